From an optimization exercise on the open Yosys and OpenROAD flow, aimed at small area, a short achievable clock period and few clock cycles; shortcuts taken in it are not production practice. At most, simulation tests tie the RTL to the original design; equivalence was not proved. Runs are listed by start time; runs that overlapped did not see each other's results, and the first one shown may already differ from the original design. Some runs may be left out. An edit can pass the tests and still lose a function that they never use. Function not checked in runs 4 and 6: the RTL went through the layout flow alone. No activity file was given, so power comes from the tool's default toggle rates.

`design/flow/design.v`:
```
module xbee_fifo #(
    parameter AW = 5                   
) (
    input  wire       clk,
    input  wire       rst,
    input  wire       push,            
    input  wire [7:0] din,
    input  wire       pop,             
    output wire [7:0] dout,
    output wire       empty,
    output wire       full,
    output wire       full_nx          
);
    localparam DEPTH = 1 << AW;
    reg [7:0]  mem [0:DEPTH-1];
    reg [AW:0] wr;
    reg [AW:0] rd;
    reg        ov;
    reg [7:0]  oreg;
    reg        full_r;
    wire          sne   = (wr != rd);
    wire          load  = sne && (!ov || pop);
    wire [AW:0]   wr_n  = wr + {{AW{1'b0}}, push};
    wire [AW:0]   rd_n  = rd + {{AW{1'b0}}, load};
    wire [AW:0]   cnt_n = wr_n - rd_n;
    assign full_nx = cnt_n[AW];
    assign full    = full_r;
    assign empty   = !ov;
    assign dout    = oreg;
    always @(posedge clk) begin
        if (push)
            mem[wr[AW-1:0]] <= din;
        if (load)
            oreg <= mem[rd[AW-1:0]];
    end
    always @(posedge clk) begin
        if (rst) begin
            wr     <= 0;
            rd     <= 0;
            ov     <= 1'b0;
            full_r <= 1'b0;
        end else begin
            wr     <= wr_n;
            rd     <= rd_n;
            ov     <= load || (ov && !pop);
            full_r <= full_nx;
        end
    end
endmodule
module xbee_cmd #(
    parameter REG_CAP = 16
) (
    input  wire                 clk,
    input  wire                 rst,
    input  wire                 cmd_valid,
    input  wire [127:0]         cmd_hdr,
    output wire                 cmd_ready,
    input  wire                 cmd_dvalid,
    input  wire [7:0]           cmd_data,
    output wire                 cmd_dready,
    output wire                 resp_valid,
    output wire [35:0]          resp,
    input  wire                 resp_ready,
    output reg                  tx_push,
    output reg  [7:0]           tx_byte,
    input  wire                 tx_full,
    input  wire                 tx_full_nx,
    output reg  [8*REG_CAP-1:0] reg_key,
    output reg  [8*REG_CAP-1:0] reg_hid,
    output wire [REG_CAP-1:0]   reg_used,
    output wire [7:0]           reg_count,
    output reg                  errh_valid,
    output reg  [7:0]           errh_hid,
    output reg  [7:0]           fid
);
    localparam [3:0] ST_OK = 4'd0, ST_BAD_ADDR = 4'd1, ST_BAD_CMD = 4'd2,
                     ST_TOO_LONG = 4'd3, ST_REG_FULL = 4'd4, ST_BAD_OP = 4'd5;
    localparam [2:0] C_IDLE = 3'd0, C_DRAIN = 3'd1, C_HEAD = 3'd2,
                     C_PAY  = 3'd3, C_CHK   = 3'd4, C_RESP = 3'd5;
    reg [2:0]   state;
    reg         rdy_r;        
    reg         drdy_r;       
    reg         rv_r;         
    reg [63:0]  a64;
    reg [15:0]  w16;          
    reg         a16v;
    reg [7:0]   opt;
    reg [15:0]  remain;       
    reg [4:0]   hidx;         
    reg         is_at;        
    reg [7:0]   afid;         
    reg [15:0]  flen;         
    reg [7:0]   sum;          
    reg [3:0]   r_status;
    reg [4:0]   rcnt;
    wire [3:0]  h_op     = cmd_hdr[3:0];
    wire [3:0]  h_a64len = cmd_hdr[7:4];
    wire [1:0]  h_atlen  = cmd_hdr[10:9];
    wire [7:0]  h_b8     = cmd_hdr[23:16];
    wire [7:0]  h_hid    = cmd_hdr[31:24];
    wire [15:0] h_dlen   = cmd_hdr[47:32];
    assign cmd_ready  = rdy_r;
    assign cmd_dready = drdy_r;
    assign resp_valid = rv_r;
    assign resp       = {sum, flen, afid, r_status};
    genvar g;
    generate
        for (g = 0; g < REG_CAP; g = g + 1) begin : g_used
            assign reg_used[g] = (rcnt > g);
        end
    endgenerate
    assign reg_count = {3'd0, rcnt};
    reg [7:0] head_byte;
    always @* begin
        head_byte = 8'h00;
        if (is_at) begin
            case (hidx)
                5'd0: head_byte = 8'h7E;
                5'd1: head_byte = flen[15:8];
                5'd2: head_byte = flen[7:0];
                5'd3: head_byte = 8'h08;
                5'd4: head_byte = afid;
                5'd5: head_byte = w16[15:8];
                5'd6: head_byte = w16[7:0];
                default: head_byte = 8'h00;
            endcase
        end else begin
            case (hidx)
                5'd0:  head_byte = 8'h7E;
                5'd1:  head_byte = flen[15:8];
                5'd2:  head_byte = flen[7:0];
                5'd3:  head_byte = 8'h10;
                5'd4:  head_byte = 8'h00;
                5'd5:  head_byte = a64[63:56];
                5'd6:  head_byte = a64[55:48];
                5'd7:  head_byte = a64[47:40];
                5'd8:  head_byte = a64[39:32];
                5'd9:  head_byte = a64[31:24];
                5'd10: head_byte = a64[23:16];
                5'd11: head_byte = a64[15:8];
                5'd12: head_byte = a64[7:0];
                5'd13: head_byte = a16v ? w16[15:8] : 8'hFF;
                5'd14: head_byte = a16v ? w16[7:0]  : 8'hFE;
                5'd15: head_byte = 8'h00;
                5'd16: head_byte = opt;
                default: head_byte = 8'h00;
            endcase
        end
    end
    wire head_last = is_at ? (hidx == 5'd6) : (hidx == 5'd16);
    always @* begin
        tx_push = 1'b0;
        tx_byte = 8'h00;
        case (state)
            C_HEAD: begin
                tx_push = !tx_full;
                tx_byte = head_byte;
            end
            C_PAY: begin
                tx_push = cmd_dvalid && !tx_full;
                tx_byte = cmd_data;
            end
            C_CHK: begin
                tx_push = !tx_full;
                tx_byte = ~sum;
            end
            default: ;
        endcase
    end
    reg [2:0]  state_n;
    reg [15:0] remain_n;
    always @* begin
        state_n  = state;
        remain_n = remain;
        case (state)
            C_IDLE: begin
                if (cmd_valid) begin
                    remain_n = h_dlen;
                    state_n  = C_DRAIN;
                    if (h_op == 4'h3 && h_a64len == 4'd8 && h_dlen <= 16'd65521)
                        state_n = C_HEAD;
                    if (h_op == 4'h4 && h_atlen == 2'd2 && h_dlen <= 16'd65531)
                        state_n = C_HEAD;
                end
            end
            C_DRAIN: begin
                if (remain == 16'd0)
                    state_n = C_RESP;
                else if (cmd_dvalid)
                    remain_n = remain - 16'd1;
            end
            C_HEAD: begin
                if (!tx_full && head_last)
                    state_n = (remain == 16'd0) ? C_CHK : C_PAY;
            end
            C_PAY: begin
                if (cmd_dvalid && !tx_full) begin
                    remain_n = remain - 16'd1;
                    if (remain == 16'd1)
                        state_n = C_CHK;
                end
            end
            C_CHK: begin
                if (!tx_full)
                    state_n = C_RESP;
            end
            C_RESP: begin
                if (resp_ready)
                    state_n = C_IDLE;
            end
            default: state_n = C_IDLE;
        endcase
    end
    integer k;
    always @(posedge clk) begin
        if (rst) begin
            state      <= C_IDLE;
            rdy_r      <= 1'b1;
            drdy_r     <= 1'b0;
            rv_r       <= 1'b0;
            remain     <= 16'd0;
            rcnt       <= 5'd0;
            errh_valid <= 1'b0;
            errh_hid   <= 8'd0;
            fid        <= 8'h01;
        end else begin
            state  <= state_n;
            remain <= remain_n;
            rdy_r  <= (state_n == C_IDLE);
            rv_r   <= (state_n == C_RESP);
            drdy_r <= ((state_n == C_DRAIN) && (remain_n != 16'd0)) ||
                      ((state_n == C_PAY) && !tx_full_nx);
            if (state == C_IDLE && cmd_valid) begin
                case (h_op)
                    4'h1: if (rcnt != REG_CAP) rcnt <= rcnt + 5'd1;
                    4'h2: begin
                        errh_valid <= 1'b1;
                        errh_hid   <= h_hid;
                    end
                    4'h4: if (h_atlen == 2'd2 && h_dlen <= 16'd65531)
                        fid <= fid + 8'd1;
                    default: ;
                endcase
            end
        end
    end
    always @(posedge clk) begin
        if (state == C_IDLE && cmd_valid) begin
            a64      <= cmd_hdr[127:64];
            w16      <= cmd_hdr[63:48];
            a16v     <= cmd_hdr[8];
            opt      <= h_b8;
            hidx     <= 5'd0;
            sum      <= 8'd0;
            afid     <= 8'd0;
            flen     <= 16'd0;
            is_at    <= (h_op == 4'h4);
            r_status <= ST_OK;
            case (h_op)
                4'h1: if (rcnt == REG_CAP) r_status <= ST_REG_FULL;
                4'h2: ;
                4'h3: begin
                    if (h_a64len != 4'd8)
                        r_status <= ST_BAD_ADDR;
                    else if (h_dlen > 16'd65521)
                        r_status <= ST_TOO_LONG;
                    else
                        flen <= h_dlen + 16'd14;
                end
                4'h4: begin
                    if (h_atlen != 2'd2)
                        r_status <= ST_BAD_CMD;
                    else if (h_dlen > 16'd65531)
                        r_status <= ST_TOO_LONG;
                    else begin
                        afid <= fid;
                        flen <= h_dlen + 16'd4;
                    end
                end
                default: r_status <= ST_BAD_OP;
            endcase
        end else if (state == C_HEAD) begin
            if (!tx_full) begin
                if (hidx >= 5'd3)
                    sum <= sum + head_byte;
                hidx <= hidx + 5'd1;
            end
        end else if (state == C_PAY) begin
            if (cmd_dvalid && !tx_full)
                sum <= sum + cmd_data;
        end else if (state == C_CHK) begin
            if (!tx_full)
                sum <= ~sum;
        end
    end
    always @(posedge clk) begin
        if (!rst && state == C_IDLE && cmd_valid && h_op == 4'h1) begin
            for (k = 0; k < REG_CAP; k = k + 1) begin
                if (k == rcnt) begin
                    reg_key[8*k +: 8] <= h_b8;
                    reg_hid[8*k +: 8] <= h_hid;
                end
            end
        end
    end
endmodule
module xbee_rx #(
    parameter REG_CAP = 16
) (
    input  wire                 clk,
    input  wire                 rst,
    input  wire                 run,
    input  wire                 rx_valid,
    input  wire [7:0]           rx_data,
    output wire                 rx_ready,
    input  wire [8*REG_CAP-1:0] reg_key,
    input  wire [8*REG_CAP-1:0] reg_hid,
    input  wire [REG_CAP-1:0]   reg_used,
    input  wire                 errh_valid,
    input  wire [7:0]           errh_hid,
    output wire                 evt_valid,
    output wire [209:0]         evt_hdr,
    input  wire                 evt_ready,
    output wire                 evt_dvalid,
    output wire [7:0]           evt_data,
    input  wire                 evt_dready
);
    localparam [1:0] K_HANDLER = 2'd0, K_NOHANDLER = 2'd1,
                     K_ERRH    = 2'd2, K_ERRDROP   = 2'd3;
    localparam [2:0] E_NONE = 3'd0, E_SHORT = 3'd3, E_CHECKSUM = 3'd4,
                     E_UNSUPPORTED = 3'd5;
    function supported;
        input [7:0] t;
        begin
            case (t)
                8'h08, 8'h10, 8'h88, 8'h8A, 8'h8B, 8'h90, 8'h91: supported = 1'b1;
                default: supported = 1'b0;
            endcase
        end
    endfunction
    function [4:0] min_len;
        input [7:0] t;
        begin
            case (t)
                8'h08:   min_len = 5'd4;
                8'h10:   min_len = 5'd14;
                8'h88:   min_len = 5'd5;
                8'h8A:   min_len = 5'd2;
                8'h8B:   min_len = 5'd7;
                8'h90:   min_len = 5'd12;
                8'h91:   min_len = 5'd18;
                default: min_len = 5'd0;
            endcase
        end
    endfunction
    function has_payload;
        input [7:0] t;
        begin
            has_payload = (t != 8'h8A) && (t != 8'h8B);
        end
    endfunction
    reg [7:0] mem [0:63];
    reg [6:0] wp;
    reg [6:0] ra;
    reg       rdy;
    assign rx_ready = run && rdy;
    wire push = rx_valid && rx_ready;
    wire [7:0] b = rx_data;
    always @(posedge clk) begin
        if (push)
            mem[wp[5:0]] <= b;
    end
    wire [7:0] rdata = mem[ra[5:0]];
    localparam [2:0] P_SEEK = 3'd0, P_LHI = 3'd1, P_LLO = 3'd2, P_TYPE = 3'd3,
                     P_BODY = 3'd4, P_CHK = 3'd5, P_STALL = 3'd6;
    reg [2:0] ps;
    reg [6:0] psync;      
    reg       lhi_nz;     
    reg [5:0] plen;       
    reg [7:0] ptype;
    reg [7:0] psum;
    reg [5:0] pcnt;       
    reg [1:0] pbad;       
    reg [4:0] pmin;
    reg [2:0] pend8;      
    reg         hit;
    reg [7:0]   hit_hid;
    integer     i;
    always @* begin
        hit = 1'b0;
        hit_hid = 8'd0;
        for (i = REG_CAP - 1; i >= 0; i = i - 1) begin
            if (reg_used[i] && reg_key[8*i +: 8] == ptype) begin
                hit = 1'b1;
                hit_hid = reg_hid[8*i +: 8];
            end
        end
    end
    wire [4:0] t_min   = min_len(b);
    wire       t_sup   = supported(b);
    wire [1:0] t_bad   = !t_sup ? 2'd3 : ({1'b0, plen} < {1'b0, t_min}) ? 2'd1 : 2'd0;
    wire       fin_type = (ps == P_TYPE) && (plen == 6'd0);
    wire       fin_chk  = (ps == P_CHK);
    wire       fin      = push && (fin_type || fin_chk);
    reg [1:0]  n_err;     
    reg [7:0]  n_type;
    reg [7:0]  n_ea;
    reg [7:0]  n_eb;
    reg [1:0]  n_kind;
    reg [7:0]  n_hid;
    reg [5:0]  n_dlen;
    always @* begin
        n_type = fin_type ? b : ptype;
        n_ea   = 8'd0;
        n_eb   = 8'd0;
        n_dlen = 6'd0;
        if (fin_type) begin
            n_err = t_sup ? 2'd1 : 2'd3;
            n_eb  = t_sup ? {3'd0, t_min} : 8'd0;
        end else if (pbad != 2'd0) begin
            n_err = pbad;
            if (pbad == 2'd1) begin
                n_ea = {2'd0, plen};
                n_eb = {3'd0, pmin};
            end
        end else if (b != ~psum) begin
            n_err = 2'd2;
            n_ea  = ~psum;
            n_eb  = b;
        end else begin
            n_err  = 2'd0;
            n_dlen = has_payload(ptype) ? (plen - {1'b0, pmin}) : 6'd0;
        end
        if (n_err == 2'd0) begin
            n_kind = hit ? K_HANDLER : K_NOHANDLER;
            n_hid  = hit ? hit_hid : 8'd0;
        end else begin
            n_kind = errh_valid ? K_ERRH : K_ERRDROP;
            n_hid  = errh_valid ? errh_hid : 8'd0;
        end
    end
    reg [6:0] q_p    [0:1];
    reg [1:0] q_err  [0:1];
    reg [7:0] q_type [0:1];
    reg [7:0] q_ea   [0:1];
    reg [7:0] q_eb   [0:1];
    reg [1:0] q_kind [0:1];
    reg [7:0] q_hid  [0:1];
    reg [5:0] q_dlen [0:1];
    reg       q_rd;
    reg       q_wr;
    reg [1:0] q_cnt;
    wire       q_ne    = (q_cnt != 2'd0);
    wire       q_ready = q_ne && !(q_cnt == 2'd1 && pend8 != 3'd0);
    wire [6:0] h_p    = q_p[q_rd];
    wire [1:0] h_err  = q_err[q_rd];
    wire [7:0] h_type = q_type[q_rd];
    wire [7:0] h_ea   = q_ea[q_rd];
    wire [7:0] h_eb   = q_eb[q_rd];
    wire [1:0] h_kind = q_kind[q_rd];
    wire [7:0] h_hid  = q_hid[q_rd];
    wire [5:0] h_dlen = q_dlen[q_rd];
    wire [4:0] h_nfix = (h_err == 2'd0) ? (min_len(h_type) - 5'd1) : 5'd0;
    reg         es_load, es_hdr, es_data;    
    reg [4:0]   ej;                           
    reg [5:0]   dcnt;                         
    reg [7:0]   dreg;
    reg [1:0]   o_kind;
    reg [7:0]   o_hid;
    reg [7:0]   o_type;
    reg [2:0]   o_err;
    reg [7:0]   o_ea;
    reg [7:0]   o_eb;
    reg [4:0]   o_nfix;
    reg [5:0]   o_dlen;
    reg [7:0]   fixb [0:16];
    reg [4:0]   fj;                           
    wire es_idle  = !es_load && !es_hdr && !es_data;
    wire hdr_take = es_hdr && evt_ready;
    wire dat_take = es_data && evt_dready;
    wire ev_end   = (hdr_take && (o_dlen == 6'd0)) || (dat_take && (dcnt == 6'd1));
    wire pop      = (es_idle || ev_end) && q_ready && run;
    wire [6:0] wp_n  = wp + {6'd0, push};
    wire [6:0] cnt_n = wp_n - ra;
    reg  [2:0] ps_n;
    reg  [5:0] plen_n;
    reg  [5:0] pcnt_n;
    always @* begin
        ps_n   = ps;
        plen_n = plen;
        pcnt_n = pcnt;
        if (push) begin
            case (ps)
                P_SEEK: if (b == 8'h7E) ps_n = P_LHI;
                P_LHI:  ps_n = P_LLO;
                P_LLO: begin
                    if (lhi_nz || b > 8'd60) begin
                        ps_n = P_STALL;
                    end else begin
                        plen_n = b[5:0];
                        ps_n   = P_TYPE;
                    end
                end
                P_TYPE: begin
                    pcnt_n = plen - 6'd1;
                    if (plen == 6'd0)      ps_n = P_SEEK;
                    else if (plen == 6'd1) ps_n = P_CHK;
                    else                   ps_n = P_BODY;
                end
                P_BODY: begin
                    pcnt_n = pcnt - 6'd1;
                    if (pcnt == 6'd1) ps_n = P_CHK;
                end
                P_CHK: ps_n = P_SEEK;
                default: ps_n = ps;
            endcase
        end
    end
    wire [1:0] q_cnt_n = q_cnt + {1'b0, fin} - {1'b0, pop};
    wire       last_n  = (ps_n == P_CHK) || (ps_n == P_TYPE && plen_n == 6'd0);
    integer j;
    always @(posedge clk) begin
        if (rst) begin
            wp     <= 7'd0;
            ra     <= 7'd0;
            rdy    <= 1'b1;
            ps     <= P_SEEK;
            psync  <= 7'd0;
            lhi_nz <= 1'b0;
            plen   <= 6'd0;
            pcnt   <= 6'd0;
            pend8  <= 3'd0;
            q_rd   <= 1'b0;
            q_wr   <= 1'b0;
            q_cnt  <= 2'd0;
            es_load <= 1'b0;
            es_hdr  <= 1'b0;
            es_data <= 1'b0;
        end else begin
            wp    <= wp_n;
            rdy   <= (cnt_n[6] == 1'b0) && !(last_n && q_cnt_n == 2'd2);
            ps    <= ps_n;
            plen  <= plen_n;
            pcnt  <= pcnt_n;
            q_cnt <= q_cnt_n;
            if (push) begin
                if (pend8 != 3'd0)
                    pend8 <= pend8 - 3'd1;
                case (ps)
                    P_SEEK: if (b != 8'h7E) psync <= wp + 7'd1;
                    P_LHI:  lhi_nz <= (b != 8'd0);
                    default: ;
                endcase
                if (fin) begin
                    psync <= wp + 7'd1;
                    pend8 <= (plen[5:2] == 4'd0) ? (3'd4 - {1'b0, plen[1:0]}) : 3'd0;
                end
            end
            if (fin) q_wr <= ~q_wr;
            if (pop) q_rd <= ~q_rd;
            if (pop) begin
                ra      <= h_p + 7'd4;
                es_load <= (h_nfix != 5'd0);
                es_hdr  <= (h_nfix == 5'd0);
                es_data <= 1'b0;
            end else if (es_idle) begin
                ra <= q_ne ? h_p : psync;
            end else if (es_load) begin
                ra <= ra + 7'd1;
                if (ej == 5'd1) begin
                    es_load <= 1'b0;
                    es_hdr  <= 1'b1;
                end
            end else if (es_hdr) begin
                if (evt_ready) begin
                    es_hdr <= 1'b0;
                    if (o_dlen != 6'd0) begin
                        ra      <= ra + 7'd1;
                        es_data <= 1'b1;
                    end
                end
            end else if (es_data) begin
                if (evt_dready) begin
                    if (dcnt == 6'd1)
                        es_data <= 1'b0;
                    else
                        ra <= ra + 7'd1;
                end
            end
        end
    end
    always @(posedge clk) begin
        if (push && ps == P_TYPE) begin
            ptype <= b;
            psum  <= b;
            pbad  <= t_bad;
            pmin  <= t_min;
        end else if (push && ps == P_BODY) begin
            psum  <= psum + b;
        end
    end
    always @(posedge clk) begin
        if (fin) begin
            q_p[q_wr]    <= psync;
            q_err[q_wr]  <= n_err;
            q_type[q_wr] <= n_type;
            q_ea[q_wr]   <= n_ea;
            q_eb[q_wr]   <= n_eb;
            q_kind[q_wr] <= n_kind;
            q_hid[q_wr]  <= n_hid;
            q_dlen[q_wr] <= n_dlen;
        end
    end
    wire [7:0] fix_d = rdata & {8{!(rst || pop)}};
    always @(posedge clk) begin
        if (pop) begin
            o_kind <= h_kind;
            o_hid  <= h_hid;
            o_type <= h_type;
            o_err  <= (h_err == 2'd0) ? E_NONE : (h_err == 2'd1) ? E_SHORT :
                      (h_err == 2'd2) ? E_CHECKSUM : E_UNSUPPORTED;
            o_ea   <= h_ea;
            o_eb   <= h_eb;
            o_nfix <= h_nfix;
            o_dlen <= h_dlen;
            ej     <= h_nfix;
            fj     <= 5'd0;
            dcnt   <= h_dlen;
        end else begin
            if (es_load) begin
                ej <= ej - 5'd1;
                fj <= fj + 5'd1;
            end
            if (dat_take)
                dcnt <= dcnt - 6'd1;
        end
        if (es_hdr || dat_take)
            dreg <= rdata;
        for (j = 0; j < 17; j = j + 1)
            if (rst || pop || (es_load && fj == j))
                fixb[j] <= fix_d;
    end
    wire [135:0] fixed_bits;
    genvar g;
    generate
        for (g = 0; g < 17; g = g + 1) begin : g_fixed
            assign fixed_bits[135 - 8*g -: 8] = fixb[g];
        end
    endgenerate
    assign evt_valid  = es_hdr;
    assign evt_hdr    = {fixed_bits, 10'd0, o_dlen, o_nfix, 8'd0, o_eb, 8'd0, o_ea,
                         o_err, o_type, o_hid, o_kind};
    assign evt_dvalid = es_data;
    assign evt_data   = dreg;
endmodule
module xbee_core (
    input  wire         clk,
    input  wire         rst,
    input  wire         transport_ok,
    input  wire         ctl_valid,
    input  wire [1:0]   ctl_op,
    input  wire         rx_valid,
    input  wire [7:0]   rx_data,
    output wire         rx_ready,
    output wire         tx_valid,
    output wire [7:0]   tx_data,
    input  wire         tx_ready,
    input  wire         cmd_valid,
    input  wire [127:0] cmd_hdr,
    output wire         cmd_ready,
    input  wire         cmd_dvalid,
    input  wire [7:0]   cmd_data,
    output wire         cmd_dready,
    output wire         resp_valid,
    output wire [35:0]  resp,
    input  wire         resp_ready,
    output wire         evt_valid,
    output wire [209:0] evt_hdr,
    input  wire         evt_ready,
    output wire         evt_dvalid,
    output wire [7:0]   evt_data,
    input  wire         evt_dready,
    output wire [31:0]  status
);
    localparam REG_CAP = 16;
    reg run;
    always @(posedge clk) begin
        if (rst)
            run <= 1'b0;
        else if (ctl_valid && ctl_op == 2'd1 && transport_ok)
            run <= 1'b1;
        else if (ctl_valid && ctl_op == 2'd2)
            run <= 1'b0;
    end
    wire [8*REG_CAP-1:0] reg_key;
    wire [8*REG_CAP-1:0] reg_hid;
    wire [REG_CAP-1:0]   reg_used;
    wire [7:0]           reg_count;
    wire                 errh_valid;
    wire [7:0]           errh_hid;
    wire [7:0]           fid;
    wire                 tx_push;
    wire [7:0]           tx_byte;
    wire                 txq_full;
    wire                 txq_full_nx;
    wire                 txq_empty;
    xbee_cmd #(.REG_CAP(REG_CAP)) u_cmd (
        .clk        (clk),
        .rst        (rst),
        .cmd_valid  (cmd_valid),
        .cmd_hdr    (cmd_hdr),
        .cmd_ready  (cmd_ready),
        .cmd_dvalid (cmd_dvalid),
        .cmd_data   (cmd_data),
        .cmd_dready (cmd_dready),
        .resp_valid (resp_valid),
        .resp       (resp),
        .resp_ready (resp_ready),
        .tx_push    (tx_push),
        .tx_byte    (tx_byte),
        .tx_full    (txq_full),
        .tx_full_nx (txq_full_nx),
        .reg_key    (reg_key),
        .reg_hid    (reg_hid),
        .reg_used   (reg_used),
        .reg_count  (reg_count),
        .errh_valid (errh_valid),
        .errh_hid   (errh_hid),
        .fid        (fid)
    );
    xbee_fifo #(.AW(5)) u_txq (
        .clk     (clk),
        .rst     (rst),
        .push    (tx_push),
        .din     (tx_byte),
        .pop     (tx_valid && tx_ready),
        .dout    (tx_data),
        .empty   (txq_empty),
        .full    (txq_full),
        .full_nx (txq_full_nx)
    );
    assign tx_valid = run && !txq_empty;
    xbee_rx #(.REG_CAP(REG_CAP)) u_rx (
        .clk        (clk),
        .rst        (rst),
        .run        (run),
        .rx_valid   (rx_valid),
        .rx_data    (rx_data),
        .rx_ready   (rx_ready),
        .reg_key    (reg_key),
        .reg_hid    (reg_hid),
        .reg_used   (reg_used),
        .errh_valid (errh_valid),
        .errh_hid   (errh_hid),
        .evt_valid  (evt_valid),
        .evt_hdr    (evt_hdr),
        .evt_ready  (evt_ready),
        .evt_dvalid (evt_dvalid),
        .evt_data   (evt_data),
        .evt_dready (evt_dready)
    );
    assign status = {errh_hid, reg_count, fid, 5'd0, errh_valid, transport_ok, run};
endmodule
```
`design/flow/run.sh`:
```
#!/bin/bash
# synth_recipe.tcl (not shown) runs the flow's synth.tcl, then flattens the netlist and writes it again
# the make line also repeats each setting of config.mk as NAME=value (left out here)
make -C /OpenROAD-flow-scripts/flow DESIGN_CONFIG=/design/flow/config.mk WORK_HOME=/design/flow/orfs CLKGATE_MAP_FILE= SYNTH_SCRIPT=/design/flow/synth_recipe.tcl finish
```
`design/flow/config.mk`:
```
export PLATFORM = sky130hd
export DESIGN_NAME = xbee_core
export DESIGN_NICKNAME = xbee_core
export VERILOG_FILES = /design/flow/design.v
export SDC_FILE = /design/flow/constraint.sdc
export NUM_CORES = 4
export LEC_CHECK = 0
export CAP_MARGIN = 20
export CORE_MARGIN = 2
export CORE_UTILIZATION = 40
export PLACE_DENSITY = 0.6
export SLEW_MARGIN = 20
```
`design/flow/constraint.sdc`:
```
create_clock -name core_clock -period 8.0 [get_ports {clk}]
set_input_delay 1.6000 -clock core_clock [delete_from_list [all_inputs] [get_ports {clk}]]
set_output_delay 1.6000 -clock core_clock [all_outputs]
set_load 0.01 [all_outputs]
```
==> qor.yml, run 1 <==
global_routing:
  antenna_found_initial: 18
  grt_first_pass_wirelength_um: 250000
  track_usage_pct: 19.8
  grt_overflow: 0
  grt_pass1_vias: 37238
  grt_max_degree: 117
die:
  start_util_pct: 40.3
  die-area_um2: 170000
  die_w_um: 412
  dieHeight_um: 412
  ios: 458
  num_rows: 149
  core_um2: 165000
synthesis:
  ys_seq_area_share_pct: 70.5
  synth_seq_cells: 1605
  mappedNetlistArea_um2: 66500
  yosys_warnings: 5
  synth_cells: 4216
  synthTopCellsByArea: "edfxtp_1 67%, mux4_2 6.8%, dfxtp_1 4.0%"
  synth_cell_type_count: 91
  synth_top_area_share_pct: 66.5
  synth_edf_count: 1473
  yosys.area.top_type: "edfxtp_1"
  synth.avg_cell_area_um2: 15.8
  ys_async_sr_fraction_pct: 0
  synth_ff_type: "edfxtp_1"
power:
  leakage_nw: 25.4
  pwr_density_cell_nw_per_um2: 232
  power_mw: 18.3
  vdd_drop_max_mv: 0.242
worst_setup_path:
  crit_buf_inv: 0
  critical_path_class: "reg2reg"
  critical-path-slowest-cell: "dfxtp_1"
  crit_chain: "nand2_1 -> nor3_1 -> a21oi_1 -> nand4_1 -> nor2_1 -> o21ai_0 -> ha_1 -> a21oi_1 -> o211ai_1 -> o41ai_1 -> or2_2 -> mux2i_1 -> o41a_1 -> a21oi_1"
  cp-start-kind: "flip-flop"
  cpMostUsedCell: "a21oi_1"
  cp_top_family: "compound AO/OA/AOI/OAI gates"
  crit_required_ns: 8.72
  slowest_delay_ns: 0.93
  crit_fanout: 21
  end_kind: "flip-flop"
  worstPathArrival_ns: 5.75
timing:
  worst_pin_slew_ns: 1.10
  post-route-min-period_ns: 5.03
  finalCritPeriodShare_pct: 62.9
  setup_viol: 0
  finalWorstSetupSlack_ns: 2.97
  slew_headroom_pct: 26.3
  finalSetupTns_ns: 0
  holdWs_ns: 0.487
  fmax_ghz: 0.199
  final_hold_viol_count: 0
  grt_setup_unrepaired: "no"
  finClkSkew_ns: 0.0402
  maxSlewViolCount: 0
routing:
  vias: 38379
  drt_iter0_markers: 3462
  first_pass_iters: 5
  post-route-drc-count: 0
  vias_per_cell: 5.46
  drtAntennaViolNets: 0
  wire_per_inst_um: 24.4
  wl_um: 172000
placement:
  dpl_worst_slack_ns: 2.26
  gp_congestion: 0.899
  portBuffers: 417
  hpwl_um: 115000
  placed_area_um2: 73300
  placed_cells: 6709
final_layout:
  drive_above_1_share_pct: 13.6
  finish.utilization_pct: 47.8
  layout_common_cells: "1473 x edfxtp_1, 408 x clkdlybuf4s50_1, 354 x nor2_1"
  nets: 4933
  fin_cells: 7024
  final_common_cell: "edfxtp_1"
  syn_to_final_growth_pct: 18.6
  post-route-cell-area_um2: 78800
flow_run:
  maxCapViolCount: 0
clock_tree:
  cts_made_buffers: 167
  clockBufferDepth: 3
  cts_resized: 0
  cts.sinks: 1605
  holdBufCountCts: 0
  cts-root-buf: "clkbuf_16"
  cts_tree: "done"
  cts_setup_buffers: 0
  clkTransAtPathRegs_ns: 0.06
  cts-htree-levels: 4
  clk_latency_ns: 0.81
outcome:
  status: "finished clean"
worst_hold_path:
  hold_class: "reg2reg"
## metal layers
metal,up-vias,global-route usage (%),part of all wire [%]
met5,-,0,0.0076
met4,2,5.51,2.3
met3,223,3.22,6.3
met2,1344,31.8,48
met1,19492,28.0,44
li1,17318,-,-
## state kept, by name, summed over array words and instances, names as in the netlist, 64 cells and up, named ones only
name and count:
u_rx.fixb 136, u_rx.mem 512, u_cmd.reg_hid 128, u_txq.mem 256, u_cmd.reg_key 128, u_cmd.a64 64
## area by class of cell
class	count	area, µm²
fill	14107	86100
sequential	1605	46900
multi-input combinational	2323	18500
timing repair buffer	510	4860
clock buffer	217	4470
tap	2189	2740
clock inverter	87	998
inverter	83	317
antenna	10	25.0
## cells in the mapped netlist (34+ instances only)
library cell,n
ha_1,82
mux2i_1,118
nand2_1,228
edfxtp_1,1473
nor3_1,72
nand4_1,46
a21oi_1,116
mux2_2,45
buf_4,48
inv_1,78
xor2_1,78
o21ai_0,136
buf_1,45
xnor2_1,144
mux4_2,200
clkbuf_1,123
nor2b_1,34
dfxtp_1,132
a22oi_1,41
nor2_1,357
nand3_1,66
o22ai_1,35
## cell families (layout without fill, tap and decap cells)
family / Yosys count / after routing / share of synthesized area [%]
buffers and inverters: 322 / 897 / 2.14
flip-flops: 1605 / 1605 / 70.5
AND/OR/NAND/NOR: 1012 / 1012 / 7.36
adder cells (fa/ha/maj): 86 / 86 / 1.66
multiplexers: 363 / 363 / 9.31
XOR/XNOR: 222 / 222 / 2.92
AO/OA/AOI/OAI: 605 / 605 / 6.11
other: 1 / 45 / 0.00564
## worst paths after layout
kind | start | to | slack (ns) | depth (start not counted)
worst max register to register | u_cmd.hidx[3] | u_cmd.sum[7] | 2.97 | 14
worst min register to register | u_rx.psync[5] | u_rx.q_p[1][5] | 0.49 | 0
worst min-delay path | u_rx.psync[5] | u_rx.q_p[1][5] | 0.49 | 0
worst max-delay path | u_cmd.hidx[3] | u_cmd.sum[7] | 2.97 | 14
## where the power goes
group / internal, mW / total (mW) / switching [mW]
Sequential: 9.29 / 9.42 / 0.126
Clock: 4.51 / 7.76 / 3.25
Combinational: 0.466 / 1.07 / 0.607
Total: 14.3 / 18.3 / 3.99
Testbench counts, summed over its fixed seeds: cycles 21,342.
==> run 2, diff against run 1 <==
--- a/design/flow/config.mk
+++ b/design/flow/config.mk
@@ -10,3 +10,4 @@
 export CORE_UTILIZATION = 40
 export PLACE_DENSITY = 0.6
+export SETUP_SLACK_MARGIN = 4.5
 export SLEW_MARGIN = 20
==> qor.yml, run 2 <==
die:
  die-area_um2: 170000  # unchanged
  num_rows: 149  # unchanged
  core_um2: 165000  # unchanged
  start_util_pct: 40.3  # unchanged
  dieHeight_um: 412  # unchanged
  ios: 458  # unchanged
  die_w_um: 412  # unchanged
synthesis:
  synth_common_cells: "1473 x edfxtp_1, 357 x nor2_1, 228 x nand2_1"
  synth_edf_count: 1473  # unchanged
  synth_ff_type: "edfxtp_1"
  synthTopCellsByArea: "edfxtp_1 67%, mux4_2 6.8%, dfxtp_1 4.0%"
  ys_async_sr_fraction_pct: 0  # unchanged
  synth_top_area_share_pct: 66.5  # unchanged
  ys_seq_area_share_pct: 70.5  # unchanged
  yosysMostFrequentCell: "edfxtp_1"
  synth.avg_cell_area_um2: 15.8  # unchanged
  mappedNetlistArea_um2: 66500  # unchanged
  yosys.area.top_type: "edfxtp_1"
  synth_seq_cells: 1605  # unchanged
  synth_cells: 4216  # unchanged
  yosys_warnings: 5  # unchanged
  synth_cell_type_count: 91  # unchanged
timing:
  final_hold_viol_count: 0  # unchanged
  maxSlewViolCount: 0  # unchanged
  finalSetupTns_ns: 0  # unchanged
  worst_pin_slew_ns: 1.03  # -0.0754 ns
  post-route-min-period_ns: 3.73  # -1.30 ns
  slew_headroom_pct: 31.3  # +5.0 points
  finalWorstSetupSlack_ns: 4.27  # +1.30 ns
  grt_setup_unrepaired: "yes"
  finClkSkew_ns: 0.0234  # -0.0168 ns
  setup_viol: 0  # unchanged
  fmax_ghz: 0.268  # +35%
  finalCritPeriodShare_pct: 46.7  # -16 points
final_layout:
  syn_to_final_growth_pct: 20.8
  final_common_cell: "edfxtp_1"
  layout_common_cells: "1473 x edfxtp_1, 370 x clkdlybuf4s50_1, 303 x nor2_1"
  largest_reg_flops: 512  # unchanged
  drive_above_1_share_pct: 18.4  # +4.8 points
  post-route-cell-area_um2: 80300  # +1.9%
  nets: 5000  # +1.4%
  num-fill-cells: 13985  # -0.86%
  multi_input_area_um2: 19400  # +4.8%
  seqCellArea_um2: 46900  # about the same
placement:
  dpl_worst_slack_ns: 2.91  # +0.651 ns
  placed_area_um2: 73500  # +0.19%
  hpwl_um: 116000  # +0.58%
  portBuffers: 417  # unchanged
  gp_congestion: 0.903  # +0.45%
routing:
  drtAntennaViolNets: 0  # unchanged
  wl_um: 176000  # +2.7%
  drt_iter0_markers: 3830  # +11%
  vias_per_cell: 5.49  # +0.55%
  wire_per_inst_um: 24.9  # +1.7%
  first_pass_iters: 6  # +1
  post-route-drc-count: 0  # unchanged
  vias: 38947  # +1.5%
clock_tree:
  cts_tree: "done"
  cts.sinks: 1605  # unchanged
  holdBufCountCts: 0  # unchanged
  clkTransAtPathRegs_ns: 0.06  # about the same
  cts_made_buffers: 165  # -1.2%
  clockBufferDepth: 3  # unchanged
  cts-root-buf: "clkbuf_16"
  cts-htree-levels: 4  # unchanged
  clk_latency_ns: 0.80  # about the same
worst_hold_path:
  hold_class: "reg2reg"
power:
  internal_power_mw: 14.0  # -1.7%
  seq_power_share_pct: 52.1  # +0.5 points
  p_sw_mw: 4.00  # +0.38%
  swShare_pct: 22.2  # +0.35 points
  combinationalPowerShare_pct: 6.4  # +0.5 points
  vdd_drop_max_mv: 0.222  # -8.0%
  leakage_nw: 26.0  # +2.5%
  clockPowerShare_pct: 41.4  # -1.1 points
  pwr_density_cell_nw_per_um2: 224  # -3.1%
  power_mw: 18.0  # -1.2%
global_routing:
  grt_max_degree: 76  # -35%
  grt_first_pass_wirelength_um: 254000  # +1.4%
  grt_overflow: 0  # unchanged
  track_usage_pct: 20.3  # +0.45 points
  grt_pass1_vias: 37292  # +0.15%
  antenna_found_initial: 17  # -1
worst_setup_path:
  end_kind: "flip-flop"
  crit_chain: "inv_2 -> ha_4 -> and4b_4 -> a222oi_1 -> o2111ai_1 -> a211oi_2 -> o21ai_2 -> ha_4 -> nand3_1 -> o211ai_1 -> o41ai_2 -> or2_4 -> mux2i_1 -> o41a_1 -> a21oi_1"
  cpMostUsedCell: "ha_4"
  slowest_delay_ns: 0.50  # -0.43 ns
  crit_required_ns: 8.71  # about the same
  worstPathArrival_ns: 4.45  # -1.30 ns
  cp-start-kind: "flip-flop"
  critical-path-slowest-cell: "a222oi_1"
  crit_fanout: 8  # -62%
  critical_path_class: "reg2reg"
flow_run:
  maxCapViolCount: 0  # unchanged
outcome:
  status: "finished clean"
## run 2: cell counts after synthesis
Identical to the previous run, type by type.
## run 2: critical path, delay by kind of cell (launching register included)
kind / cells / cell delay [ns]
AND/OR/NAND/NOR: 3 / 0.53
multiplexers: 1 / 0.07
adder cells (fa/ha/maj): 2 / 0.47
AO/OA/AOI/OAI: 8 / 2.13
flip-flops: 1 / 0.38
buffers and inverters: 1 / 0.07
## run 2: area by class of cell
class | instances | share of cell area [%]
clock inverters | 95 | 1.04
inverters | 83 | 0.411
repair buffers | 578 | 6.98
flip-flops and latches | 1605 | 58.4
diodes | 10 | 0.0311
repair inverters | 1 | 0.0109
well taps | 2189 | 3.41
clock buffers | 205 | 5.51
multi-input cells | 2323 | 24.2
## run 2: cell families after synthesis
group	after synthesis	share of synthesized area, %
other cells	1	0.00564
buf+inv	322	2.14
simple gates	1012	7.36
flops	1605	70.5
compound gates	605	6.11
mux	363	9.31
xor+xnor	222	2.92
fa+ha+maj	86	1.66
## run 2: stage by stage
stage	utilization (%)	hold slack (ns)	std cells
finish	48.7	0.505	7089
global route	48.7	0.524	7086
CTS	48.3	0.503	7045
detailed placement	44.5	0.492	6701
global placement	44.5	0.486	6701
floorplan	-	0.442	4250
## run 2: path summary, 6_finish.rpt
path | startpoint | end | slack (ns) | depth (start not counted)
worst max-delay path | u_cmd.hidx[0] | u_cmd.sum[7] | 4.27 | 15
worst min-delay path | u_rx.ra[6] | u_rx.ra[6] | 0.51 | 2
worst min register to register | u_rx.ra[6] | u_rx.ra[6] | 0.51 | 2
worst max register to register | u_cmd.hidx[0] | u_cmd.sum[7] | 4.27 | 15
## run 2: power by group through the flow
stage / Combinational [mW] / Sequential [mW] / Clock, mW
after global routing: 1.24 / 9.41 / 7.94
after global placement: 1.07 / 9.59 / 0
after floorplan: 0.602 / 9.55 / 0
final: 1.16 / 9.40 / 7.47
after CTS: 1.14 / 9.40 / 7.63
after detailed placement: 1.08 / 9.60 / 0
## run 2: routing by layer
metal | track usage [%] | share of wire (%)
met1 | 28.6 | 43
met2 | 32.2 | 47
met4 | 5.89 | 2.8
met3 | 3.54 | 6.9
met5 | 0 | 0.0074
## run 2: timing repair
action / 4_1_cts / 5_1_grt
gates resized for setup: 213 / 68
hold endpoints to repair: 0 / 0
pin swaps: 28 / 50
setup buffers: 42 / 31
endpoints found under the setup margin: 1400 / 445
cloned: 2 / 2
==> run 3, diff against run 2 <==
--- a/design/flow/design.v
+++ b/design/flow/design.v
@@ -66,7 +66,6 @@
     input  wire                 tx_full,
     input  wire                 tx_full_nx,
-    output reg  [8*REG_CAP-1:0] reg_key,
-    output reg  [8*REG_CAP-1:0] reg_hid,
-    output wire [REG_CAP-1:0]   reg_used,
+    output reg  [6:0]           rt_v,
+    output reg  [55:0]          rt_hid,
     output wire [7:0]           reg_count,
     output reg                  errh_valid,
@@ -104,48 +103,45 @@
     assign resp_valid = rv_r;
     assign resp       = {sum, flen, afid, r_status};
-    genvar g;
-    generate
-        for (g = 0; g < REG_CAP; g = g + 1) begin : g_used
-            assign reg_used[g] = (rcnt > g);
-        end
-    endgenerate
     assign reg_count = {3'd0, rcnt};
-    reg [7:0] head_byte;
-    always @* begin
-        head_byte = 8'h00;
-        if (is_at) begin
-            case (hidx)
-                5'd0: head_byte = 8'h7E;
-                5'd1: head_byte = flen[15:8];
-                5'd2: head_byte = flen[7:0];
-                5'd3: head_byte = 8'h08;
-                5'd4: head_byte = afid;
-                5'd5: head_byte = w16[15:8];
-                5'd6: head_byte = w16[7:0];
-                default: head_byte = 8'h00;
-            endcase
-        end else begin
-            case (hidx)
-                5'd0:  head_byte = 8'h7E;
-                5'd1:  head_byte = flen[15:8];
-                5'd2:  head_byte = flen[7:0];
-                5'd3:  head_byte = 8'h10;
-                5'd4:  head_byte = 8'h00;
-                5'd5:  head_byte = a64[63:56];
-                5'd6:  head_byte = a64[55:48];
-                5'd7:  head_byte = a64[47:40];
-                5'd8:  head_byte = a64[39:32];
-                5'd9:  head_byte = a64[31:24];
-                5'd10: head_byte = a64[23:16];
-                5'd11: head_byte = a64[15:8];
-                5'd12: head_byte = a64[7:0];
-                5'd13: head_byte = a16v ? w16[15:8] : 8'hFF;
-                5'd14: head_byte = a16v ? w16[7:0]  : 8'hFE;
-                5'd15: head_byte = 8'h00;
-                5'd16: head_byte = opt;
-                default: head_byte = 8'h00;
-            endcase
+    function [7:0] hbyte;
+        input [4:0] n;
+        begin
+            hbyte = 8'h00;
+            if (is_at) begin
+                case (n)
+                    5'd0: hbyte = 8'h7E;
+                    5'd1: hbyte = flen[15:8];
+                    5'd2: hbyte = flen[7:0];
+                    5'd3: hbyte = 8'h08;
+                    5'd4: hbyte = afid;
+                    5'd5: hbyte = w16[15:8];
+                    5'd6: hbyte = w16[7:0];
+                    default: hbyte = 8'h00;
+                endcase
+            end else begin
+                case (n)
+                    5'd0:  hbyte = 8'h7E;
+                    5'd1:  hbyte = flen[15:8];
+                    5'd2:  hbyte = flen[7:0];
+                    5'd3:  hbyte = 8'h10;
+                    5'd4:  hbyte = 8'h00;
+                    5'd5:  hbyte = a64[63:56];
+                    5'd6:  hbyte = a64[55:48];
+                    5'd7:  hbyte = a64[47:40];
+                    5'd8:  hbyte = a64[39:32];
+                    5'd9:  hbyte = a64[31:24];
+                    5'd10: hbyte = a64[23:16];
+                    5'd11: hbyte = a64[15:8];
+                    5'd12: hbyte = a64[7:0];
+                    5'd13: hbyte = a16v ? w16[15:8] : 8'hFF;
+                    5'd14: hbyte = a16v ? w16[7:0]  : 8'hFE;
+                    5'd15: hbyte = 8'h00;
+                    5'd16: hbyte = opt;
+                    default: hbyte = 8'h00;
+                endcase
+            end
         end
-    end
+    endfunction
+    reg [7:0] head_byte;
     wire head_last = is_at ? (hidx == 5'd6) : (hidx == 5'd16);
     always @* begin
@@ -212,4 +208,12 @@
         endcase
     end
+    wire [6:0] key_sel;
+    assign key_sel[0] = (h_b8 == 8'h08);
+    assign key_sel[1] = (h_b8 == 8'h10);
+    assign key_sel[2] = (h_b8 == 8'h88);
+    assign key_sel[3] = (h_b8 == 8'h8A);
+    assign key_sel[4] = (h_b8 == 8'h8B);
+    assign key_sel[5] = (h_b8 == 8'h90);
+    assign key_sel[6] = (h_b8 == 8'h91);
     integer k;
     always @(posedge clk) begin
@@ -221,4 +225,5 @@
             remain     <= 16'd0;
             rcnt       <= 5'd0;
+            rt_v       <= 7'd0;
             errh_valid <= 1'b0;
             errh_hid   <= 8'd0;
@@ -233,5 +238,8 @@
             if (state == C_IDLE && cmd_valid) begin
                 case (h_op)
-                    4'h1: if (rcnt != REG_CAP) rcnt <= rcnt + 5'd1;
+                    4'h1: if (rcnt != REG_CAP) begin
+                        rcnt <= rcnt + 5'd1;
+                        rt_v <= rt_v | key_sel;
+                    end
                     4'h2: begin
                         errh_valid <= 1'b1;
@@ -252,4 +260,5 @@
             opt      <= h_b8;
             hidx     <= 5'd0;
+            head_byte <= 8'h7E;
             sum      <= 8'd0;
             afid     <= 8'd0;
@@ -285,4 +294,5 @@
                     sum <= sum + head_byte;
                 hidx <= hidx + 5'd1;
+                head_byte <= hbyte(hidx + 5'd1);
             end
         end else if (state == C_PAY) begin
@@ -295,12 +305,8 @@
     end
     always @(posedge clk) begin
-        if (!rst && state == C_IDLE && cmd_valid && h_op == 4'h1) begin
-            for (k = 0; k < REG_CAP; k = k + 1) begin
-                if (k == rcnt) begin
-                    reg_key[8*k +: 8] <= h_b8;
-                    reg_hid[8*k +: 8] <= h_hid;
-                end
-            end
-        end
+        for (k = 0; k < 7; k = k + 1)
+            if (state == C_IDLE && cmd_valid && h_op == 4'h1 && rcnt != REG_CAP &&
+                key_sel[k] && !rt_v[k])
+                rt_hid[8*k +: 8] <= h_hid;
     end
 endmodule
@@ -314,7 +320,6 @@
     input  wire [7:0]           rx_data,
     output wire                 rx_ready,
-    input  wire [8*REG_CAP-1:0] reg_key,
-    input  wire [8*REG_CAP-1:0] reg_hid,
-    input  wire [REG_CAP-1:0]   reg_used,
+    input  wire [6:0]           rt_v,
+    input  wire [55:0]          rt_hid,
     input  wire                 errh_valid,
     input  wire [7:0]           errh_hid,
@@ -384,4 +389,12 @@
     reg [4:0] pmin;
     reg [2:0] pend8;      
+    wire [6:0] tsel;
+    assign tsel[0] = (ptype == 8'h08);
+    assign tsel[1] = (ptype == 8'h10);
+    assign tsel[2] = (ptype == 8'h88);
+    assign tsel[3] = (ptype == 8'h8A);
+    assign tsel[4] = (ptype == 8'h8B);
+    assign tsel[5] = (ptype == 8'h90);
+    assign tsel[6] = (ptype == 8'h91);
     reg         hit;
     reg [7:0]   hit_hid;
@@ -390,9 +403,7 @@
         hit = 1'b0;
         hit_hid = 8'd0;
-        for (i = REG_CAP - 1; i >= 0; i = i - 1) begin
-            if (reg_used[i] && reg_key[8*i +: 8] == ptype) begin
-                hit = 1'b1;
-                hit_hid = reg_hid[8*i +: 8];
-            end
+        for (i = 0; i < 7; i = i + 1) begin
+            hit     = hit | (tsel[i] & rt_v[i]);
+            hit_hid = hit_hid | ({8{tsel[i]}} & rt_hid[8*i +: 8]);
         end
     end
@@ -693,7 +704,6 @@
             run <= 1'b0;
     end
-    wire [8*REG_CAP-1:0] reg_key;
-    wire [8*REG_CAP-1:0] reg_hid;
-    wire [REG_CAP-1:0]   reg_used;
+    wire [6:0]           rt_v;
+    wire [55:0]          rt_hid;
     wire [7:0]           reg_count;
     wire                 errh_valid;
@@ -721,7 +731,6 @@
         .tx_full    (txq_full),
         .tx_full_nx (txq_full_nx),
-        .reg_key    (reg_key),
-        .reg_hid    (reg_hid),
-        .reg_used   (reg_used),
+        .rt_v       (rt_v),
+        .rt_hid     (rt_hid),
         .reg_count  (reg_count),
         .errh_valid (errh_valid),
@@ -748,7 +757,6 @@
         .rx_data    (rx_data),
         .rx_ready   (rx_ready),
-        .reg_key    (reg_key),
-        .reg_hid    (reg_hid),
-        .reg_used   (reg_used),
+        .rt_v       (rt_v),
+        .rt_hid     (rt_hid),
         .errh_valid (errh_valid),
         .errh_hid   (errh_hid),
==> qor.yml, run 3 <==
clock_tree:
  clkTransAtPathRegs_ns: 0.05  # about the same
  clk_latency_ns: 0.80  # about the same
  cts_tree: "done"
  cts-htree-levels: 4  # unchanged
  cts_made_buffers: 151  # -8.5%
  cts.sinks: 1420  # -12%
  cts-root-buf: "clkbuf_16"
  clockBufferDepth: 3  # unchanged
synthesis:
  synth_common_cells: "1273 x edfxtp_1, 349 x nor2_1, 221 x nand2_1"
  synth_ff_type: "edfxtp_1"
  synth_cells: 3770  # -11%
  synthAdderAreaFrac_pct: 1.88  # +0.22 points
  synth-compound-area-share_pct: 6.31  # +0.20 points
  mappedNetlistArea_um2: 58800  # -12%
  synthXorXnorAreaFrac_pct: 1.55  # -1.4 points
  synth_comb_area_leader: "multiplexers"
  synth_edf_count: 1273  # -14%
  synth_seq_cells: 1420  # -12%
  synth_top_area_share_pct: 65.0  # -1.5 points
  ys_async_sr_fraction_pct: 0  # unchanged
  synth_mux_area_share_pct: 10.6  # +1.3 points
  synthTopCellsByArea: "edfxtp_1 65%, mux4_2 7.7%, dfxtp_1 5.0%"
  yosys.area_share.simple_pct: 7.37  # +0.0090 points
  yosys.area.top_type: "edfxtp_1"
  yosysMostFrequentCell: "edfxtp_1"
  synth_cell_type_count: 91  # unchanged
  ys_seq_area_share_pct: 70.0  # -0.49 points
  yosys_warnings: 5  # unchanged
  synth.avg_cell_area_um2: 15.6  # -1.1%
worst_setup_path:
  r2r_end: "u_rx.fixb[4][5]"
  end_kind: "flip-flop"
  critical-path-slowest-cell: "clkdlybuf4s50_1"
  cp_top_family: "compound AO/OA/AOI/OAI gates"
  crit_fanout: 2  # -6
  rrSetupSlack_ns: 4.58  # +0.31 ns
  worstPathArrival_ns: 4.10  # -0.35 ns
  critical_path_class: "in2reg"
  r2r_cells: 5  # -10
  crit_chain: "clkdlybuf4s50_1 -> nand2_2 -> a21oi_4 -> ha_2 -> ha_2 -> inv_1 -> ha_1 -> a21oi_1 -> nor2b_1 -> o21ai_1 -> a21oi_2 -> xnor2_2 -> o211ai_1 -> a21oi_1"
  crit_required_ns: 8.64  # -0.07 ns
  cp-start-kind: "input port"
  crit_buf_inv: 2  # +1
  slowest_delay_ns: 0.48  # -0.02 ns
timing:
  finalSetupTns_ns: 0  # unchanged
  finClkSkew_ns: 0.0470  # +0.0236 ns
  setup_viol: 0  # unchanged
  worst_pin_slew_ns: 1.14  # +0.110 ns
  slew_headroom_pct: 24.0  # -7.3 points
  maxSlewViolCount: 0  # unchanged
  grt_setup_unrepaired: "yes"
  post-route-min-period_ns: 3.46  # -0.275 ns
  fmax_ghz: 0.289  # +8.0%
  finalWorstSetupSlack_ns: 4.54  # +0.275 ns
  finalCritPeriodShare_pct: 43.2  # -3.4 points
  final_hold_viol_count: 0  # unchanged
power:
  vdd_drop_max_mv: 0.208  # -6.6%
  pwr_density_cell_nw_per_um2: 233  # +3.8%
  leakage_nw: 22.9  # -12%
routing:
  wl_um: 156000  # -12%
  vias: 34425  # -12%
  post-route-drc-count: 0  # unchanged
  wire_per_inst_um: 24.8  # -0.15%
  vias_per_cell: 5.48  # -0.19%
  drtAntennaViolNets: 0  # unchanged
  drt_iter0_markers: 3268  # -15%
  first_pass_iters: 6  # unchanged
die:
  die_w_um: 387  # -5.9%
  dieHeight_um: 387  # -5.9%
  die-area_um2: 150000  # -11%
  core_um2: 146000  # -12%
  num_rows: 140  # -6.0%
  start_util_pct: 40.4  # +0.050 points
  ios: 458  # unchanged
worst_hold_path:
  hold_class: "reg2reg"
  hp-start: "u_rx.pcnt[4]"
  hold-path-cell-count: 2  # unchanged
  min_to: "u_rx.pcnt[4]"
global_routing:
  grt_first_pass_wirelength_um: 227000  # -10%
  grt_max_degree: 79  # +3.9%
  track_usage_pct: 20.3  # +0.075 points
  grt_overflow: 0  # unchanged
  antenna_found_initial: 7  # -10
  grt_pass1_vias: 33461  # -10%
final_layout:
  layout_common_cells: "1273 x edfxtp_1, 365 x clkdlybuf4s50_1, 323 x nor2_1"
  drive_above_1_share_pct: 15.8  # -2.6 points
  nets: 4477  # -10%
  largest_reg_flops: 512  # unchanged
  syn_to_final_growth_pct: 20.1
  num-fill-cells: 12365  # -12%
  final_common_cell: "edfxtp_1"
outcome:
  status: "finished clean"
placement:
  portBuffers: 417  # unchanged
  gp_congestion: 0.925  # +2.5%
  hpwl_um: 104000  # -9.9%
  dpl_worst_slack_ns: 2.89  # -0.0258 ns
flow_run:
  maxCapViolCount: 0  # unchanged
-- run 3: how the worst max path moves through the flow --
stage,from,to,slack [ns],depth (start not counted)
floorplan,cmd_dvalid,u_cmd.drdy_r,4.41,14
CTS,cmd_hdr[38],u_cmd.drdy_r,4.50,11
detailed placement,cmd_valid,u_cmd.rt_hid[50],2.89,8
global route,u_rx.plen[0],u_rx.rdy,4.36,14
finish,tx_ready,u_cmd.drdy_r,4.54,14
global placement,cmd_valid,u_cmd.rt_hid[50],2.92,8
-- run 3: layout make-up --
cell class                 count  area, µm²  share of cell area [%]
clock inverter                75        711                    1.01
sequential                  1420      41200                    58.3
antenna                        7       17.5                  0.0248
inverter                      90        359                   0.508
timing repair buffer         495       4920                    6.96
clock buffer                 198       4090                    5.79
multi-input combinational   2076      17000                    24.0
tap                         1917       2400                    3.40
-- run 3: worst reg2reg max path: cells and delay by family, from the launching register on --
| family | cells | cell delay [ns] |
|---|---|---|
| buf+inv | 1 | 0.42 |
| mux | 3 | 1.66 |
| simple gates | 1 | 0.48 |
| flops | 1 | 0.47 |
-- run 3: cell families after synthesis --
family,count (synthesis)
flops,1420
simple gates,919
compound gates,565
mux,367
buf+inv,308
xor+xnor,104
fa+ha+maj,86
other cells,1
-- run 3: metrics by stage --
stage	area (µm²)	std cells	hold WS, ns	utilization [%]	power (mW)
2_1_floorplan	59200	3804	0.438	-	9.21
3_3_place_gp	65100	5969	0.450	44.7	9.78
3_5_place_dp	65100	5969	0.456	44.7	9.78
4_1_cts	70400	6267	0.478	48.3	16.6
5_1_grt	70600	6272	0.505	48.5	17.0
6_report	70600	6278	0.480	48.5	16.5
-- run 3: routing by layer --
layer,GRT usage (%),part of all wire (%),up-vias
met5,0,0.012,-
met4,6.56,2.9,2
met3,3.88,6.6,223
met1,27.9,43,17481
li1,-,-,15552
met2,32.7,48,1167
-- run 3: power by group --
group	total (mW)	internal, mW	switching, mW
Combinational	1.33	0.587	0.739
Clock	6.78	3.88	2.90
Sequential	8.34	8.22	0.120
-- run 3: timing repair --
item	4_1_cts	5_1_grt
pin swaps	9	6
setup buffers	22	4
cloned	3	0
hold buffers	0	0
endpoints found under the setup margin	1095	175
gates resized for setup	106	50
Testbench counts for the RTL of run 3, summed over its fixed seeds: cycles 21,342.
==> run 4, diff against run 3 <==
--- a/design/flow/design.v
+++ b/design/flow/design.v
@@ -372,7 +372,13 @@
     wire push = rx_valid && rx_ready;
     wire [7:0] b = rx_data;
+    reg       sv;
+    reg [7:0] sd;
+    reg [5:0] swp;
     always @(posedge clk) begin
-        if (push)
-            mem[wp[5:0]] <= b;
+        sv  <= push;
+        sd  <= b;
+        swp <= wp[5:0];
+        if (sv)
+            mem[swp] <= sd;
     end
     wire [7:0] rdata = mem[ra[5:0]];
@@ -389,23 +395,4 @@
     reg [4:0] pmin;
     reg [2:0] pend8;      
-    wire [6:0] tsel;
-    assign tsel[0] = (ptype == 8'h08);
-    assign tsel[1] = (ptype == 8'h10);
-    assign tsel[2] = (ptype == 8'h88);
-    assign tsel[3] = (ptype == 8'h8A);
-    assign tsel[4] = (ptype == 8'h8B);
-    assign tsel[5] = (ptype == 8'h90);
-    assign tsel[6] = (ptype == 8'h91);
-    reg         hit;
-    reg [7:0]   hit_hid;
-    integer     i;
-    always @* begin
-        hit = 1'b0;
-        hit_hid = 8'd0;
-        for (i = 0; i < 7; i = i + 1) begin
-            hit     = hit | (tsel[i] & rt_v[i]);
-            hit_hid = hit_hid | ({8{tsel[i]}} & rt_hid[8*i +: 8]);
-        end
-    end
     wire [4:0] t_min   = min_len(b);
     wire       t_sup   = supported(b);
@@ -418,6 +405,4 @@
     reg [7:0]  n_ea;
     reg [7:0]  n_eb;
-    reg [1:0]  n_kind;
-    reg [7:0]  n_hid;
     reg [5:0]  n_dlen;
     always @* begin
@@ -443,11 +428,4 @@
             n_dlen = has_payload(ptype) ? (plen - {1'b0, pmin}) : 6'd0;
         end
-        if (n_err == 2'd0) begin
-            n_kind = hit ? K_HANDLER : K_NOHANDLER;
-            n_hid  = hit ? hit_hid : 8'd0;
-        end else begin
-            n_kind = errh_valid ? K_ERRH : K_ERRDROP;
-            n_hid  = errh_valid ? errh_hid : 8'd0;
-        end
     end
     reg [6:0] q_p    [0:1];
@@ -456,6 +434,4 @@
     reg [7:0] q_ea   [0:1];
     reg [7:0] q_eb   [0:1];
-    reg [1:0] q_kind [0:1];
-    reg [7:0] q_hid  [0:1];
     reg [5:0] q_dlen [0:1];
     reg       q_rd;
@@ -469,10 +445,30 @@
     wire [7:0] h_ea   = q_ea[q_rd];
     wire [7:0] h_eb   = q_eb[q_rd];
-    wire [1:0] h_kind = q_kind[q_rd];
-    wire [7:0] h_hid  = q_hid[q_rd];
+    wire [6:0] tsel;
+    assign tsel[0] = (h_type == 8'h08);
+    assign tsel[1] = (h_type == 8'h10);
+    assign tsel[2] = (h_type == 8'h88);
+    assign tsel[3] = (h_type == 8'h8A);
+    assign tsel[4] = (h_type == 8'h8B);
+    assign tsel[5] = (h_type == 8'h90);
+    assign tsel[6] = (h_type == 8'h91);
+    reg         hit;
+    reg [7:0]   hit_hid;
+    integer     i;
+    always @* begin
+        hit = 1'b0;
+        hit_hid = 8'd0;
+        for (i = 0; i < 7; i = i + 1) begin
+            hit     = hit | (tsel[i] & rt_v[i]);
+            hit_hid = hit_hid | ({8{tsel[i]}} & rt_hid[8*i +: 8]);
+        end
+    end
+    wire [1:0] h_kind = (h_err == 2'd0) ? (hit ? K_HANDLER : K_NOHANDLER)
+                                        : (errh_valid ? K_ERRH : K_ERRDROP);
+    wire [7:0] h_hid  = (h_err == 2'd0) ? (hit ? hit_hid : 8'd0)
+                                        : (errh_valid ? errh_hid : 8'd0);
     wire [5:0] h_dlen = q_dlen[q_rd];
     wire [4:0] h_nfix = (h_err == 2'd0) ? (min_len(h_type) - 5'd1) : 5'd0;
     reg         es_load, es_hdr, es_data;    
-    reg [4:0]   ej;                           
     reg [5:0]   dcnt;                         
     reg [7:0]   dreg;
@@ -579,5 +575,5 @@
             end else if (es_load) begin
                 ra <= ra + 7'd1;
-                if (ej == 5'd1) begin
+                if (fj + 5'd1 == o_nfix) begin
                     es_load <= 1'b0;
                     es_hdr  <= 1'b1;
@@ -618,6 +614,4 @@
             q_ea[q_wr]   <= n_ea;
             q_eb[q_wr]   <= n_eb;
-            q_kind[q_wr] <= n_kind;
-            q_hid[q_wr]  <= n_hid;
             q_dlen[q_wr] <= n_dlen;
         end
@@ -635,10 +629,8 @@
             o_nfix <= h_nfix;
             o_dlen <= h_dlen;
-            ej     <= h_nfix;
             fj     <= 5'd0;
             dcnt   <= h_dlen;
         end else begin
             if (es_load) begin
-                ej <= ej - 5'd1;
                 fj <= fj + 5'd1;
             end
==> design/flow/flow/run.sh (new file) <==
#!/bin/bash
# The standard layout (standard.sh), with plain buf_1 cells as the
# input and output port buffers instead of the flow's default pick.
set -euo pipefail
export BUFFER_PORTS_ARGS="-buffer_cell sky130_fd_sc_hd__buf_1"
bash standard.sh > standard_make.log 2>&1
==> design/flow/standard.sh (new file) <==
#!/bin/bash
# synth_recipe.tcl (not shown) runs the flow's synth.tcl, then flattens the netlist and writes it again
# the make line also repeats each setting of config.mk as NAME=value (left out here)
make -C /OpenROAD-flow-scripts/flow DESIGN_CONFIG=/design/flow/config.mk WORK_HOME=/design/flow/orfs CLKGATE_MAP_FILE= SYNTH_SCRIPT=/design/flow/synth_recipe.tcl "${@:-finish}"
--- a/design/flow/config.mk
+++ b/design/flow/config.mk
@@ -8,6 +8,9 @@
 export CAP_MARGIN = 20
 export CORE_MARGIN = 2
-export CORE_UTILIZATION = 40
-export PLACE_DENSITY = 0.6
+export CORE_UTILIZATION = 45
+export CTS_BUF_LIST = sky130_fd_sc_hd__clkbuf_16
+export CTS_CLUSTER_DIAMETER = 80
+export CTS_CLUSTER_SIZE = 22
+export PLACE_DENSITY = 0.65
 export SETUP_SLACK_MARGIN = 4.5
 export SLEW_MARGIN = 20
removed: design/flow/run.sh
==> qor.yml, run 4 <==
outcome:
  status: "finished clean"
worst_setup_path:
  rrSetupSlack_ns: 4.52  # -0.06 ns
  critical_path_class: "in2reg"
  crit_required_ns: 8.55  # -0.09 ns
  end_kind: "flip-flop"
  cp-start-kind: "input port"
  crit_fanout: 37  # +35
  r2r_end: "u_cmd.drdy_r"
  worstPathArrival_ns: 4.10  # about the same
  reg2reg_from: "u_cmd.hidx[4]"
  startpoint: "cmd_valid"
  r2r_cells: 7  # +2
  cp-endpoint: "u_cmd.drdy_r"
final_layout:
  nets: 4342  # -3.0%
  drive_above_1_share_pct: 12.7  # -3.1 points
  post-route-cell-area_um2: 64300  # -9.0%
  final_common_cell: "edfxtp_1"
  fin_cells: 5814  # -7.4%
  layout_common_cells: "1248 x edfxtp_1, 412 x buf_1, 341 x nor2_1"
  syn_to_final_growth_pct: 11.0
  largest_reg_flops: 512  # unchanged
placement:
  hpwl_um: 99400  # -4.7%
  gp_congestion: 0.913  # -1.4%
  portBuffers: 417  # unchanged
  placed_area_um2: 61500  # -5.5%
  placed_cells: 5668  # -5.0%
global_routing:
  grt_first_pass_wirelength_um: 216000  # -5.0%
  track_usage_pct: 22.1  # +1.8 points
  antenna_found_initial: 19  # +12
  grt_overflow: 0  # unchanged
  grt_pass1_vias: 32106  # -4.0%
  grt_max_degree: 83  # +5.1%
timing:
  slew_headroom_pct: 29.9  # +5.8 points
  finalSetupTns_ns: 0  # unchanged
  post-route-min-period_ns: 3.54  # +0.0869 ns
  setup_viol: 0  # unchanged
  fmax_ghz: 0.282  # -2.5%
  finalCritPeriodShare_pct: 44.3  # +1.1 points
  final_hold_viol_count: 0  # unchanged
  grt_setup_unrepaired: "yes"
  finClkSkew_ns: 0.0326  # -0.0143 ns
  maxSlewViolCount: 0  # unchanged
  worst_pin_slew_ns: 1.04  # -0.0992 ns
synthesis:
  ys_seq_area_share_pct: 70.3  # +0.28 points
  yosys.area.top_type: "edfxtp_1"
  ys_async_sr_fraction_pct: 0  # unchanged
  synth.avg_cell_area_um2: 15.6  # +0.14%
  synthTopCellsByArea: "edfxtp_1 65%, mux4_2 7.8%, dfxtp_1 5.6%"
  synth_seq_cells: 1410  # -0.70%
  synth_top_area_share_pct: 64.7  # -0.32 points
  yosys_warnings: 5  # unchanged
  synth_ff_type: "edfxtp_1"
  yosysMostFrequentCell: "edfxtp_1"
  synth_cells: 3709  # -1.6%
  synth_cell_type_count: 83  # -8.8%
  synth_common_cells: "1248 x edfxtp_1, 348 x nor2_1, 205 x nand2_1"
  synth_edf_count: 1248  # -2.0%
  mappedNetlistArea_um2: 57900  # -1.5%
routing:
  drtAntennaViolNets: 0  # unchanged
  drt_iter0_markers: 3955  # +21%
  wire_per_inst_um: 25.6  # +3.2%
  post-route-drc-count: 0  # unchanged
  wl_um: 149000  # -4.4%
  first_pass_iters: 9  # +3
  vias_per_cell: 5.79  # +5.6%
  vias: 33672  # -2.2%
die:
  ios: 458  # unchanged
  dieHeight_um: 363  # -6.4%
  die-area_um2: 132000  # -12%
  start_util_pct: 45.4  # +5.0 points
  num_rows: 131  # -6.4%
  core_um2: 128000  # -12%
  die_w_um: 363  # -6.4%
clock_tree:
  cts_tree: "done"
  cts_made_buffers: 77  # -49%
  clkTransAtPathRegs_ns: 0.09  # +0.04 ns
  cts-htree-levels: 3  # -1
  clockBufferDepth: 3  # unchanged
  clk_latency_ns: 0.69  # -0.11 ns
  cts.sinks: 1410  # -0.70%
  cts-root-buf: "clkbuf_16"
power:
  vdd_drop_max_mv: 0.138  # -34%
  pwr_density_cell_nw_per_um2: 208  # -10%
  leakage_nw: 20.4  # -11%
worst_hold_path:
  hold_class: "reg2reg"
  hp-start: "u_rx.wp[4]"
flow_run:
  maxCapViolCount: 0  # unchanged
run 4: cell count changes after synthesis, moves of 8 or more:
cell	delta
a21oi_1	+10
a22o_1	+20
a22oi_1	+11
and2_1	+8
buf_2	-22
clkbuf_1	+24
dfxtp_1	+15
edfxtp_1	-25
mux2i_1	-18
nand2_1	-16
nand3_1	-23
nor3_1	+12
run 4: kinds of logic after synthesis:
group	Yosys count	share of synthesized area, %
AND/OR/NAND/NOR	890	7.22
AO/OA/AOI/OAI	579	6.60
adder cells (fa/ha/maj)	84	1.87
other	1	0.00647
buffers and inverters	305	2.23
flip-flops	1410	70.3
XOR/XNOR	96	1.45
multiplexers	344	10.3
run 4: worst min path at each step:
stage | endpoint | cells after the start | slack [ns]
final | u_rx.swp[4] | 0 | 0.43
after global routing | u_rx.swp[4] | 0 | 0.44
after CTS | u_rx.swp[4] | 0 | 0.43
after detailed placement | u_rx.swp[4] | 0 | 0.42
after global placement | u_rx.swp[4] | 0 | 0.43
after floorplan | u_rx.swp[2] | 0 | 0.33
run 4: layout make-up:
type                    count  area (µm²)
repair inverters            1        8.76
repair buffers            501        2410
flip-flops and latches   1410       40800
fillers                 10624       63400
multi-input cells        2028       16400
clock buffers              80        2000
inverters                  82         334
diodes                      3        7.51
well taps                1662        2080
clock inverters            47         278
run 4: through the flow:
stage	hold WS (ns)	worst slack (ns)	util (%)	power [mW]
floorplan	0.329	4.28	-	8.98
global placement	0.426	3.03	48.2	9.31
detailed placement	0.415	2.99	48.2	9.32
CTS	0.433	4.49	50.2	13.5
global route	0.438	4.32	50.4	13.8
finish	0.429	4.46	50.4	13.4
run 4: what timing repair did:
item	CTS	global route
pin swaps	1	3
setup buffers	9	4
resized for setup	39	25
endpoints found under the hold margin	0	0
hold buffers	0	0
gates cloned	3	0
setup endpoints to repair	235	160
run 4: routing by layer:
layer	global-route usage (%)	wire (µm)	up-vias
met5	0	184	-
met4	7.14	4840	28
met3	5.10	12400	249
met2	36.2	71300	1290
met1	29.3	60200	17059
li1	-	-	15046
run 4: worst max-delay path, cell delays in order:
cell and delay, ns:
buf_1 0.24, nand2_4 0.16, inv_16 0.19, o32ai_1 0.10, buf_4 0.19, a221o_1 0.31, or3_1 0.35, or4_1 0.59
nor4_4 0.19, a41oi_1 0.14
run 4: power by group:
group / internal, mW / total (mW) / switching [mW] / leakage, nW
Combinational: 0.343 / 0.943 / 0.600 / 6.22
Sequential: 8.13 / 8.24 / 0.109 / 12.9
Clock: 1.85 / 4.22 / 2.37 / 1.24
==> run 5, diff against run 4 <==
--- a/design/flow/design.v
+++ b/design/flow/design.v
@@ -471,4 +471,6 @@
     wire [4:0] h_nfix = (h_err == 2'd0) ? (min_len(h_type) - 5'd1) : 5'd0;
     reg         es_load, es_hdr, es_data;    
+    reg         es_wait;                      
+    reg         att;                          
     reg [5:0]   dcnt;                         
     reg [7:0]   dreg;
@@ -483,9 +485,15 @@
     reg [7:0]   fixb [0:16];
     reg [4:0]   fj;                           
-    wire es_idle  = !es_load && !es_hdr && !es_data;
+    wire es_idle  = !es_load && !es_hdr && !es_data && !es_wait;
     wire hdr_take = es_hdr && evt_ready;
     wire dat_take = es_data && evt_dready;
     wire ev_end   = (hdr_take && (o_dlen == 6'd0)) || (dat_take && (dcnt == 6'd1));
     wire pop      = (es_idle || ev_end) && q_ready && run;
+    wire attach   = es_idle && !q_ne && run && (ps == P_BODY) && (pbad == 2'd0);
+    wire avail    = (ra != wp) && !(sv && (ra + 7'd1 == wp));
+    wire ld_step  = es_load && (!att || avail);
+    wire pop_att  = es_wait && q_ready;
+    wire pop_any  = pop || pop_att;
+    wire fix_clr  = rst || pop || attach || (pop_att && (h_err != 2'd0));
     wire [6:0] wp_n  = wp + {6'd0, push};
     wire [6:0] cnt_n = wp_n - ra;
@@ -524,5 +532,5 @@
         end
     end
-    wire [1:0] q_cnt_n = q_cnt + {1'b0, fin} - {1'b0, pop};
+    wire [1:0] q_cnt_n = q_cnt + {1'b0, fin} - {1'b0, pop_any};
     wire       last_n  = (ps_n == P_CHK) || (ps_n == P_TYPE && plen_n == 6'd0);
     integer j;
@@ -544,4 +552,6 @@
             es_hdr  <= 1'b0;
             es_data <= 1'b0;
+            es_wait <= 1'b0;
+            att     <= 1'b0;
         end else begin
             wp    <= wp_n;
@@ -565,5 +575,5 @@
             end
             if (fin) q_wr <= ~q_wr;
-            if (pop) q_rd <= ~q_rd;
+            if (pop_any) q_rd <= ~q_rd;
             if (pop) begin
                 ra      <= h_p + 7'd4;
@@ -571,11 +581,24 @@
                 es_hdr  <= (h_nfix == 5'd0);
                 es_data <= 1'b0;
+            end else if (attach) begin
+                ra      <= psync + 7'd4;
+                att     <= 1'b1;
+                es_load <= 1'b1;
             end else if (es_idle) begin
                 ra <= q_ne ? h_p : psync;
             end else if (es_load) begin
-                ra <= ra + 7'd1;
-                if (fj + 5'd1 == o_nfix) begin
-                    es_load <= 1'b0;
+                if (ld_step) begin
+                    ra <= ra + 7'd1;
+                    if (fj + 5'd1 == o_nfix) begin
+                        es_load <= 1'b0;
+                        es_hdr  <= !att;
+                        es_wait <= att;
+                    end
+                end
+            end else if (es_wait) begin
+                if (pop_att) begin
+                    es_wait <= 1'b0;
                     es_hdr  <= 1'b1;
+                    att     <= 1'b0;
                 end
             end else if (es_hdr) begin
@@ -617,7 +640,10 @@
         end
     end
-    wire [7:0] fix_d = rdata & {8{!(rst || pop)}};
+    wire [7:0] fix_d = rdata & {8{!fix_clr}};
     always @(posedge clk) begin
-        if (pop) begin
+        if (attach) begin
+            o_nfix <= pmin - 5'd1;
+            fj     <= 5'd0;
+        end else if (pop || pop_att) begin
             o_kind <= h_kind;
             o_hid  <= h_hid;
@@ -629,8 +655,9 @@
             o_nfix <= h_nfix;
             o_dlen <= h_dlen;
-            fj     <= 5'd0;
+            if (pop)
+                fj <= 5'd0;
             dcnt   <= h_dlen;
         end else begin
-            if (es_load) begin
+            if (ld_step) begin
                 fj <= fj + 5'd1;
             end
@@ -641,5 +668,5 @@
             dreg <= rdata;
         for (j = 0; j < 17; j = j + 1)
-            if (rst || pop || (es_load && fj == j))
+            if (fix_clr || (ld_step && fj == j))
                 fixb[j] <= fix_d;
     end
==> qor.yml, run 5 <==
global_routing:
  grtUsageMet1_pct: 30.5  # +1.2 points
  track_usage_pct: 22.3  # +0.16 points
  grt_util_met3_pct: 4.52  # -0.58 points
  grt_max_degree: 78  # -6.0%
  grt_overflow: 0  # unchanged
  antenna_found_initial: 10  # -9
  busiest_layer: "met2"
  grt_pass1_vias: 32507  # +1.2%
  grt_first_pass_wirelength_um: 219000  # +1.5%
  use_met2_pct: 36.2  # about the same
power:
  internal_power_mw: 11.3  # +9.2%
  vdd_drop_max_mv: 0.179  # +30%
  leakage_nw: 20.7  # +1.4%
  power_mw: 15.3  # +14%
  clockPowerShare_pct: 28.4  # -3.1 points
  swShare_pct: 26.1  # +3.2 points
  pwr_density_cell_nw_per_um2: 234  # +12%
  seq_power_share_pct: 56.5  # -5.0 points
  p_sw_mw: 3.99  # +30%
  combinationalPowerShare_pct: 15.0  # +8.0 points
synthesis:
  synthAdderAreaFrac_pct: 1.87  # about the same
  synth_seq_cells: 1412  # +0.14%
  ys_seq_area_share_pct: 69.6  # -0.69 points
  synth_mux_area_share_pct: 11.5  # +1.1 points
  synth_cells: 3647  # -1.7%
  synth_cell_type_count: 98  # +18%
  yosys.area.top_type: "edfxtp_1"
  synth-compound-area-share_pct: 5.72  # -0.88 points
  yosysMostFrequentCell: "edfxtp_1"
  synth_edf_count: 1248  # unchanged
  synth_common_cells: "1248 x edfxtp_1, 331 x nor2_1, 248 x mux4_2"
  synth_ff_type: "edfxtp_1"
  synthXorXnorAreaFrac_pct: 1.66  # +0.21 points
  synthTopCellsByArea: "edfxtp_1 64%, mux4_2 9.5%, dfxtp_1 5.6%"
  yosys_warnings: 5  # unchanged
  ys_async_sr_fraction_pct: 0  # unchanged
  synth.avg_cell_area_um2: 16.1  # +2.8%
  yosys.area_share.simple_pct: 7.52  # +0.31 points
  mappedNetlistArea_um2: 58600  # +1.1%
  synth_comb_area_leader: "multiplexers"
  synth_top_area_share_pct: 64.0  # -0.70 points
final_layout:
  layout_common_cells: "1248 x edfxtp_1, 404 x buf_1, 313 x nor2_1"
  final_common_cell: "edfxtp_1"
  nets: 4287  # -1.3%
  syn_to_final_growth_pct: 11.2
  largest_reg_flops: 512  # unchanged
  fin_cells: 5850  # +0.62%
  drive_above_1_share_pct: 15.4  # +2.8 points
worst_setup_path:
  crit_required_ns: 8.61  # +0.06 ns
  startpoint: "cmd_dvalid"
  r2r_end: "u_rx.fixb[0][3]"
  crit_fanout: 10  # -73%
  end_kind: "flip-flop"
  r2r_cells: 5  # -2
  critical_path_class: "in2reg"
  cp-start-kind: "input port"
  rrSetupSlack_ns: 4.56  # +0.04 ns
  cp-endpoint: "u_cmd.drdy_r"
  worstPathArrival_ns: 4.08  # -0.02 ns
timing:
  maxSlewViolCount: 0  # unchanged
  holdWs_ns: 0.487  # +0.0573 ns
  grt_setup_unrepaired: "yes"
  post-route-min-period_ns: 3.48  # -0.0682 ns
  fmax_ghz: 0.288  # +2.0%
  final_hold_viol_count: 0  # unchanged
  worst_pin_slew_ns: 1.06  # +0.0270 ns
  slew_headroom_pct: 28.7  # -1.1 points
  finalSetupTns_ns: 0  # unchanged
  finalCritPeriodShare_pct: 43.4  # -0.85 points
  setup_viol: 0  # unchanged
  finClkSkew_ns: 0.0379  # +0.00531 ns
outcome:
  status: "finished clean"
clock_tree:
  clk_latency_ns: 0.71  # +0.02 ns
  cts_made_buffers: 79  # +2.6%
  cts.sinks: 1412  # +0.14%
  cts_tree: "done"
  holdBufCountCts: 0  # unchanged
  clkTransAtPathRegs_ns: 0.09  # about the same
  cts-htree-levels: 3  # unchanged
  clockBufferDepth: 3  # unchanged
  cts-root-buf: "clkbuf_16"
die:
  die_w_um: 365  # +0.54%
  num_rows: 132  # +0.76%
  core_um2: 129000  # +1.3%
  dieHeight_um: 365  # +0.54%
  ios: 458  # unchanged
  die-area_um2: 133000  # +1.1%
  start_util_pct: 45.3  # -0.085 points
placement:
  hpwl_um: 103000  # +3.9%
  placed_cells: 5693  # +0.44%
  portBuffers: 417  # unchanged
  gp_congestion: 0.926  # +1.5%
routing:
  first_pass_iters: 6  # -3
  post-route-drc-count: 0  # unchanged
  vias: 33841  # +0.50%
  vias_per_cell: 5.78  # -0.12%
  wire_per_inst_um: 25.9  # +0.94%
  wl_um: 151000  # +1.6%
  drtAntennaViolNets: 0  # unchanged
  drt_iter0_markers: 3643  # -7.9%
flow_run:
  maxCapViolCount: 0  # unchanged
worst_hold_path:
  hold_class: "reg2reg"
## run 5: cell count changes after synthesis, sizes merged, moves of 24 or more
cell	change
o21ai	-28
a21oi	-31
mux2i	-57
mux4	+48
o221ai	-28
a22o	-24
## run 5: worst max-delay path, cell delays in order
cell and delay (ns):
buf_2 0.25, nand4b_1 0.23, nor2_1 0.32, a31o_1 0.29
a21oi_1 0.17, a2111oi_4 0.33, nand4_1 0.12, or4_1 0.54
o211a_1 0.23
## run 5: worst min-delay path by stage
stage                          endpoint           from  cells after the start
after floorplan             u_rx.swp[2]     u_rx.wp[2]                      0
after global placement      u_rx.lhi_nz    u_rx.lhi_nz                      2
after detailed placement  u_cmd.rt_v[6]  u_cmd.rt_v[6]                      2
after CTS                 u_cmd.rt_v[6]  u_cmd.rt_v[6]                      2
after global routing        u_rx.swp[5]     u_rx.wp[5]                      0
final                      u_rx.pcnt[4]   u_rx.pcnt[4]                      2
## run 5: cell type report
type                       count  area, µm²
fill                       10793      64200
sequential                  1412      40800
multi-input combinational   1977      17100
timing repair buffer         488       2240
tap                         1742       2180
clock buffer                  80       2000
clock inverter                59        427
inverter                      87        340
antenna                        5       12.5
## run 5: layer usage
metal	routed length [µm]	part of all wire (%)
met3	12500	8.3
met5	46	0.030
met4	4230	2.8
met2	72600	48
met1	61900	41
## run 5: kinds of logic (layout without fill, tap and decap cells)
family                   count (synthesis)  after routing
AO/OA/AOI/OAI                          492            492
XOR/XNOR                               111            111
adder cells (fa/ha/maj)                 85             85
buffers and inverters                  292            714
flip-flops                            1412           1412
multiplexers                           353            353
other                                    1             40
AND/OR/NAND/NOR                        901            901
## run 5: through the flow
stage               setup WS [ns]  cell area, µm²  util (%)
floorplan                    4.37           58900         -
CTS                          4.49           64900      50.2
global route                 4.32           65100      50.4
global placement             2.57           62200      48.1
finish                       4.52           65100      50.4
detailed placement           2.57           62200      48.1
## run 5: timing repair
action,4_1_cts,5_1_grt
endpoints found under the setup margin,790,508
resized for setup,50,42
cloned,1,0
pin swaps,1,5
setup buffers,4,8
## run 5: power by group through the flow
stage	Combinational [mW]	Sequential, mW	Clock [mW]
floorplan	1.35	8.82	0
global placement	2.16	8.83	0
detailed placement	2.17	8.84	0
CTS	2.27	8.64	4.43
global route	2.44	8.66	4.69
finish	2.29	8.63	4.34
Testbench counts for the RTL of run 5, summed over its fixed seeds: cycles 21,071.
==> run 6, diff against run 5 <==
--- a/design/flow/design.v
+++ b/design/flow/design.v
@@ -28,9 +28,17 @@
     assign empty   = !ov;
     assign dout    = oreg;
+    wire [DEPTH-1:0] rsel = {{(DEPTH-1){1'b0}}, 1'b1} << rd[AW-1:0];
+    reg  [7:0]       rdata;
+    integer ri;
+    always @* begin
+        rdata = 8'd0;
+        for (ri = 0; ri < DEPTH; ri = ri + 1)
+            rdata = rdata | (mem[ri] & {8{rsel[ri]}});
+    end
     always @(posedge clk) begin
         if (push)
             mem[wr[AW-1:0]] <= din;
         if (load)
-            oreg <= mem[rd[AW-1:0]];
+            oreg <= rdata;
     end
     always @(posedge clk) begin
@@ -216,4 +224,19 @@
     assign key_sel[5] = (h_b8 == 8'h90);
     assign key_sel[6] = (h_b8 == 8'h91);
+    wire rem_nz  = (remain != 16'd0);
+    wire rem_gt1 = (remain[15:1] != 15'd0);
+    wire enc_ok  = (h_op == 4'h3 && h_a64len == 4'd8 && h_dlen <= 16'd65521) ||
+                   (h_op == 4'h4 && h_atlen == 2'd2 && h_dlen <= 16'd65531);
+    reg  drdy_n;
+    always @* begin
+        drdy_n = 1'b0;
+        case (state)
+            C_IDLE:  drdy_n = cmd_valid && !enc_ok && (h_dlen != 16'd0);
+            C_DRAIN: drdy_n = rem_nz && (cmd_dvalid ? rem_gt1 : 1'b1);
+            C_HEAD:  drdy_n = !tx_full && head_last && rem_nz && !tx_full_nx;
+            C_PAY:   drdy_n = !(cmd_dvalid && !tx_full && !rem_gt1) && !tx_full_nx;
+            default: drdy_n = 1'b0;
+        endcase
+    end
     integer k;
     always @(posedge clk) begin
@@ -234,6 +257,5 @@
             rdy_r  <= (state_n == C_IDLE);
             rv_r   <= (state_n == C_RESP);
-            drdy_r <= ((state_n == C_DRAIN) && (remain_n != 16'd0)) ||
-                      ((state_n == C_PAY) && !tx_full_nx);
+            drdy_r <= drdy_n;
             if (state == C_IDLE && cmd_valid) begin
                 case (h_op)
@@ -382,5 +404,12 @@
             mem[swp] <= sd;
     end
-    wire [7:0] rdata = mem[ra[5:0]];
+    wire [63:0] rsel = 64'd1 << ra[5:0];
+    reg  [7:0]  rdata;
+    integer ri;
+    always @* begin
+        rdata = 8'd0;
+        for (ri = 0; ri < 64; ri = ri + 1)
+            rdata = rdata | (mem[ri] & {8{rsel[ri]}});
+    end
     localparam [2:0] P_SEEK = 3'd0, P_LHI = 3'd1, P_LLO = 3'd2, P_TYPE = 3'd3,
                      P_BODY = 3'd4, P_CHK = 3'd5, P_STALL = 3'd6;
--- a/design/flow/config.mk
+++ b/design/flow/config.mk
@@ -13,4 +13,4 @@
 export CTS_CLUSTER_SIZE = 22
 export PLACE_DENSITY = 0.65
-export SETUP_SLACK_MARGIN = 4.5
+export SETUP_SLACK_MARGIN = 4.6
 export SLEW_MARGIN = 20
==> qor.yml, run 6 <==
outcome:
  status: "finished clean"
global_routing:
  antenna_found_initial: 10  # unchanged
  track_usage_pct: 26.6  # +4.3 points
  grt_overflow: 0  # unchanged
  use_met2_pct: 43.7  # +7.5 points
  grt_util_met3_pct: 5.07  # +0.54 points
  grt_pass1_vias: 36676  # +13%
  grtUsageMet1_pct: 35.0  # +4.5 points
  busiest_layer: "met2"
  grt_max_degree: 74  # -5.1%
  grt_first_pass_wirelength_um: 255000  # +16%
clock_tree:
  holdBufCountCts: 0  # unchanged
  cts.sinks: 1406  # -0.42%
  cts_made_buffers: 79  # unchanged
  clk_latency_ns: 0.72  # about the same
  clockBufferDepth: 3  # unchanged
  cts-htree-levels: 3  # unchanged
  clkTransAtPathRegs_ns: 0.09  # about the same
  cts-root-buf: "clkbuf_16"
  cts_tree: "done"
routing:
  vias_per_cell: 6.19  # +7.0%
  first_pass_iters: 6  # unchanged
  wl_um: 181000  # +20%
  drt_iter0_markers: 5291  # +45%
  wire_per_inst_um: 28.4  # +10%
  drtAntennaViolNets: 0  # unchanged
  post-route-drc-count: 0  # unchanged
  vias: 39374  # +16%
worst_setup_path:
  cp-start-kind: "flip-flop"
  r2r_cells: 9  # +4
  end_kind: "flip-flop"
  reg2reg_from: "u_rx.ra[3]"
  rrSetupSlack_ns: 4.53  # -0.03 ns
  worstPathArrival_ns: 3.89  # -0.19 ns
  crit_fanout: 40  # +30
  r2r_end: "u_rx.fixb[11][3]"
  critical_path_class: "reg2reg"
  crit_required_ns: 8.42  # -0.19 ns
placement:
  hpwl_um: 124000  # +20%
  placed_cells: 6202  # +8.9%
  gp_congestion: 0.956  # +3.2%
  portBuffers: 417  # unchanged
  dpl_worst_slack_ns: 3.31  # +0.737 ns
die:
  ios: 458  # unchanged
  die-area_um2: 131000  # -1.4%
  start_util_pct: 45.3  # about the same
  dieHeight_um: 362  # -0.73%
  num_rows: 131  # -0.76%
  die_w_um: 362  # -0.73%
  core_um2: 127000  # -1.5%
power:
  swShare_pct: 26.4  # +0.32 points
  combinationalPowerShare_pct: 12.2  # -2.8 points
  vdd_drop_max_mv: 0.136  # -24%
  power_mw: 14.7  # -3.7%
  p_sw_mw: 3.89  # -2.6%
  pwr_density_cell_nw_per_um2: 227  # -3.3%
  seq_power_share_pct: 58.1  # +1.6 points
  leakage_nw: 21.3  # +3.2%
  clockPowerShare_pct: 29.8  # +1.4 points
  internal_power_mw: 10.8  # -4.2%
timing:
  finalSetupTns_ns: 0  # unchanged
  worst_pin_slew_ns: 1.24  # +0.178 ns
  slew_headroom_pct: 16.8  # -12 points
  finClkSkew_ns: 0.0642  # +0.0262 ns
  setup_viol: 0  # unchanged
  grt_setup_unrepaired: "yes"
  fmax_ghz: 0.288  # +0.24%
  maxSlewViolCount: 0  # unchanged
  final_hold_viol_count: 0  # unchanged
  post-route-min-period_ns: 3.47  # -0.00847 ns
  finalCritPeriodShare_pct: 43.3  # -0.11 points
  finalWorstSetupSlack_ns: 4.53  # +0.00847 ns
synthesis:
  synth_ff_type: "edfxtp_1"
  ys_async_sr_fraction_pct: 0  # unchanged
  mappedNetlistArea_um2: 57700  # -1.5%
  yosys.area.top_type: "edfxtp_1"
  ys_seq_area_share_pct: 70.4  # +0.83 points
  synth_cell_type_count: 81  # -17%
  yosys_warnings: 5  # unchanged
  synth_edf_count: 1248  # unchanged
  synth.avg_cell_area_um2: 13.8  # -14%
  yosysMostFrequentCell: "edfxtp_1"
  synth_seq_cells: 1406  # -0.42%
  synthTopCellsByArea: "edfxtp_1 65%, dfxtp_1 5.5%, a22oi_1 3.7%"
  synth_cells: 4188  # +15%
  synth_common_cells: "1248 x edfxtp_1, 418 x nor2_1, 297 x nand2_1"
  synth_top_area_share_pct: 64.9  # +0.95 points
final_layout:
  multi_input_area_um2: 16800  # -2.2%
  drive_above_1_share_pct: 10.5  # -4.9 points
  final_common_cell: "edfxtp_1"
  syn_to_final_growth_pct: 12.3
  largest_reg_flops: 512  # unchanged
  nets: 4886  # +14%
  fin_cells: 6362  # +8.8%
  layout_common_cells: "1248 x edfxtp_1, 406 x buf_1, 373 x nor2_1"
  seqCellArea_um2: 40700  # -0.25%
  num-fill-cells: 10848  # +0.51%
flow_run:
  maxCapViolCount: 0  # unchanged
worst_hold_path:
  hold-path-cell-count: 0  # -2
  hp-start: "u_rx.wp[5]"
  hold_class: "reg2reg"
  min_to: "u_rx.swp[5]"
==> run 6: cell types whose count changed after synthesis, moves of 19 or more <==
cell,before,now
a22oi_1,41,283
nor2_1,331,418
a31oi_1,15,34
o21ai_0,108,148
a221oi_1,37,62
nand2_1,190,297
nand3_1,66,123
a22o_1,9,44
mux4_2,248,3
nand4_1,22,75
a21oi_1,112,136
==> run 6: layout make-up <==
cell class | instances | share of cell area, %
Multi-Input combinational cell | 2534 | 25.9
Sequential cell | 1406 | 62.8
Timing Repair Buffer | 536 | 3.95
Tap cell | 1662 | 3.21
Antenna cell | 7 | 0.0270
Inverter | 83 | 0.500
Clock inverter | 53 | 0.583
Clock buffer | 81 | 3.13
==> run 6: critical path, stage by stage, from the launching register on <==
cell      delay (ns)
dfxtp_2         0.35
buf_12          0.24
nand2b_2        0.40
nor2_1          0.09
buf_4           0.23
a32oi_2         0.25
nand4_1         0.28
or4_1           0.58
or3_4           0.46
and2_2          0.27
==> run 6: worst max path at each step <==
stage	from	endpoint	slack (ns)	cells after the start
2_1_floorplan	cmd_valid	u_cmd.rt_hid[16]	4.24	6
3_3_place_gp	tx_ready	u_cmd.drdy_r	3.34	13
3_5_place_dp	tx_ready	u_cmd.drdy_r	3.31	13
4_1_cts	u_rx.ra[4]	u_rx.fixb[16][3]	4.47	11
5_1_grt	u_rx.pend8[0]	u_rx.rdy	4.51	14
6_report	u_rx.ra[3]	u_rx.fixb[11][3]	4.53	9
==> run 6: cells by family after synthesis <==
family                   Yosys count  share of synthesized area, %
AO/OA/AOI/OAI                    930                          11.3
AND/OR/NAND/NOR                 1247                          10.2
adder cells (fa/ha/maj)           89                          1.98
multiplexers                     112                          2.11
buffers and inverters            283                          2.13
other                              1                       0.00650
XOR/XNOR                         120                          1.82
flip-flops                      1406                          70.4
==> run 6: per-layer routing <==
metal / share of wire (%) / up-vias / wire length (µm)
li1: - / 17051 / -
met1: 38 / 19676 / 68900
met2: 48 / 2274 / 86500
met3: 10 / 365 / 18300
met4: 4.0 / 8 / 7150
met5: 0.024 / - / 43
==> run 6: per-stage QoR <==
step	util [%]	instance area (µm²)	hold slack, ns
after CTS	50.6	64400	0.481
after global routing	50.9	64800	0.491
after floorplan	-	58000	0.326
after detailed placement	48.4	61600	0.465
after global placement	48.4	61600	0.460
final	50.9	64800	0.467
==> run 6: timing repair <==
action                                  in CTS  in global routing
cloned                                       0                  1
endpoints found under the setup margin     340                316
endpoints found under the hold margin        0                  0
setup buffers                                8                  7
pin swaps                                    9                 11
gates resized for setup                     98                 73
==> run 6: power by group through the flow <==
stage	logic (mW)	clock network, mW	registers [mW]
floorplan	0.845	0	8.76
global placement	1.64	0	8.68
detailed placement	1.66	0	8.69
CTS	1.72	4.42	8.52
global route	1.88	4.65	8.55
finish	1.79	4.38	8.53
==> run 7, diff against run 6 <==
--- a/design/flow/design.v
+++ b/design/flow/design.v
@@ -28,17 +28,9 @@
     assign empty   = !ov;
     assign dout    = oreg;
-    wire [DEPTH-1:0] rsel = {{(DEPTH-1){1'b0}}, 1'b1} << rd[AW-1:0];
-    reg  [7:0]       rdata;
-    integer ri;
-    always @* begin
-        rdata = 8'd0;
-        for (ri = 0; ri < DEPTH; ri = ri + 1)
-            rdata = rdata | (mem[ri] & {8{rsel[ri]}});
-    end
     always @(posedge clk) begin
         if (push)
             mem[wr[AW-1:0]] <= din;
         if (load)
-            oreg <= rdata;
+            oreg <= mem[rd[AW-1:0]];
     end
     always @(posedge clk) begin
@@ -404,12 +396,5 @@
             mem[swp] <= sd;
     end
-    wire [63:0] rsel = 64'd1 << ra[5:0];
-    reg  [7:0]  rdata;
-    integer ri;
-    always @* begin
-        rdata = 8'd0;
-        for (ri = 0; ri < 64; ri = ri + 1)
-            rdata = rdata | (mem[ri] & {8{rsel[ri]}});
-    end
+    wire [7:0] rdata = mem[ra[5:0]];
     localparam [2:0] P_SEEK = 3'd0, P_LHI = 3'd1, P_LLO = 3'd2, P_TYPE = 3'd3,
                      P_BODY = 3'd4, P_CHK = 3'd5, P_STALL = 3'd6;
==> qor.yml, run 7 <==
routing:
  vias: 33323  # -15%
  post-route-drc-count: 0  # unchanged
  wire_per_inst_um: 24.9  # -13%
  drtAntennaViolNets: 0  # unchanged
  vias_per_cell: 5.74  # -7.3%
  drt_iter0_markers: 3974  # -25%
  wl_um: 144000  # -20%
  first_pass_iters: 7  # +1
power:
  vdd_drop_max_mv: 0.206  # +52%
  leakage_nw: 20.6  # -3.3%
  pwr_density_cell_nw_per_um2: 210  # -7.3%
synthesis:
  synth_cells: 3611  # -14%
  synth.avg_cell_area_um2: 16.2  # +17%
  synth_edf_count: 1248  # unchanged
  yosys_warnings: 5  # unchanged
  synthTopCellsByArea: "edfxtp_1 64%, mux4_2 9.6%, dfxtp_1 5.6%"
  synth_seq_cells: 1412  # +0.43%
  ys_seq_area_share_pct: 69.8  # -0.63 points
  synth_common_cells: "1248 x edfxtp_1, 305 x nor2_1, 248 x mux4_2"
  synth_top_area_share_pct: 64.2  # -0.77 points
  ys_async_sr_fraction_pct: 0  # unchanged
  mappedNetlistArea_um2: 58400  # +1.2%
  synth_cell_type_count: 89  # +9.9%
  yosys.area.top_type: "edfxtp_1"
  synth_ff_type: "edfxtp_1"
  yosysMostFrequentCell: "edfxtp_1"
clock_tree:
  cts-root-buf: "clkbuf_16"
  clk_latency_ns: 0.71  # about the same
  cts.sinks: 1412  # +0.43%
  cts_made_buffers: 81  # +2.5%
  cts_tree: "done"
  clockBufferDepth: 3  # unchanged
  clkTransAtPathRegs_ns: 0.08  # about the same
  cts-htree-levels: 3  # unchanged
  holdBufCountCts: 0  # unchanged
timing:
  setup_viol: 0  # unchanged
  finClkSkew_ns: 0.0344  # -0.0297 ns
  final_hold_viol_count: 0  # unchanged
  finalSetupTns_ns: 0  # unchanged
  fmax_ghz: 0.291  # +0.92%
  slew_headroom_pct: 28.8  # +12 points
  finalCritPeriodShare_pct: 42.9  # -0.40 points
  grt_setup_unrepaired: "yes"
  post-route-min-period_ns: 3.44  # -0.0318 ns
  maxSlewViolCount: 0  # unchanged
  worst_pin_slew_ns: 1.07  # -0.175 ns
placement:
  hpwl_um: 95100  # -23%
  placed_area_um2: 62000  # +0.59%
  gp_congestion: 0.906  # -5.3%
  portBuffers: 417  # unchanged
final_layout:
  final_common_cell: "edfxtp_1"
  largest_reg_flops: 512  # unchanged
  drive_above_1_share_pct: 14.9  # +4.4 points
  post-route-cell-area_um2: 65000  # +0.29%
  num-fill-cells: 10664  # -1.7%
  finish.utilization_pct: 50.3  # -0.56 points
  nets: 4243  # -13%
  syn_to_final_growth_pct: 11.3
  layout_common_cells: "1248 x edfxtp_1, 405 x buf_1, 294 x nor2_1"
worst_setup_path:
  crit_buf_inv: 2  # unchanged
  crit_chain: "buf_12 -> buf_8"
  crit_required_ns: 6.40  # -2.02 ns
  end_kind: "output port"
  critical-path-slowest-cell: "buf_8"
  slowest_delay_ns: 0.12  # -0.46 ns
  cp-start-kind: "input port"
  cp_top_family: "buffers and inverters"
  crit_fanout: 2  # -95%
  worstPathArrival_ns: 1.84  # -2.05 ns
  critical_path_class: "in2out"
global_routing:
  grt_max_degree: 88  # +19%
  grt_first_pass_wirelength_um: 211000  # -17%
  track_usage_pct: 21.2  # -5.4 points
  antenna_found_initial: 7  # -3
  grt_overflow: 0  # unchanged
  grt_pass1_vias: 32153  # -12%
die:
  ios: 458  # unchanged
  die_w_um: 364  # +0.59%
  start_util_pct: 45.2  # -0.093 points
  num_rows: 132  # +0.76%
  dieHeight_um: 364  # +0.59%
  core_um2: 129000  # +1.4%
  die-area_um2: 133000  # +1.2%
flow_run:
  maxCapViolCount: 0  # unchanged
outcome:
  status: "finished clean"
worst_hold_path:
  hold_class: "reg2reg"
-- run 7: final timing paths --
path              slack [ns]  cells past startpoint           to    startpoint
setup / recovery        4.56                      2    status[1]  transport_ok
hold / removal          0.44                      0  u_rx.swp[5]    u_rx.wp[5]
setup reg to reg        4.66                     10  u_rx.es_hdr     flip-flop
hold reg to reg         0.44                      0  u_rx.swp[5]    u_rx.wp[5]
-- run 7: through the flow --
| step | std cells | hold WS [ns] | worst slack [ns] | total power, mW |
|---|---|---|---|---|
| 2_1_floorplan | 3645 | 0.326 | 4.34 | 9.04 |
| 3_3_place_gp | 5647 | 0.424 | 3.00 | 9.39 |
| 3_5_place_dp | 5647 | 0.425 | 3.21 | 9.40 |
| 4_1_cts | 5795 | 0.437 | 4.55 | 13.8 |
| 5_1_grt | 5802 | 0.461 | 4.47 | 14.1 |
| 6_report | 5808 | 0.444 | 4.56 | 13.7 |
-- run 7: area by class of cell --
class,instances,area [µm²],area share (%)
flip-flops and latches,1412,40800,62.7
clock buffers,82,2050,3.16
well taps,1742,2180,3.35
diodes,9,22.5,0.0346
repair buffers,487,2300,3.53
multi-input cells,1931,16900,26.0
inverters,88,349,0.537
clock inverters,57,423,0.650
-- run 7: cell families (layout without fill, tap and decap cells) --
family	count (synthesis)	after routing	share of synthesized area, %
compound gates	505	505	5.89
mux	357	357	11.5
flops	1412	1412	69.8
buf+inv	302	714	2.29
xor+xnor	117	117	1.75
fa+ha+maj	85	85	1.87
simple gates	832	832	6.87
other cells	1	44	0.00642
-- run 7: timing repair --
action | 4_1_cts | 5_1_grt
pin swaps | 3 | 3
setup endpoints to repair | 480 | 279
gates resized for setup | 44 | 43
endpoints found under the hold margin | 0 | 0
cloned | 0 | 1
setup buffers | 9 | 3
-- run 7: power by group --
part	switching (mW)	leakage, nW	internal, mW
Clock	2.45	1.31	1.96
Combinational	0.620	6.43	0.383
Sequential	0.104	12.9	8.15
-- run 7: routing by layer --
metal	routed length [µm]	vias up	track usage [%]
met4	3470	4	5.59
li1	-	14857	-
met1	61000	17038	29.7
met2	70100	1227	34.2
met3	9830	197	4.15
met5	21	-	0
Testbench counts for the RTL of run 7, summed over its fixed seeds: cycles 21,071.
==> run 8, diff against run 7 <==
--- a/design/flow/config.mk
+++ b/design/flow/config.mk
@@ -8,9 +8,9 @@
 export CAP_MARGIN = 20
 export CORE_MARGIN = 2
-export CORE_UTILIZATION = 45
+export CORE_UTILIZATION = 55
 export CTS_BUF_LIST = sky130_fd_sc_hd__clkbuf_16
 export CTS_CLUSTER_DIAMETER = 80
 export CTS_CLUSTER_SIZE = 22
-export PLACE_DENSITY = 0.65
+export PLACE_DENSITY = 0.72
 export SETUP_SLACK_MARGIN = 4.6
 export SLEW_MARGIN = 20
==> qor.yml, run 8 <==
clock_tree:
  clkTransAtPathRegs_ns: 0.09  # about the same
  clockBufferDepth: 3  # unchanged
  clk_latency_ns: 0.70  # about the same
  holdBufCountCts: 0  # unchanged
  cts_made_buffers: 77  # -4.9%
  cts-htree-levels: 3  # unchanged
  cts-root-buf: "clkbuf_16"
  cts_tree: "done"
  cts.sinks: 1412  # unchanged
synthesis:
  yosys.area_share.simple_pct: 6.87  # unchanged
  mappedNetlistArea_um2: 58400  # unchanged
  synth_seq_cells: 1412  # unchanged
  synth_common_cells: "1248 x edfxtp_1, 305 x nor2_1, 248 x mux4_2"
  yosysMostFrequentCell: "edfxtp_1"
  synth_edf_count: 1248  # unchanged
  yosys.area.top_type: "edfxtp_1"
  ys_async_sr_fraction_pct: 0  # unchanged
  synth_ff_type: "edfxtp_1"
  synth_comb_area_leader: "multiplexers"
  synth_mux_area_share_pct: 11.5  # unchanged
  synth.avg_cell_area_um2: 16.2  # unchanged
  synthAdderAreaFrac_pct: 1.87  # unchanged
  synth_cells: 3611  # unchanged
  synthTopCellsByArea: "edfxtp_1 64%, mux4_2 9.6%, dfxtp_1 5.6%"
  ys_seq_area_share_pct: 69.8  # unchanged
  synth_top_area_share_pct: 64.2  # unchanged
  synth-compound-area-share_pct: 5.89  # unchanged
  synth_cell_type_count: 89  # unchanged
  synthXorXnorAreaFrac_pct: 1.75  # unchanged
  yosys_warnings: 5  # unchanged
power:
  leakage_nw: 20.6  # -0.11%
  swShare_pct: 22.9  # -0.33 points
  internal_power_mw: 10.4  # -0.96%
  vdd_drop_max_mv: 0.187  # -9.2%
  seq_power_share_pct: 61.4  # +1.0 points
  p_sw_mw: 3.09  # -2.8%
  clockPowerShare_pct: 31.2  # -1.1 points
  pwr_density_cell_nw_per_um2: 209  # -0.61%
  combinationalPowerShare_pct: 7.4  # about the same
placement:
  placed_area_um2: 61500  # -0.79%
  gp_congestion: 0.962  # +6.2%
  portBuffers: 417  # unchanged
  hpwl_um: 91800  # -3.4%
die:
  ios: 458  # unchanged
  core_um2: 105000  # -18%
  num_rows: 119  # -9.8%
  die_w_um: 330  # -9.4%
  start_util_pct: 55.5  # +10 points
  dieHeight_um: 330  # -9.4%
  die-area_um2: 109000  # -18%
global_routing:
  grt_overflow: 0  # unchanged
  grt_max_degree: 72  # -18%
  grt_pass1_vias: 32001  # -0.47%
  track_usage_pct: 25.5  # +4.3 points
  antenna_found_initial: 7  # unchanged
  grt_first_pass_wirelength_um: 207000  # -1.9%
timing:
  final_hold_viol_count: 0  # unchanged
  finalSetupTns_ns: 0  # unchanged
  setup_viol: 0  # unchanged
  finalCritPeriodShare_pct: 43.1  # +0.11 points
  worst_pin_slew_ns: 1.10  # +0.0304 ns
  slew_headroom_pct: 26.8  # -2.0 points
  maxSlewViolCount: 0  # unchanged
  grt_setup_unrepaired: "yes"
  post-route-min-period_ns: 3.44  # +0.00865 ns
  finClkSkew_ns: 0.0348  # +0.000347 ns
  fmax_ghz: 0.290  # -0.25%
worst_setup_path:
  critical_path_class: "in2reg"
  end_kind: "flip-flop"
  crit_required_ns: 8.58  # +2.18 ns
  r2r_end: "u_cmd.drdy_r"
  crit_chain: "buf_2 -> inv_8 -> a21oi_2 -> a21oi_2 -> nor2_4 -> ha_2 -> ha_4 -> xor2_1 -> ha_1 -> a21o_1 -> a21o_1 -> a21oi_2 -> xnor2_1 -> nand2_1 -> a211oi_1"
  rrSetupSlack_ns: 4.61  # -0.05 ns
  cpMostUsedCell: "a21oi_2"
  crit_fanout: 6  # +4
  r2r_cells: 15  # +5
  cp-endpoint: "u_cmd.drdy_r"
  reg2reg_from: "u_txq.rd[1]"
  slowest_delay_ns: 0.26  # +0.14 ns
  cp-start-kind: "input port"
  startpoint: "cmd_dvalid"
  worstPathArrival_ns: 4.03  # +2.19 ns
  critical-path-slowest-cell: "ha_1"
routing:
  drtAntennaViolNets: 0  # unchanged
  first_pass_iters: 8  # +1
  drt_iter0_markers: 4098  # +3.1%
  post-route-drc-count: 0  # unchanged
  vias_per_cell: 6.20  # +8.0%
  wire_per_inst_um: 25.8  # +3.8%
  wl_um: 141000  # -2.6%
  vias: 33757  # +1.3%
final_layout:
  syn_to_final_growth_pct: 10.4
  final_common_cell: "edfxtp_1"
  drive_above_1_share_pct: 14.8  # -0.10 points
  largest_reg_flops: 512  # unchanged
  layout_common_cells: "1248 x edfxtp_1, 406 x buf_1, 294 x nor2_1"
  nets: 4244  # +0.024%
  post-route-cell-area_um2: 64500  # -0.78%
outcome:
  status: "finished clean"
worst_hold_path:
  hold_class: "reg2reg"
flow_run:
  maxCapViolCount: 0  # unchanged
## run 8: cell count changes in the layout (fill, tap and decap cells not counted), moves of 3 or more
cell,before,now
clkbuf_16,83,78
buf_12,7,12
inv_1,109,112
buf_4,55,58
inv_8,4,1
buf_8,3,0
## run 8: worst max-delay path, delay by kind of cell
kind / cells / cell delay [ns]
AO/OA/AOI/OAI: 6 / 0.90
AND/OR/NAND/NOR: 2 / 0.28
adder cells (fa/ha/maj): 3 / 0.62
buffers and inverters: 2 / 0.22
XOR/XNOR: 2 / 0.39
## run 8: cell families (layout without fill, tap and decap cells)
| logic type | after synthesis | after routing |
|---|---|---|
| other cells | 1 | 42 |
| buf+inv | 302 | 708 |
| xor+xnor | 117 | 117 |
| mux | 357 | 357 |
| compound gates | 505 | 505 |
| simple gates | 832 | 832 |
| fa+ha+maj | 85 | 85 |
| flops | 1412 | 1412 |
## run 8: cell type report
cell class	instances	area, µm²
multi-input cells	1931	16900
clock inverters	50	344
fillers	7613	40800
clock buffers	78	1950
inverters	88	345
well taps	1391	1740
repair buffers	492	2380
flip-flops and latches	1412	40800
diodes	7	17.5
## run 8: stage by stage
stage	hold WS [ns]	cells	utilization, %	total power [mW]	setup slack [ns]
final	0.425	5449	61.3	13.5	4.56
after global routing	0.442	5447	61.3	13.9	4.42
after detailed placement	0.416	5290	58.4	9.39	3.28
after global placement	0.415	5290	58.4	9.38	3.29
after floorplan	0.326	3645	-	9.04	4.34
after CTS	0.432	5433	61.0	13.5	4.46
## run 8: power groups by stage
stage	sequential [mW]	clock, mW	combinational, mW
after global placement	8.43	0	0.942
final	8.27	4.20	0.999
after CTS	8.27	4.26	0.976
after floorplan	8.43	0	0.618
after detailed placement	8.44	0	0.956
after global routing	8.29	4.50	1.08
## run 8: timing repair
| item | in CTS | in global routing |
|---|---|---|
| setup buffers | 14 | 9 |
| resized for setup | 38 | 47 |
| pin swaps | 2 | 4 |
| setup endpoints to repair | 413 | 278 |
| gates cloned | 1 | 0 |
| endpoints found under the hold margin | 0 | 0 |
## run 8: layer usage
layer  track usage (%)  wire [µm]  part of all wire, %  vias up
met3              4.25      11100                  7.9      230
met1              36.6      57200                   41    17101
met2              41.3      68900                   49     1589
met5                 0          0                    0        -
met4              6.35       3350                  2.4        0
li1                  -          -                    -    14837
## run 8: worst min-delay path by stage
| stage | slack (ns) | endpoint | depth (start not counted) | start |
|---|---|---|---|---|
| 2_1_floorplan | 0.33 | u_rx.swp[3] | 0 | u_rx.wp[3] |
| 3_3_place_gp | 0.41 | u_rx.swp[5] | 0 | u_rx.wp[5] |
| 5_1_grt | 0.44 | u_rx.swp[5] | 0 | u_rx.wp[5] |
| 4_1_cts | 0.43 | u_rx.swp[5] | 0 | u_rx.wp[5] |
| 6_report | 0.42 | u_rx.swp[5] | 0 | u_rx.wp[5] |
| 3_5_place_dp | 0.42 | u_rx.swp[5] | 0 | u_rx.wp[5] |
==> run 9, diff against run 8 <==
==> design/flow/flow/run.sh (replaced) <==
#!/bin/bash
# The standard layout (standard.sh), with plain buf_1 cells as the
# input and output port buffers instead of the flow's default pick, and
# the transport_ok pin placed next to the status[1] pin it feeds.
set -euo pipefail
export BUFFER_PORTS_ARGS="-buffer_cell sky130_fd_sc_hd__buf_1"
export PRE_IO_PLACEMENT_TCL="$PWD/flow/io.tcl"
bash standard.sh > standard_make.log 2>&1
==> design/flow/flow/io.tcl (new file) <==
# Keep the transport_ok input next to the status[1] output it feeds
# straight through, so that the wire between their port buffers is short.
set_io_pin_constraint -group -order -pin_names {transport_ok {status[1]}}
--- a/design/flow/config.mk
+++ b/design/flow/config.mk
@@ -8,9 +8,9 @@
 export CAP_MARGIN = 20
 export CORE_MARGIN = 2
-export CORE_UTILIZATION = 55
+export CORE_UTILIZATION = 45
 export CTS_BUF_LIST = sky130_fd_sc_hd__clkbuf_16
 export CTS_CLUSTER_DIAMETER = 80
 export CTS_CLUSTER_SIZE = 22
-export PLACE_DENSITY = 0.72
-export SETUP_SLACK_MARGIN = 4.6
+export PLACE_DENSITY = 0.65
+export SETUP_SLACK_MARGIN = 4.7
 export SLEW_MARGIN = 20
==> qor.yml, run 9 <==
placement:
  portBuffers: 417  # unchanged
  hpwl_um: 93400  # +1.8%
  gp_congestion: 0.907  # -5.7%
  dpl_worst_slack_ns: 3.48  # +0.210 ns
  placed_area_um2: 62100  # +0.88%
synthesis:
  yosys.area.top_type: "edfxtp_1"
  synth_cell_type_count: 89  # unchanged
  synth_ff_type: "edfxtp_1"
  yosys_warnings: 5  # unchanged
  synth_edf_count: 1248  # unchanged
  ys_seq_area_share_pct: 69.8  # unchanged
  synth_top_area_share_pct: 64.2  # unchanged
  synth.avg_cell_area_um2: 16.2  # unchanged
  synthTopCellsByArea: "edfxtp_1 64%, mux4_2 9.6%, dfxtp_1 5.6%"
  synth_common_cells: "1248 x edfxtp_1, 305 x nor2_1, 248 x mux4_2"
  synth_cells: 3611  # unchanged
  ys_async_sr_fraction_pct: 0  # unchanged
  synth_seq_cells: 1412  # unchanged
  mappedNetlistArea_um2: 58400  # unchanged
  yosysMostFrequentCell: "edfxtp_1"
timing:
  grt_setup_unrepaired: "yes"
  finalCritPeriodShare_pct: 42.7  # -0.39 points
  worst_pin_slew_ns: 1.03  # -0.0710 ns
  slew_headroom_pct: 31.5  # +4.7 points
  post-route-min-period_ns: 3.41  # -0.0312 ns
  setup_viol: 0  # unchanged
  holdWs_ns: 0.422  # -0.00306 ns
  finalWorstSetupSlack_ns: 4.59  # +0.0312 ns
  maxSlewViolCount: 0  # unchanged
  finalSetupTns_ns: 0  # unchanged
  finClkSkew_ns: 0.0442  # +0.00940 ns
  fmax_ghz: 0.293  # +0.92%
  final_hold_viol_count: 0  # unchanged
worst_setup_path:
  crit_buf_inv: 2  # unchanged
  r2r_cells: 7  # -8
  slowest_delay_ns: 0.13  # -0.13 ns
  r2r_end: "u_cmd.head_byte[5]"
  crit_required_ns: 6.40  # -2.18 ns
  critical-path-slowest-cell: "buf_2"
  critical_path_class: "in2out"
  crit_chain: "buf_1 -> buf_2"
  cp_top_family: "buffers and inverters"
  crit_fanout: 2  # -4
  cp-start-kind: "input port"
  cp-endpoint: "status[1]"
  worstPathArrival_ns: 1.81  # -2.22 ns
  rrSetupSlack_ns: 4.73  # +0.12 ns
  reg2reg_from: "u_cmd.hidx[0]"
  startpoint: "transport_ok"
  end_kind: "output port"
  cp.depth: 2  # -13
final_layout:
  largest_reg_flops: 512  # unchanged
  drive_above_1_share_pct: 15.7  # +0.84 points
  finish.utilization_pct: 50.7  # -11 points
  nets: 4254  # +0.24%
  layout_common_cells: "1248 x edfxtp_1, 405 x buf_1, 295 x nor2_1"
  final_common_cell: "edfxtp_1"
  num-fill-cells: 10753  # +41%
  syn_to_final_growth_pct: 12.0
  post-route-cell-area_um2: 65400  # +1.4%
global_routing:
  grt_overflow: 0  # unchanged
  grt_pass1_vias: 32229  # +0.71%
  antenna_found_initial: 6  # -1
  track_usage_pct: 21.2  # -4.3 points
  grt_first_pass_wirelength_um: 210000  # +1.8%
  grt_max_degree: 69  # -4.2%
die:
  start_util_pct: 45.2  # -10 points
  die_w_um: 364  # +10%
  core_um2: 129000  # +23%
  dieHeight_um: 364  # +10%
  die-area_um2: 133000  # +22%
  num_rows: 132  # +11%
  ios: 458  # unchanged
routing:
  vias: 33552  # -0.61%
  drtAntennaViolNets: 0  # unchanged
  vias_per_cell: 5.76  # -7.0%
  post-route-drc-count: 0  # unchanged
  wl_um: 144000  # +2.5%
  first_pass_iters: 6  # -2
  drt_iter0_markers: 4070  # -0.68%
  wire_per_inst_um: 24.7  # -4.1%
worst_hold_path:
  hold-path-cell-count: 0  # unchanged
  hold_class: "reg2reg"
clock_tree:
  cts_made_buffers: 81  # +5.2%
  cts-htree-levels: 3  # unchanged
  clkTransAtPathRegs_ns: 0.09  # about the same
  cts.sinks: 1412  # unchanged
  cts-root-buf: "clkbuf_16"
  clockBufferDepth: 3  # unchanged
  cts_tree: "done"
  clk_latency_ns: 0.72  # +0.02 ns
outcome:
  status: "finished clean"
power:
  leakage_nw: 20.8  # +1.1%
  vdd_drop_max_mv: 0.194  # +3.7%
  pwr_density_cell_nw_per_um2: 210  # +0.53%
flow_run:
  maxCapViolCount: 0  # unchanged
run 9: cell counts after synthesis:
Identical to the previous run, type by type.
run 9: how the worst min path moves through the flow:
| stage | startpoint | to | slack (ns) |
|---|---|---|---|
| after detailed placement | u_rx.wp[5] | u_rx.swp[5] | 0.41 |
| after global placement | u_rx.wp[5] | u_rx.swp[5] | 0.42 |
| after global routing | u_rx.wp[5] | u_rx.swp[5] | 0.43 |
| final | u_rx.wp[5] | u_rx.swp[5] | 0.42 |
| after floorplan | u_rx.wp[3] | u_rx.swp[3] | 0.33 |
| after CTS | u_rx.wp[5] | u_rx.swp[5] | 0.42 |
run 9: power breakdown:
group / switching (mW) / internal [mW] / leakage [nW] / total [mW]
Combinational: 0.627 / 0.393 / 6.56 / 1.02
Sequential: 0.101 / 8.15 / 12.9 / 8.25
Clock: 2.49 / 1.98 / 1.38 / 4.47
run 9: what timing repair did:
action	CTS	global route
hold buffers	0	0
endpoints found under the setup margin	530	439
setup buffers	20	6
cloned	4	1
gates resized for setup	42	42
pin swaps	7	4
run 9: per-layer routing:
layer  up-vias  share of wire (%)  GRT usage [%]
li1      14901                  -              -
met1     17219                 42           29.8
met2      1242                 49           34.7
met3       188                6.8           3.57
met4         2                2.1           4.99
met5         -             0.0090              0
run 9: through the flow:
step,std cells,power (mW)
finish,5824,13.7
global route,5822,14.2
floorplan,3645,9.05
global placement,5640,9.38
CTS,5811,13.8
detailed placement,5640,9.40
run 9: cell type report:
| cell class | count | area, µm² | share of cell area, % |
|---|---|---|---|
| antenna | 6 | 15.0 | 0.0229 |
| tap | 1742 | 2180 | 3.33 |
| clock buffer | 82 | 2050 | 3.14 |
| multi-input combinational | 1933 | 17000 | 26.0 |
| clock inverter | 65 | 505 | 0.773 |
| sequential | 1412 | 40800 | 62.4 |
| timing repair buffer | 496 | 2510 | 3.83 |
| inverter | 88 | 347 | 0.530 |
run 9: logic make-up after synthesis:
family,count (synthesis),share of synthesized area (%)
AOI/OAI and AO/OA,505,5.89
xor gates and xnor gates,117,1.75
adders and majority gates,85,1.87
buffers and inverters,302,2.29
DFF,1412,69.8
muxes,357,11.5
other,1,0.00642
and+or+nand+nor,832,6.87
==> run 10, diff against run 9 <==
--- a/design/flow/config.mk
+++ b/design/flow/config.mk
@@ -9,8 +9,8 @@
 export CORE_MARGIN = 2
 export CORE_UTILIZATION = 45
-export CTS_BUF_LIST = sky130_fd_sc_hd__clkbuf_16
+export CTS_BUF_LIST = sky130_fd_sc_hd__clkbuf_8 sky130_fd_sc_hd__clkbuf_16
 export CTS_CLUSTER_DIAMETER = 80
 export CTS_CLUSTER_SIZE = 22
 export PLACE_DENSITY = 0.65
-export SETUP_SLACK_MARGIN = 4.7
+export SETUP_SLACK_MARGIN = 4.6
 export SLEW_MARGIN = 20
==> qor.yml, run 10 <==
clock_tree:
  clockBufferDepth: 3  # unchanged
  cts_made_buffers: 81  # unchanged
  cts_tree: "done"
  cts-htree-levels: 3  # unchanged
  clkTransAtPathRegs_ns: 0.09  # about the same
  holdBufCountCts: 0  # unchanged
  cts.sinks: 1412  # unchanged
  clk_latency_ns: 0.72  # about the same
  cts-root-buf: "clkbuf_16"
power:
  leakage_nw: 20.7  # -0.50%
  pwr_density_cell_nw_per_um2: 211  # +0.52%
  vdd_drop_max_mv: 0.169  # -13%
timing:
  maxSlewViolCount: 0  # unchanged
  finalSetupTns_ns: 0  # unchanged
  final_hold_viol_count: 0  # unchanged
  slew_headroom_pct: 28.8  # -2.7 points
  grt_setup_unrepaired: "yes"
  finClkSkew_ns: 0.0423  # -0.00191 ns
  holdWs_ns: 0.438  # +0.0166 ns
  setup_viol: 0  # unchanged
  fmax_ghz: 0.294  # +0.33%
  post-route-min-period_ns: 3.40  # -0.0114 ns
  worst_pin_slew_ns: 1.07  # +0.0410 ns
  finalCritPeriodShare_pct: 42.5  # -0.14 points
routing:
  met3_length_um: 9330  # -4.6%
  drt_iter0_markers: 3874  # -4.8%
  post-route-drc-count: 0  # unchanged
  top_layer: "met5"
  vias: 33416  # -0.41%
  vias_per_cell: 5.75  # -0.17%
  drtAntennaViolNets: 0  # unchanged
  wl_um: 145000  # +0.45%
  first_pass_iters: 6  # unchanged
  wl_met2_um: 70100  # -0.52%
  wirelength_met1_um: 61200  # +0.61%
  wire_per_inst_um: 24.9  # +0.69%
worst_setup_path:
  cpMostUsedCell: "buf_6"
  crit_buf_inv: 2  # unchanged
  cp-start-kind: "input port"
  crit_required_ns: 6.40  # about the same
  crit_chain: "buf_6 -> buf_6"
  slowest_delay_ns: 0.11  # -0.02 ns
  critical_path_class: "in2out"
  cp_top_family: "buffers and inverters"
  end_kind: "output port"
  worstPathArrival_ns: 1.80  # about the same
  crit_fanout: 2  # unchanged
  critical-path-slowest-cell: "buf_6"
global_routing:
  grt_first_pass_wirelength_um: 211000  # +0.48%
  grt_max_degree: 68  # -1.4%
  grt_pass1_vias: 32357  # +0.40%
  track_usage_pct: 21.3  # +0.10 points
  antenna_found_initial: 8  # +2
  grt_overflow: 0  # unchanged
placement:
  hpwl_um: 95200  # +1.9%
  portBuffers: 417  # unchanged
  gp_congestion: 0.896  # -1.3%
synthesis:
  ys_async_sr_fraction_pct: 0  # unchanged
  mappedNetlistArea_um2: 58400  # unchanged
  synth_edf_count: 1248  # unchanged
  synthTopCellsByArea: "edfxtp_1 64%, mux4_2 9.6%, dfxtp_1 5.6%"
  synth_cell_type_count: 89  # unchanged
  synth_seq_cells: 1412  # unchanged
  yosys_warnings: 5  # unchanged
  yosysMostFrequentCell: "edfxtp_1"
  synth_top_area_share_pct: 64.2  # unchanged
  synth_common_cells: "1248 x edfxtp_1, 305 x nor2_1, 248 x mux4_2"
  synth_cells: 3611  # unchanged
  synth_ff_type: "edfxtp_1"
  synth.avg_cell_area_um2: 16.2  # unchanged
  yosys.area.top_type: "edfxtp_1"
  ys_seq_area_share_pct: 69.8  # unchanged
final_layout:
  nets: 4252  # -0.047%
  final_common_cell: "edfxtp_1"
  seqCellArea_um2: 40800  # about the same
  multi_input_area_um2: 16900  # -0.63%
  syn_to_final_growth_pct: 11.7
  num-fill-cells: 10780  # +0.25%
  largest_reg_flops: 512  # unchanged
  drive_above_1_share_pct: 15.4  # -0.32 points
  layout_common_cells: "1248 x edfxtp_1, 404 x buf_1, 295 x nor2_1"
die:
  die-area_um2: 133000  # unchanged
  num_rows: 132  # unchanged
  ios: 458  # unchanged
  start_util_pct: 45.2  # unchanged
  core_um2: 129000  # unchanged
  dieHeight_um: 364  # unchanged
  die_w_um: 364  # unchanged
outcome:
  status: "finished clean"
worst_hold_path:
  hold_class: "reg2reg"
flow_run:
  maxCapViolCount: 0  # unchanged
run 10: changes by cell type in the layout (fill, tap and decap cells not counted), moves of 4 or more:
cell,before,now
clkinv_1,5,1
nor2b_4,7,3
nor2b_1,29,35
buf_12,13,6
inv_1,118,107
buf_4,55,63
clkinv_8,5,1
run 10: stage by stage:
step           setup WS, ns  utilization (%)  instance area, µm²  total power, mW  cells
5_1_grt                4.58             50.5               65200             14.2   5810
2_1_floorplan          4.34                -               58700             9.04   3645
6_report               4.60             50.5               65200             13.8   5810
4_1_cts                4.55             50.3               64900             13.9   5795
3_3_place_gp           2.99             48.0               62000             9.39   5645
3_5_place_dp           3.20             48.0               62000             9.41   5645
run 10: worst paths after layout:
| check | startpoint | endpoint | slack (ns) | cells past startpoint |
|---|---|---|---|---|
| worst max-delay path | transport_ok | status[1] | 4.60 | 2 |
| worst min-delay path | u_rx.wp[5] | u_rx.swp[5] | 0.44 | 0 |
| worst max register to register | u_cmd.hidx[0] | u_cmd.head_byte[5] | 4.65 | 7 |
| worst min register to register | u_rx.wp[5] | u_rx.swp[5] | 0.44 | 0 |
run 10: power by group:
part / switching (mW) / total (mW) / internal, mW
logic: 0.646 / 1.04 / 0.394
clock network: 2.50 / 4.49 / 1.99
registers: 0.0903 / 8.24 / 8.15
run 10: per-layer routing:
metal | track usage (%) | up-vias
met5 | 0 | -
met2 | 34.4 | 1252
met4 | 6.22 | 6
li1 | - | 14838
met3 | 3.73 | 219
met1 | 29.8 | 17101
run 10: timing repair:
| item | in CTS | in global routing |
|---|---|---|
| setup buffers | 12 | 10 |
| resized for setup | 42 | 44 |
| endpoints found under the setup margin | 476 | 190 |
| pin swaps | 3 | 3 |
| cloned | 2 | 0 |
run 10: cells by family (layout without fill, tap and decap cells):
logic type,Yosys count,count (layout),share of synthesized area (%)
fa+ha+maj,85,85,1.87
mux,357,357,11.5
buf+inv,302,720,2.29
other cells,1,40,0.00642
xor+xnor,117,117,1.75
compound gates,505,505,5.89
flops,1412,1412,69.8
simple gates,832,832,6.87
run 10: layout make-up:
class                      count  area share (%)
clock buffer                  83            3.17
multi-input combinational   1931            25.9
clock inverter                53           0.765
antenna                        5          0.0192
timing repair buffer         496            3.68
tap                         1742            3.34
inverter                      88           0.535
sequential                  1412            62.6
run 10: worst register-to-register path, stage by stage, from the launching register on:
cell and delay, ns:
dfxtp_1 0.49, ha_1 0.80, nand2_1 0.18, nor2_1 0.85
a22oi_1 0.24, a311oi_1 0.55, a211oi_1 0.09, o21ai_0 0.09
==> run 11, diff against run 10 <==
==> design/flow/config.mk (replaced) <==
export PLATFORM = sky130hd
export DESIGN_NAME = xbee_core
export DESIGN_NICKNAME = xbee_core
export VERILOG_FILES = /design/flow/design.v
export SDC_FILE = /design/flow/constraint.sdc
export NUM_CORES = 4
export LEC_CHECK = 0
export CAP_MARGIN = 20
export CORE_MARGIN = 2
export CORE_UTILIZATION = 45
export CTS_BUF_LIST = sky130_fd_sc_hd__clkbuf_16
export CTS_CLUSTER_DIAMETER = 90
export CTS_CLUSTER_SIZE = 24
export PLACE_DENSITY = 0.75
export SETUP_SLACK_MARGIN = 4.6
export SLEW_MARGIN = 20
==> qor.yml, run 11 <==
final_layout:
  post-route-cell-area_um2: 65100  # -0.20%
  largest_reg_flops: 512  # unchanged
  finish.utilization_pct: 50.4  # -0.10 points
  drive_above_1_share_pct: 15.1  # -0.31 points
  num-fill-cells: 10513  # -2.5%
  fin_cells: 5803  # -0.12%
  syn_to_final_growth_pct: 11.4
  layout_common_cells: "1248 x edfxtp_1, 407 x buf_1, 295 x nor2_1"
  nets: 4248  # -0.094%
  final_common_cell: "edfxtp_1"
die:
  core_um2: 129000  # unchanged
  die-area_um2: 133000  # unchanged
  die_w_um: 364  # unchanged
  dieHeight_um: 364  # unchanged
  start_util_pct: 45.2  # unchanged
  ios: 458  # unchanged
  num_rows: 132  # unchanged
power:
  vdd_drop_max_mv: 0.210  # +24%
  pwr_density_cell_nw_per_um2: 209  # -1.1%
  leakage_nw: 20.7  # -0.26%
  power_mw: 13.6  # -1.3%
timing:
  finalSetupTns_ns: 0  # unchanged
  finalCritPeriodShare_pct: 42.8  # +0.31 points
  worst_pin_slew_ns: 1.18  # +0.111 ns
  slew_headroom_pct: 21.4  # -7.4 points
  post-route-min-period_ns: 3.43  # +0.0246 ns
  finalWorstSetupSlack_ns: 4.57  # -0.0246 ns
  grt_setup_unrepaired: "yes"
  holdWs_ns: 0.468  # +0.0302 ns
  final_hold_viol_count: 0  # unchanged
  maxSlewViolCount: 0  # unchanged
  fmax_ghz: 0.292  # -0.72%
  setup_viol: 0  # unchanged
  finClkSkew_ns: 0.0627  # +0.0204 ns
routing:
  vias_per_cell: 5.81  # +1.0%
  wire_per_inst_um: 24.8  # -0.50%
  drt_iter0_markers: 4215  # +8.8%
  vias: 33717  # +0.90%
  post-route-drc-count: 0  # unchanged
  first_pass_iters: 8  # +2
  drtAntennaViolNets: 0  # unchanged
  wl_um: 144000  # -0.62%
synthesis:
  synth_seq_cells: 1412  # unchanged
  synth_edf_count: 1248  # unchanged
  synthTopCellsByArea: "edfxtp_1 64%, mux4_2 9.6%, dfxtp_1 5.6%"
  ys_async_sr_fraction_pct: 0  # unchanged
  synth_top_area_share_pct: 64.2  # unchanged
  yosys.area.top_type: "edfxtp_1"
  yosysMostFrequentCell: "edfxtp_1"
  synth.avg_cell_area_um2: 16.2  # unchanged
  ys_seq_area_share_pct: 69.8  # unchanged
  synth_ff_type: "edfxtp_1"
  synth_common_cells: "1248 x edfxtp_1, 305 x nor2_1, 248 x mux4_2"
  synth_cells: 3611  # unchanged
  mappedNetlistArea_um2: 58400  # unchanged
  yosys_warnings: 5  # unchanged
  synth_cell_type_count: 89  # unchanged
global_routing:
  track_usage_pct: 21.1  # -0.20 points
  grt_overflow: 0  # unchanged
  grt_pass1_vias: 32567  # +0.65%
  antenna_found_initial: 6  # -2
  grt_first_pass_wirelength_um: 210000  # -0.55%
  grt_max_degree: 88  # +29%
worst_setup_path:
  cp_top_family: "buffers and inverters"
  end_kind: "output port"
  worstPathArrival_ns: 1.83  # +0.03 ns
  cp-start-kind: "input port"
  slowest_delay_ns: 0.13  # +0.02 ns
  crit_fanout: 2  # unchanged
  crit_buf_inv: 2  # unchanged
  crit_required_ns: 6.40  # about the same
  critical_path_class: "in2out"
  crit_chain: "buf_1 -> buf_2"
  critical-path-slowest-cell: "buf_2"
clock_tree:
  cts_made_buffers: 75  # -7.4%
  clockBufferDepth: 3  # unchanged
  clk_latency_ns: 0.73  # about the same
  cts-htree-levels: 3  # unchanged
  cts.sinks: 1412  # unchanged
  cts_tree: "done"
  holdBufCountCts: 0  # unchanged
  cts-root-buf: "clkbuf_16"
  clkTransAtPathRegs_ns: 0.10  # about the same
flow_run:
  maxCapViolCount: 0  # unchanged
placement:
  placed_area_um2: 62000  # about the same
  gp_congestion: 0.920  # +2.8%
  placed_cells: 5643  # -0.035%
  hpwl_um: 95000  # -0.26%
  portBuffers: 417  # unchanged
  dpl_worst_slack_ns: 2.99  # -0.214 ns
worst_hold_path:
  hold_class: "reg2reg"
outcome:
  status: "finished clean"
-- run 11: cell type report --
cell class | count | area [µm²] | share of cell area (%)
diodes | 2 | 5.00 | 0.00769
clock buffers | 76 | 1900 | 2.92
clock inverters | 54 | 508 | 0.780
inverters | 88 | 368 | 0.565
multi-input cells | 1931 | 16900 | 26.0
flip-flops and latches | 1412 | 40800 | 62.7
well taps | 1742 | 2180 | 3.35
repair buffers | 498 | 2370 | 3.64
-- run 11: per-layer routing --
layer | vias up | track usage, % | share of wire, %
met5 | - | 0 | 0.038
met4 | 8 | 6.43 | 3.0
met2 | 1568 | 35.2 | 50
met3 | 236 | 4.54 | 8.7
met1 | 17070 | 27.8 | 39
li1 | 14835 | - | -
-- run 11: logic make-up (layout without fill, tap and decap cells) --
kind of cell	after synthesis	after routing	share of synthesized area, %
adder cells (fa/ha/maj)	85	85	1.87
multiplexers	357	357	11.5
AND/OR/NAND/NOR	832	832	6.87
buffers and inverters	302	716	2.29
XOR/XNOR	117	117	1.75
AO/OA/AOI/OAI	505	505	5.89
flip-flops	1412	1412	69.8
other	1	37	0.00642
-- run 11: path summary, 6_finish.rpt --
| kind | from | endpoint | slack (ns) | cells after the start |
|---|---|---|---|---|
| worst min-delay path | u_rx.wp[5] | u_rx.swp[5] | 0.47 | 0 |
| worst min register to register | u_rx.wp[5] | u_rx.swp[5] | 0.47 | 0 |
| worst max-delay path | transport_ok | status[1] | 4.57 | 2 |
| worst max register to register | flip-flop | u_rx.es_hdr | 4.67 | 10 |
-- run 11: timing repair --
| item | 4_1_cts | 5_1_grt |
|---|---|---|
| cloned | 2 | 0 |
| endpoints found under the hold margin | 0 | 0 |
| gates resized for setup | 44 | 40 |
| endpoints found under the setup margin | 453 | 277 |
| pin swaps | 5 | 3 |
| setup buffers | 10 | 15 |
-- run 11: power breakdown --
group	internal (mW)	leakage, nW	switching, mW
Sequential	8.15	12.9	0.108
Clock	1.87	1.28	2.43
Combinational	0.401	6.49	0.618

[port drivers added, routing unchanged]
No port has a modelled driver above. Below, the same layouts with a new extraction and two added sets of constraints.
Step 1 (the two cells are an assumption about what drives the block):
set clk [get_ports {clk}]
set_driving_cell -lib_cell sky130_fd_sc_hd__clkbuf_16 $clk
set_driving_cell -lib_cell sky130_fd_sc_hd__buf_2 [delete_from_list [all_inputs] $clk]
Step 2 also shifts input and output timing later by t, the mid clock arrival at the registers, as if the neighbouring blocks saw the same clock.
Slacks: no drivers / after step 1 / after step 2; pairs: no drivers / after step 1.
run | t, ns | setup WS [ns] | worst register clock-pin slew, ns
run 1 | 0.861 | 2.970 / 2.970 / 2.280 | 0.07 / 0.07
run 2 | 0.863 | 4.268 / 4.268 / 3.685 | 0.07 / 0.07
run 3 | 0.854 | 4.543 / 4.469 / 3.726 | 0.07 / 0.07
run 4 | 0.750 | 4.456 / 4.418 / 3.668 | 0.09 / 0.09
run 5 | 0.770 | 4.524 / 4.521 / 3.751 | 0.09 / 0.09
run 6 | 0.760 | 4.533 / 4.533 / 3.786 | 0.10 / 0.10
run 7 | 0.764 | 4.564 / 4.517 / 3.842 | 0.09 / 0.09
run 8 | 0.748 | 4.556 / 4.541 / 3.794 | 0.10 / 0.10
run 9 | 0.774 | 4.587 / 4.564 / 3.873 | 0.10 / 0.10
run 10 | 0.780 | 4.598 / 4.566 / 3.871 | 0.09 / 0.09
run 11 | 0.774 | 4.574 / 4.542 / 3.823 | 0.10 / 0.10
After both steps every run listed still meets setup and hold. The setup slack of run 3, which loses most, moves by -0.074 ns with the drivers and by -0.817 ns with both steps.
